Background: an optimization exercise with open tools, aiming at small area, a short achievable clock period and few clock cycles per item. Do not read the settings as production practice.
In this exercise RTL edits were held to simulation tests only and were not proved equivalent to the original.
Runs are listed by start time; runs that overlapped did not see each other's results, and the first one shown may already differ from the original design.
Not every run is shown, and edits may drop behaviour that the tests do not exercise.

==> design.v <==
module wto_fp_add (
    input  wire [31:0] a,
    input  wire [31:0] b,
    output reg  [31:0] y
);
    reg        big_s, sml_s;
    reg  [7:0] big_e, sml_e;
    reg [23:0] big_m, sml_m;
    reg  [7:0] ediff;
    reg [26:0] big_x, sml_x;    
    reg [26:0] shifted;
    reg        sticky;
    reg [27:0] sum;
    reg  [9:0] e;
    reg  [4:0] lz;
    reg  [4:0] sh;
    reg        rnd;
    reg [30:0] pk;
    integer    i;
    always @(*) begin
        if (a[30:0] >= b[30:0]) begin
            big_s = a[31]; big_e = a[30:23]; big_m = {a[30:23] != 8'd0, a[22:0]};
            sml_s = b[31]; sml_e = b[30:23]; sml_m = {b[30:23] != 8'd0, b[22:0]};
        end else begin
            big_s = b[31]; big_e = b[30:23]; big_m = {b[30:23] != 8'd0, b[22:0]};
            sml_s = a[31]; sml_e = a[30:23]; sml_m = {a[30:23] != 8'd0, a[22:0]};
        end
        if (big_e == 8'd0) big_e = 8'd1;
        if (sml_e == 8'd0) sml_e = 8'd1;
        ediff = big_e - sml_e;
        big_x = {big_m, 3'b000};
        sml_x = {sml_m, 3'b000};
        if (ediff >= 8'd27) begin
            shifted = 27'd0;
            sticky  = (sml_x != 27'd0);
        end else begin
            shifted = sml_x >> ediff;
            sticky  = ((sml_x & ~(27'h7FFFFFF << ediff)) != 27'd0);
        end
        shifted[0] = shifted[0] | sticky;
        if (big_s == sml_s) sum = {1'b0, big_x} + {1'b0, shifted};
        else                sum = {1'b0, big_x} - {1'b0, shifted};
        e  = {2'b00, big_e};
        lz = 5'd0;
        sh = 5'd0;
        if (sum[27]) begin
            sum = {1'b0, sum[27:2], sum[1] | sum[0]};
            e   = e + 10'd1;
        end else begin
            lz = 5'd27;
            for (i = 0; i <= 26; i = i + 1)
                if (sum[i]) lz = 5'd26 - i[4:0];
            if ({5'd0, lz} < e) sh = lz;
            else                sh = e[4:0] - 5'd1;
            sum = sum << sh;
            e   = e - {5'd0, sh};
        end
        rnd    = sum[2] & (sum[1] | sum[0] | sum[3]);
        pk = {(sum[26] ? e[7:0] : 8'd0), sum[25:3]} + {30'd0, rnd};
        if (sum[26:0] == 27'd0)
            y = {big_s & sml_s, 31'd0};            
        else if (e >= 10'd255 || pk[30:23] == 8'hFF)
            y = {big_s, 8'hFF, 23'd0};             
        else
            y = {big_s, pk};
    end
endmodule
module wto_fp_mul (
    input  wire [31:0] a,
    input  wire [31:0] b,
    output reg  [31:0] y
);
    reg         s;
    reg  [23:0] ma, mb;
    reg  [47:0] p;
    reg  [47:0] pn;
    reg  [5:0]  lz;
    reg  signed [11:0] e;
    reg  [11:0] rsh;
    reg         sticky;
    reg         rnd;
    reg  [30:0] pk;
    integer     i;
    always @(*) begin
        s  = a[31] ^ b[31];
        ma = {a[30:23] != 8'd0, a[22:0]};
        mb = {b[30:23] != 8'd0, b[22:0]};
        p  = ma * mb;
        lz = 6'd48;
        for (i = 0; i <= 47; i = i + 1)
            if (p[i]) lz = 6'd47 - i[5:0];
        pn = p << lz;
        e = $signed({4'd0, (a[30:23] == 8'd0) ? 8'd1 : a[30:23]})
          + $signed({4'd0, (b[30:23] == 8'd0) ? 8'd1 : b[30:23]})
          - 12'sd126 - $signed({6'd0, lz});
        sticky = 1'b0;
        rsh    = 12'd0;
        if (e < 12'sd1) begin
            rsh = 12'd1 - e;
            if (rsh >= 12'd48) begin
                sticky = (pn != 48'd0);
                pn     = 48'd0;
            end else begin
                sticky = ((pn & ~(48'hFFFFFFFFFFFF << rsh)) != 48'd0);
                pn     = pn >> rsh;
            end
        end
        sticky = sticky | (pn[22:0] != 23'd0);
        rnd    = pn[23] & (sticky | pn[24]);
        pk = {(pn[47] ? e[7:0] : 8'd0), pn[46:24]} + {30'd0, rnd};
        if (p == 48'd0)
            y = {s, 31'd0};
        else if (e >= 12'sd255 || pk[30:23] == 8'hFF)
            y = {s, 8'hFF, 23'd0};
        else
            y = {s, pk};
    end
endmodule
module wto_wt_rom (
    input  wire [6:0]  addr,    
    output reg  [31:0] data
);
    always @(*) begin
        case (addr)
            7'd0: data = 32'h3F58D499;
            7'd1: data = 32'h3F7AE148;
            7'd2: data = 32'h3F56EF10;
            7'd3: data = 32'h3F54E4FB;
            7'd4: data = 32'h3F37A0F5;
            7'd5: data = 32'h3F331E2B;
            7'd6: data = 32'h3F170BA6;
            7'd7: data = 32'h3F11DE04;
            7'd8: data = 32'h3EEC68B1;
            7'd9: data = 32'h3EE1846C;
            7'd10: data = 32'h3EAA8E78;
            7'd11: data = 32'h3E9F68D1;
            7'd12: data = 32'h3E514260;
            7'd13: data = 32'h3E3AB5CF;
            7'd14: data = 32'h3D9AA60C;
            7'd15: data = 32'h3D5AAAED;
            7'd16: data = 32'h3F145553;
            7'd17: data = 32'h3F7AE148;
            7'd18: data = 32'h3F3224BD;
            7'd19: data = 32'h3F343EBD;
            7'd20: data = 32'h3F32C910;
            7'd21: data = 32'h3F0C560D;
            7'd22: data = 32'h3F0EE46B;
            7'd23: data = 32'h3EFE0E55;
            7'd24: data = 32'h3EC9470B;
            7'd25: data = 32'h3ECA2568;
            7'd26: data = 32'h3E9DE1F3;
            7'd27: data = 32'h3E71D5D5;
            7'd28: data = 32'h3E667188;
            7'd29: data = 32'h3E01A55E;
            7'd30: data = 32'h3DA14795;
            7'd31: data = 32'h3D512A15;
            7'd32: data = 32'h3EE78EB0;
            7'd33: data = 32'h3F7AE148;
            7'd34: data = 32'h3F6331F5;
            7'd35: data = 32'h3F26F943;
            7'd36: data = 32'h3F243767;
            7'd37: data = 32'h3F2E9E82;
            7'd38: data = 32'h3F128F41;
            7'd39: data = 32'h3EE5D2CC;
            7'd40: data = 32'h3EE2167D;
            7'd41: data = 32'h3EDA3DB0;
            7'd42: data = 32'h3EA1770B;
            7'd43: data = 32'h3E699229;
            7'd44: data = 32'h3E62B48C;
            7'd45: data = 32'h3E36E155;
            7'd46: data = 32'h3D8A0FF7;
            7'd47: data = 32'h3B57B1D2;
            7'd48: data = 32'h3EB33EE4;
            7'd49: data = 32'h3F5D41BF;
            7'd50: data = 32'h3F7AE148;
            7'd51: data = 32'h3F4D722D;
            7'd52: data = 32'h3F1B1B1D;
            7'd53: data = 32'h3F0E2BAA;
            7'd54: data = 32'h3F180F48;
            7'd55: data = 32'h3F13A5C9;
            7'd56: data = 32'h3EEC6235;
            7'd57: data = 32'h3EACFCF0;
            7'd58: data = 32'h3E94D81E;
            7'd59: data = 32'h3E967AB9;
            7'd60: data = 32'h3E83D680;
            7'd61: data = 32'h3E1C63E0;
            7'd62: data = 32'h3D3A83A4;
            7'd63: data = 32'h3B0196F6;
            7'd64: data = 32'h3E808CD5;
            7'd65: data = 32'h3F2F0DDD;
            7'd66: data = 32'h3F702DA1;
            7'd67: data = 32'h3F7AE148;
            7'd68: data = 32'h3F5B7A00;
            7'd69: data = 32'h3F2B4B5A;
            7'd70: data = 32'h3F03402B;
            7'd71: data = 32'h3EE0A91D;
            7'd72: data = 32'h3EDF6B2B;
            7'd73: data = 32'h3EE77AD0;
            7'd74: data = 32'h3EDC2805;
            7'd75: data = 32'h3EB16530;
            7'd76: data = 32'h3E62D2D2;
            7'd77: data = 32'h3DCF4CDB;
            7'd78: data = 32'h3CCFCD73;
            7'd79: data = 32'h3A848B02;
            7'd80: data = 32'h3E4E8237;
            7'd81: data = 32'h3F11D560;
            7'd82: data = 32'h3F57431F;
            7'd83: data = 32'h3F7A9100;
            7'd84: data = 32'h3F7AE148;
            7'd85: data = 32'h3F5F687A;
            7'd86: data = 32'h3F34B7B4;
            7'd87: data = 32'h3F08A6CB;
            7'd88: data = 32'h3ECC64BB;
            7'd89: data = 32'h3EA5327F;
            7'd90: data = 32'h3E992019;
            7'd91: data = 32'h3E9B53FB;
            7'd92: data = 32'h3E9AB36B;
            7'd93: data = 32'h3E88D564;
            7'd94: data = 32'h3E3EDBAE;
            7'd95: data = 32'h3D896100;
            7'd96: data = 32'h3E173C18;
            7'd97: data = 32'h3EDBA74C;
            7'd98: data = 32'h3F2B8311;
            7'd99: data = 32'h3F59755E;
            7'd100: data = 32'h3F7441FD;
            7'd101: data = 32'h3F7AE148;
            7'd102: data = 32'h3F6EB6A3;
            7'd103: data = 32'h3F5342CF;
            7'd104: data = 32'h3F2D8B25;
            7'd105: data = 32'h3F034DA2;
            7'd106: data = 32'h3EB44236;
            7'd107: data = 32'h3E5A8EC0;
            7'd108: data = 32'h3DDEB889;
            7'd109: data = 32'h3D2C2E48;
            7'd110: data = 32'h3C1AA93F;
            7'd111: data = 32'h39BAE0E6;
            7'd112: data = 32'h3DC5AD1B;
            7'd113: data = 32'h3E925BA5;
            7'd114: data = 32'h3EEDAC28;
            7'd115: data = 32'h3F1FED3B;
            7'd116: data = 32'h3F42DF08;
            7'd117: data = 32'h3F5E53B4;
            7'd118: data = 32'h3F713D23;
            7'd119: data = 32'h3F7AE148;
            7'd120: data = 32'h3F7AE148;
            7'd121: data = 32'h3F713D23;
            7'd122: data = 32'h3F5E53B4;
            7'd123: data = 32'h3F42DF08;
            7'd124: data = 32'h3F1FED3B;
            7'd125: data = 32'h3EEDAC28;
            7'd126: data = 32'h3E925BA5;
            7'd127: data = 32'h3DC5AD1B;
            default: data = 32'h00000000;
        endcase
    end
endmodule
module wto_nb_rom (
    input  wire [2:0]  addr,
    output reg  [31:0] data
);
    always @(*) begin
        case (addr)
            3'd0: data = 32'h42100000;   
            3'd1: data = 32'h42400000;   
            3'd2: data = 32'h42700000;   
            3'd3: data = 32'h42870000;   
            3'd4: data = 32'h429E0000;   
            3'd5: data = 32'h42B60000;   
            3'd6: data = 32'h42CE0000;   
            3'd7: data = 32'h42E60000;   
            default: data = 32'h00000000;
        endcase
    end
endmodule
module wavetable_osc (
    input  wire        clk,
    input  wire        rst,             
    input  wire        cmd_valid,
    output wire        cmd_ready,
    input  wire [31:0] cmd_word,
    input  wire [31:0] cmd_w0,
    output reg         smp_valid,
    output reg  [31:0] smp_data,
    output wire        idle,
    output reg  [31:0] phase,
    output reg         reset_pending,
    output reg         err_cmd,
    output reg         err_w0
);
    localparam K = 8;                   
    localparam L = 16;                  
    localparam [31:0] F_ZERO   = 32'h00000000;
    localparam [31:0] F_HALF   = 32'h3F000000;
    localparam [31:0] F_ONE    = 32'h3F800000;
    localparam [31:0] F_TWO    = 32'h40000000;
    localparam [31:0] F_1_256  = 32'h3B800000;    
    localparam [31:0] F_TWO_L  = 32'h42000000;    
    localparam [3:0] OP_INIT = 4'd1, OP_FILL = 4'd2, OP_NOTE_ON = 4'd3,
                     OP_NOTE_OFF = 4'd4, OP_PARAM = 4'd5;
    localparam [4:0] S_IDLE    = 5'd0,
                     S_SEL_FR  = 5'd1,    
                     S_SEL_N   = 5'd2,    
                     S_SEL_N1  = 5'd3,    
                     S_SEL_W   = 5'd4,    
                     S_FR_T    = 5'd5,    
                     S_FR_X0F  = 5'd6,    
                     S_FR_K    = 5'd7,    
                     S_FR_A    = 5'd8,    
                     S_FR_D    = 5'd9,    
                     S_FR_M    = 5'd10,   
                     S_FR_S    = 5'd11,   
                     S_FR_BD   = 5'd12,   
                     S_FR_BM   = 5'd13,   
                     S_FR_BS   = 5'd14,   
                     S_FR_PH   = 5'd15,   
                     S_FR_WRAP = 5'd16;   
    function f_ge;
        input [31:0] x, y;
        begin
            if (x[30:0] == 31'd0 && y[30:0] == 31'd0) f_ge = 1'b1;
            else if (x[31] != y[31])                  f_ge = y[31];
            else if (!x[31])                          f_ge = (x[30:0] >= y[30:0]);
            else                                      f_ge = (x[30:0] <= y[30:0]);
        end
    endfunction
    function [31:0] f_from_int;
        input signed [31:0] n;
        reg [31:0] mag;
        reg [7:0]  msb;
        reg [54:0] norm;
        integer    j;
        begin
            mag = n[31] ? -n : n;
            msb = 8'd0;
            for (j = 0; j < 32; j = j + 1)
                if (mag[j]) msb = j[7:0];
            norm = {mag, 23'd0} >> msb;    
            if (mag == 32'd0) f_from_int = F_ZERO;
            else              f_from_int = {n[31], msb + 8'd127, norm[22:0]};
        end
    endfunction
    function signed [31:0] f_floor_int;
        input [31:0] x;
        reg [55:0] fixed;    
        reg [31:0] ip;
        reg        fr;
        begin
            if (x[30:23] < 8'd127) begin           
                ip = 32'd0;
                fr = (x[30:0] != 31'd0);
            end else begin
                fixed = {32'd0, 1'b1, x[22:0]} << (x[30:23] - 8'd126);
                ip    = fixed[55:24];
                fr    = (fixed[23:0] != 24'd0);
            end
            if (x[31]) f_floor_int = -$signed(ip) - (fr ? 32'sd1 : 32'sd0);
            else       f_floor_int = $signed(ip);
        end
    endfunction
    function [31:0] f_trunc;
        input [31:0] x;
        reg [22:0] mask;
        begin
            if (x[30:23] < 8'd127)       f_trunc = {x[31], 31'd0};
            else if (x[30:23] >= 8'd150) f_trunc = x;
            else begin
                mask    = 23'h7FFFFF >> (x[30:23] - 8'd127);
                f_trunc = {x[31:23], x[22:0] & ~mask};
            end
        end
    endfunction
    function [31:0] q31_encode;
        input [31:0] x;
        reg [31:0] mag;
        begin
            if (x[30:23] >= 8'd127)
                q31_encode = x[31] ? 32'h80000000 : 32'h7FFFFFFF;
            else begin
                if (x[30:23] >= 8'd119)
                    mag = {8'd0, 1'b1, x[22:0]} << (x[30:23] - 8'd119);
                else if (x[30:23] >= 8'd95)
                    mag = {8'd0, 1'b1, x[22:0]} >> (8'd119 - x[30:23]);
                else
                    mag = 32'd0;
                q31_encode = x[31] ? -mag : mag;
            end
        end
    endfunction
    reg  [4:0]  state;
    reg  [31:0] wl;                  
    reg  [11:0] frames_left;
    reg  [15:0] pitch;
    reg  [2:0]  sel_i;
    reg  [31:0] sel_f;
    reg  [31:0] wgt;                 
    reg  [31:0] tmp;                 
    reg  [31:0] nn;                  
    reg  [31:0] kf;                  
    reg  [3:0]  xa, xb;              
    reg         na, nb;              
    reg  [2:0]  row;
    reg         pass;                
    reg  [31:0] ra;                  
    reg  [31:0] s0, s1;
    assign idle      = (state == S_IDLE);
    assign cmd_ready = idle;
    reg  [31:0] add_a, add_b, mul_a, mul_b;
    wire [31:0] add_y, mul_y;
    reg  [6:0]  wt_addr;
    wire [31:0] wt_data;
    wire [31:0] wt_signed;
    wto_fp_add u_add (.a(add_a), .b(add_b), .y(add_y));
    wto_fp_mul u_mul (.a(mul_a), .b(mul_b), .y(mul_y));
    wto_wt_rom u_wt  (.addr(wt_addr), .data(wt_data));
    wire [31:0] nb_rom [0:K-1];
    genvar g;
    generate
        for (g = 0; g < K; g = g + 1) begin : g_nb
            wto_nb_rom u_nb (.addr(g[2:0]), .data(nb_rom[g]));
        end
    endgenerate
    reg [2:0] i0, i1;
    integer   si;
    always @(*) begin
        i0 = 3'd7;
        i1 = 3'd7;
        for (si = K - 1; si >= 0; si = si - 1) begin
            if (f_ge(nb_rom[si], nn))    i0 = si[2:0];
            if (f_ge(nb_rom[si], add_y)) i1 = si[2:0];
        end
    end
    reg signed [31:0] x0i;
    reg signed [31:0] x0w;
    reg signed [31:0] x0m;
    reg [3:0]         fx0, fx1;
    reg               fn0, fn1;
    always @(*) begin
        x0i = f_floor_int(tmp);
        x0w = (x0i < 0) ? x0i + 2 * L : x0i;
        if (x0w >= L) begin
            x0m = 2 * L - 1 - x0w;
            fx0 = x0m[3:0];
            fn0 = 1'b1;
        end else begin
            x0m = x0w;
            fx0 = x0m[3:0];
            fn0 = 1'b0;
        end
        fn1 = fn0;
        if (fn0 && fx0 == 4'd0) begin           
            fx1 = 4'd0;
            fn1 = 1'b0;
        end else if (!fn0 && fx0 == 4'd15) begin   
            fx1 = 4'd15;
            fn1 = 1'b1;
        end else if (fn0) begin
            fx1 = fx0 - 4'd1;
        end else begin
            fx1 = fx0 + 4'd1;
        end
    end
    assign wt_signed = {wt_data[31] ^ ((state == S_FR_A) ? na : nb), wt_data[30:0]};
    always @(*) begin
        add_a = tmp;
        add_b = F_ZERO;
        mul_a = tmp;
        mul_b = F_ZERO;
        wt_addr = {row, xa};
        case (state)
            S_SEL_FR:  begin mul_a = f_from_int({24'd0, pitch[7:0]}); mul_b = F_1_256; end
            S_SEL_N:   begin add_a = f_from_int({24'd0, pitch[15:8]}); add_b = tmp; end
            S_SEL_N1:  begin add_a = nn; add_b = F_ONE; end
            S_SEL_W:   begin mul_a = F_TWO; mul_b = sel_f; end
            S_FR_T:    begin mul_a = phase; mul_b = F_TWO_L; end
            S_FR_X0F:  begin add_a = tmp; add_b = {1'b1, F_HALF[30:0]}; end
            S_FR_K:    begin
                           add_a = tmp;
                           add_b = f_from_int(x0i);
                           add_b[31] = ~add_b[31];
                       end
            S_FR_A:    wt_addr = {row, xa};
            S_FR_D:    begin
                           wt_addr = {row, xb};
                           add_a = wt_signed;
                           add_b = {~ra[31], ra[30:0]};
                       end
            S_FR_M:    begin mul_a = kf; mul_b = tmp; end
            S_FR_S:    begin add_a = ra; add_b = tmp; end
            S_FR_BD:   begin add_a = s1; add_b = {~s0[31], s0[30:0]}; end
            S_FR_BM:   begin mul_a = wgt; mul_b = tmp; end
            S_FR_BS:   begin add_a = s0; add_b = tmp; end
            S_FR_PH:   begin add_a = phase; add_b = wl; end
            S_FR_WRAP: begin
                           add_a = tmp;
                           add_b = f_trunc(tmp);
                           add_b[31] = ~add_b[31];
                       end
            default: ;
        endcase
    end
    wire w0_ok = (cmd_w0[30:23] != 8'hFF) && (!cmd_w0[31] || cmd_w0[30:0] == 31'd0);
    always @(posedge clk) begin
        smp_valid <= 1'b0;
        if (rst) begin
            state         <= S_IDLE;
            phase         <= F_ZERO;
            reset_pending <= 1'b0;
            err_cmd       <= 1'b0;
            err_w0        <= 1'b0;
            smp_data      <= 32'd0;
        end else begin
            case (state)
                S_IDLE: if (cmd_valid) begin
                    case (cmd_word[31:28])
                        OP_INIT: begin
                            phase         <= F_ZERO;
                            reset_pending <= 1'b0;
                        end
                        OP_NOTE_ON:  reset_pending <= 1'b1;
                        OP_NOTE_OFF: ;
                        OP_PARAM:    ;
                        OP_FILL: begin
                            if (!w0_ok) begin
                                err_w0 <= 1'b1;
                            end else begin
                                wl          <= cmd_w0;
                                frames_left <= cmd_word[27:16];
                                pitch       <= cmd_word[15:0];
                                if (reset_pending) phase <= F_ZERO;
                                reset_pending <= 1'b0;
                                state       <= S_SEL_FR;
                            end
                        end
                        default: err_cmd <= 1'b1;
                    endcase
                end
                S_SEL_FR: begin
                    tmp   <= mul_y;
                    state <= S_SEL_N;
                end
                S_SEL_N: begin
                    nn    <= add_y;
                    state <= S_SEL_N1;
                end
                S_SEL_N1: begin
                    sel_i <= i0;
                    sel_f <= (i0 == i1) ? F_ZERO : tmp;
                    state <= S_SEL_W;
                end
                S_SEL_W: begin
                    wgt   <= f_ge(sel_f, F_HALF) && sel_f != F_HALF ? F_ONE : mul_y;
                    state <= (frames_left == 12'd0) ? S_IDLE : S_FR_T;
                end
                S_FR_T: begin
                    tmp   <= mul_y;
                    state <= S_FR_X0F;
                end
                S_FR_X0F: begin
                    tmp   <= add_y;
                    state <= S_FR_K;
                end
                S_FR_K: begin
                    kf    <= add_y;
                    xa    <= fx0;
                    na    <= fn0;
                    xb    <= fx1;
                    nb    <= fn1;
                    row   <= sel_i;
                    pass  <= 1'b0;
                    state <= S_FR_A;
                end
                S_FR_A: begin
                    ra    <= wt_signed;
                    state <= S_FR_D;
                end
                S_FR_D: begin
                    tmp   <= add_y;
                    state <= S_FR_M;
                end
                S_FR_M: begin
                    tmp   <= mul_y;
                    state <= S_FR_S;
                end
                S_FR_S: begin
                    if (!pass) begin
                        s0 <= add_y;
                        if (sel_f[30:0] != 31'd0) begin
                            row   <= row + 3'd1;
                            pass  <= 1'b1;
                            state <= S_FR_A;
                        end else begin
                            smp_valid <= 1'b1;
                            smp_data  <= q31_encode(add_y);
                            state     <= S_FR_PH;
                        end
                    end else begin
                        s1    <= add_y;
                        state <= S_FR_BD;
                    end
                end
                S_FR_BD: begin
                    tmp   <= add_y;
                    state <= S_FR_BM;
                end
                S_FR_BM: begin
                    tmp   <= mul_y;
                    state <= S_FR_BS;
                end
                S_FR_BS: begin
                    smp_valid <= 1'b1;
                    smp_data  <= q31_encode(add_y);
                    state     <= S_FR_PH;
                end
                S_FR_PH: begin
                    tmp   <= add_y;
                    state <= S_FR_WRAP;
                end
                S_FR_WRAP: begin
                    phase       <= add_y;
                    frames_left <= frames_left - 12'd1;
                    state       <= (frames_left == 12'd1) ? S_IDLE : S_FR_T;
                end
                default: state <= S_IDLE;
            endcase
        end
    end
endmodule
==> run.sh <==
#!/bin/bash
# synth_recipe.tcl (not shown) runs the flow's synth.tcl, then flattens the netlist and writes it again
# the make line also repeats each setting of config.mk as NAME=value (left out here)
make -C /OpenROAD-flow-scripts/flow DESIGN_CONFIG=/design/flow/config.mk WORK_HOME=/design/flow/orfs CLKGATE_MAP_FILE= SYNTH_SCRIPT=/design/flow/synth_recipe.tcl finish
==> config.mk <==
export PLATFORM = sky130hd
export DESIGN_NAME = wavetable_osc
export DESIGN_NICKNAME = wavetable_osc
export VERILOG_FILES = /design/flow/design.v
export SDC_FILE = /design/flow/constraint.sdc
export NUM_CORES = 4
export LEC_CHECK = 0
export CAP_MARGIN = 20
export CORE_MARGIN = 2
export CORE_UTILIZATION = 30
export PLACE_DENSITY = 0.5
export SLEW_MARGIN = 20
==> constraint.sdc <==
create_clock -name core_clock -period 30.0 [get_ports {clk}]
set_input_delay 6.0000 -clock core_clock [delete_from_list [all_inputs] [get_ports {clk}]]
set_output_delay 6.0000 -clock core_clock [all_outputs]
set_load 0.01 [all_outputs]
==> impl_metrics.env, run 1 <==
export IMPL_status="finished clean"
export IMPL_yosysSeqAreaShare_pct=13.7
export IMPL_grt_usage_pct=32.8
export IMPL_layout_drive_gt1_share_pct=15.4
export IMPL_synth_distinct_cells=149
export IMPL_syn_avg_cell_area_um2=7.53
export IMPL_drv_cap=0
export IMPL_htree_levels=2
export IMPL_grt_pass1_wl_mm=684
export IMPL_cts_sinks=402
export IMPL_drc=0
export IMPL_die_h_um=529
export IMPL_slew_violations=0
export IMPL_setup_viol=0
export IMPL_post_route_util_pct=35.5
export IMPL_synth_edf_count=329
export IMPL_fin_tns_setup_ns=0
export IMPL_critical_path_top_delay_family="compound AO/OA/AOI/OAI gates"
export IMPL_worst_path_buf_inv=19
export IMPL_place_hpwl_mm=383
export IMPL_synth_most_common_cell="nor2_1"
export IMPL_clockBufferDepth=3
export IMPL_fmax_mhz=34.9
export IMPL_fp_row_count=192
export IMPL_yosysTopAreaCellShare_pct=11.9
export IMPL_ioPinCount=137
export IMPL_grt_pass1_vias=93236
export IMPL_via_per_inst=6.44
export IMPL_synthTopCellsByArea="edfxtp_1 (12%), fa_1 (12%), ha_1 (6.0%)"
export IMPL_drt_iter0_drc=13386
export IMPL_finalCritPeriodShare_pct=95.5
export IMPL_start_util_pct=30.2
export IMPL_routed_wl_mm=480
export IMPL_port_buffers=136
export IMPL_arrival_ns=29.12
export IMPL_wl_per_cell_um=31.5
export IMPL_worstMarginPinSlew_ns=1.27
export IMPL_numCtsBuffers=48
export IMPL_synthTopCellsByCount="nor2_1 (1168), nand2_1 (1163), inv_1 (712)"
export IMPL_hold_class="register to register"
export IMPL_async_reset_ff_share_pct=0
export IMPL_placedInstanceArea_mm2=0.0944
export IMPL_crit_top_cell="buf_4"
export IMPL_multi_input_area_mm2=0.0665
export IMPL_required_ns=30.47
export IMPL_slowest_delay_ns=1.02
export IMPL_yosysTopAreaCell="edfxtp_1"
export IMPL_area_delta_synth_final_pct=17.4
export IMPL_cts_root_buffer="clkbuf_16"
export IMPL_fill_cells=29130
export IMPL_ys_ff_latch=402
export IMPL_final_area_mm2=0.0971
export IMPL_clk_pin_slew_ns=0.07
export IMPL_nets=12532
export IMPL_vias=97967
export IMPL_slew_limit_headroom_pct=14.5
export IMPL_syn_area_mm2=0.0827
export IMPL_drtPass1Iterations=9
export IMPL_drtAntennaViolNets=0
export IMPL_finalWeightedCongestion=1.04
export IMPL_ff_latch_area_mm2=0.0113
export IMPL_period_needed_ns=28.64
export IMPL_end_kind="register"
export IMPL_clock_latency_ns=0.63
export IMPL_crit_type="register to register"
export IMPL_grt_max_degree=110
export IMPL_die_area_mm2=0.280
export IMPL_grt_ovfl_total=0
export IMPL_core_area_mm2=0.274
export IMPL_die_w_um=529
export IMPL_ys_flop_type="edfxtp_1"
export IMPL_finalHoldViolations=0
export IMPL_startpoint_type="register"
export IMPL_finalClockSkew_ns=0.0398
export IMPL_cts_tree="done"
export IMPL_crit_slowest_cell="a311oi_1"
export IMPL_cp_max_fo=15
export IMPL_synthCells=10986
export IMPL_dpl_cell_count=15067
export IMPL_yosys_warnings=5
export IMPL_antenna_found_initial=13
export IMPL_finalNonFillerCells=15217
[worst register-to-register path: cells and delay by family (launching register included)]
| kind | cells | cell delay, ns |
|---|---|---|
| adder cells (fa/ha/maj) | 7 | 2.10 |
| multiplexers | 2 | 0.68 |
| XOR/XNOR | 2 | 0.31 |
| buffers and inverters | 19 | 3.29 |
| AO/OA/AOI/OAI | 66 | 14.29 |
| AND/OR/NAND/NOR | 33 | 7.51 |
| flip-flops | 1 | 0.39 |
[layout by cell type, fill, tap and decap left out, types with 104 or more instances in the layout]
cell type,count
and2_1,147
a22oi_1,141
nor4_1,104
nor2_1,1152
a21oi_1,619
and3_1,104
fa_1,487
buf_4,1143
mux2i_1,155
nand2_1,1160
o211ai_1,197
nor3_1,339
clkdlybuf4s50_1,135
o21ai_0,622
a31oi_1,152
xnor2_1,177
inv_1,709
nand3_1,393
a21o_1,119
nand4_1,155
ha_1,394
a211oi_1,144
edfxtp_1,329
[stage by stage]
stage                     hold slack (ns)  setup WS, ns
after CTS                           0.463         0.122
final                               0.461          1.36
after global placement              0.448        -0.512
after global routing                0.481       -0.0292
after floorplan                     0.471         0.986
after detailed placement            0.448        0.0174
[cells by family after synthesis]
family | count (synthesis) | synth area share, %
DFF | 402 | 13.7
and+or+nand+nor | 4134 | 23.9
muxes | 264 | 4.04
xor gates and xnor gates | 246 | 2.61
buffers and inverters | 1491 | 7.18
AOI/OAI and AO/OA | 3563 | 30.7
adders and majority gates | 886 | 17.8
[cell type report]
cell class | count | area share [%]
multi-input cells | 9093 | 68.5
well taps | 3589 | 4.62
diodes | 9 | 0.0232
clock inverters | 29 | 0.339
flip-flops and latches | 402 | 11.7
clock buffers | 61 | 1.33
inverters | 732 | 2.84
repair buffers | 1302 | 10.7
[repair_timing]
item	CTS	global route
hold buffers	0	0
setup buffers	0	51
pin swaps	0	18
resized for setup	3	135
setup endpoints to repair	13	184
hold endpoints to repair	0	0
[final timing paths]
path,startpoint,endpoint,slack [ns],depth (start not counted)
worst max register to register,tmp[25]$_DFFE_PP_,smp_data[30]$_SDFFE_PP0P_,1.36,129
worst max-delay path,tmp[25]$_DFFE_PP_,smp_data[30]$_SDFFE_PP0P_,1.36,129
worst min register to register,smp_data[10]$_SDFFE_PP0P_,smp_data[10]$_SDFFE_PP0P_,0.46,2
worst min-delay path,smp_data[10]$_SDFFE_PP0P_,smp_data[10]$_SDFFE_PP0P_,0.46,2
[layer usage]
| metal | share of wire [%] | vias to the layer above | GRT usage [%] |
|---|---|---|---|
| met5 | 0.017 | - | 0.0866 |
| met4 | 5.6 | 10 | 15.1 |
| met3 | 9.5 | 1149 | 5.92 |
| met2 | 43 | 6075 | 49.8 |
| met1 | 42 | 48498 | 45.0 |
| li1 | - | 42235 | - |
Testbench counts, summed over its fixed seeds: cycles 561,641, items 41,154.
Power of run 1 is left out: the tool's default activity adds up to more than one toggle a clock period on the data nets, which glitch-free logic cannot reach.
==> run 2, diff against run 1 <==
==> design.v (replaced) <==
module wto_fadd1 (
    input  wire [31:0] a,
    input  wire [31:0] b,
    output wire        bs,        
    output wire        zs,        
    output wire [7:0]  be,        
    output wire [27:0] sum        
);
    wire        swap = a[30:0] < b[30:0];
    wire [7:0]  ea   = (a[30:23] == 8'd0) ? 8'd1 : a[30:23];
    wire [7:0]  eb   = (b[30:23] == 8'd0) ? 8'd1 : b[30:23];
    wire [7:0]  dab  = ea - eb;
    wire [7:0]  dba  = eb - ea;
    wire [23:0] ma   = {a[30:23] != 8'd0, a[22:0]};
    wire [23:0] mb   = {b[30:23] != 8'd0, b[22:0]};
    wire [7:0]  ed   = swap ? dba : dab;
    wire [23:0] bm   = swap ? mb : ma;
    wire [23:0] sm   = swap ? ma : mb;
    reg  [25:0] v;
    reg         st;
    always @(*) begin
        v  = {sm, 2'b00};
        st = 1'b0;
        if (ed[4]) begin st = st | (v[15:0] != 16'd0); v = v >> 16; end
        if (ed[3]) begin st = st | (v[7:0]  != 8'd0);  v = v >> 8;  end
        if (ed[2]) begin st = st | (v[3:0]  != 4'd0);  v = v >> 4;  end
        if (ed[1]) begin st = st | (v[1:0]  != 2'd0);  v = v >> 2;  end
        if (ed[0]) begin st = st | v[0];               v = v >> 1;  end
        if (ed[7:5] != 3'd0) begin
            v  = 26'd0;
            st = (sm != 24'd0);
        end
    end
    assign bs  = swap ? b[31] : a[31];
    assign zs  = a[31] & b[31];
    assign be  = swap ? eb : ea;
    assign sum = (a[31] != b[31]) ? {1'b0, bm, 3'b000} - {2'b00, v, st}
                                  : {1'b0, bm, 3'b000} + {2'b00, v, st};
endmodule
module wto_fadd2 #(
    parameter SUBN = 1           
) (
    input  wire        bs,
    input  wire        zs,
    input  wire [7:0]  be,
    input  wire [27:0] sum,
    output wire [31:0] y
);
    wire        hold = (SUBN != 0) && (be == 8'd1);
    reg [26:0] v;
    reg  [4:0] lz;
    always @(*) begin
        v  = sum[26:0];
        lz = 5'd0;
        if (!hold) begin
            if (v[26:11] == 16'd0) begin v = v << 16; lz = lz + 5'd16; end
            if (v[26:19] == 8'd0)  begin v = v << 8;  lz = lz + 5'd8;  end
            if (v[26:23] == 4'd0)  begin v = v << 4;  lz = lz + 5'd4;  end
            if (v[26:25] == 2'd0)  begin v = v << 2;  lz = lz + 5'd2;  end
            if (v[26] == 1'b0)     begin v = v << 1;  lz = lz + 5'd1;  end
        end
    end
    wire [26:0] nrm = sum[27] ? {sum[27:2], sum[1] | sum[0]} : v;
    wire [7:0]  e   = sum[27] ? be + 8'd1 : be - {3'd0, lz};
    wire        rnd = nrm[2] & (nrm[1] | nrm[0] | nrm[3]);
    wire [30:0] pk  = {(nrm[26] ? e : 8'd0), nrm[25:3]} + {30'd0, rnd};
    assign y = (sum == 28'd0) ? {zs, 31'd0} : {bs, pk};
endmodule
module wto_fstep (
    input  wire [37:0] p,
    input  wire        pst,
    input  wire [37:0] w,
    output wire [37:0] y
);
    wire [38:0] x = {1'b0, p} + {1'b0, w};
    reg  [38:0] t;                                   
    always @(*) begin
        t = x;
        t = t | (t >> 1);
        t = t | (t >> 2);
        t = t | (t >> 4);
        t = t | (t >> 8);
        t = t | (t >> 16);
        t = t | (t >> 32);
    end
    wire [37:0] m    = {23'd0, t[38:24]};
    wire [37:0] gsel = {23'd0, t[38:24] & ~{1'b0, t[38:25]}};
    wire        g    = |(x[37:0] & gsel);
    wire        l    = |(x[38:1] & gsel);
    wire        s    = pst | (|(x[36:0] & {23'd0, t[38:25]}));
    wire        rnd  = g & (s | l);
    wire [37:0] up   = (x[37:0] | m) + 38'd1;
    assign y = rnd ? up : (x[37:0] & ~m);
endmodule
module wto_f2x (
    input  wire [31:0] f,
    output wire [37:0] x,
    output wire        st
);
    wire [7:0]  e  = (f[30:23] == 8'd0) ? 8'd1 : f[30:23];
    wire [7:0]  rs = 8'd126 - e;                     
    wire [5:0]  sh = (rs > 8'd63) ? 6'd63 : rs[5:0];
    wire [101:0] v = {f[30:23] != 8'd0, f[22:0], 78'd0} >> sh;
    assign x  = v[101:64];
    assign st = (v[63:0] != 64'd0);
endmodule
module wto_x2f (
    input  wire [37:0] x,
    output reg  [31:0] f
);
    reg [5:0]  lz;
    reg [37:0] n;
    always @(*) begin
        n  = x;
        lz = 6'd0;
        if (n[37:6]  == 32'd0) begin n = n << 32; lz = lz + 6'd32; end
        if (n[37:22] == 16'd0) begin n = n << 16; lz = lz + 6'd16; end
        if (n[37:30] == 8'd0)  begin n = n << 8;  lz = lz + 6'd8;  end
        if (n[37:34] == 4'd0)  begin n = n << 4;  lz = lz + 6'd4;  end
        if (n[37:36] == 2'd0)  begin n = n << 2;  lz = lz + 6'd2;  end
        if (n[37] == 1'b0)     begin n = n << 1;  lz = lz + 6'd1;  end
        if (x == 38'd0) f = 32'd0;
        else            f = {1'b0, 8'd126 - {2'd0, lz}, n[36:14]};
    end
endmodule
module wto_kunit (
    input  wire [37:0] p,
    input  wire        pst,
    output wire [4:0]  u,
    output wire [23:0] kn,
    output wire [4:0]  kl,
    output wire        kone,
    output wire        kzero
);
    wire        big = (p[37:32] != 6'd0);
    wire [4:0]  ub  = p[37:33] - {4'd0, ~p[32]};
    reg  [32:0] kb;
    reg  [4:0]  lz;
    always @(*) begin
        kb = {~p[32], p[31:0]};
        lz = 5'd0;
        if (kb[32:17] == 16'd0) begin kb = kb << 16; lz = lz + 5'd16; end
        if (kb[32:25] == 8'd0)  begin kb = kb << 8;  lz = lz + 5'd8;  end
        if (kb[32:29] == 4'd0)  begin kb = kb << 4;  lz = lz + 5'd4;  end
        if (kb[32:31] == 2'd0)  begin kb = kb << 2;  lz = lz + 5'd2;  end
        if (kb[32] == 1'b0)     begin kb = kb << 1;  lz = lz + 5'd1;  end
    end
    wire [23:0] a   = p[31:8];
    wire        g   = p[7];
    wire        st  = pst | (p[6:0] != 7'd0);
    wire [24:0] b   = {1'b0, a} + {24'd0, g & (st | a[0])};
    wire [24:0] kf  = 25'h0800000 + {1'b0, b[24:1]} + {24'd0, b[0] & b[1]};
    assign u     = big ? ub : 5'd31;
    assign kn    = big ? kb[32:9] : (kf[24] ? 24'h800000 : kf[23:0]);
    assign kl    = big ? lz : 5'd0;
    assign kone  = ~big & kf[24];
    assign kzero = big & p[32] & (p[31:0] == 32'd0);
endmodule
module wto_mul24 (
    input  wire [23:0] a,
    input  wire [23:0] b,
    output wire [47:0] p
);
    wire [25:0] y = {2'd0, a};
    wire o0 = y[0] ^ 1'b0;
    wire t0 = (y[1] & ~y[0] & ~1'b0) | (~y[1] & y[0] & 1'b0);
    wire n0 = y[1];
    wire [25:0] m0 = (o0 ? {2'b00, b} : 26'd0) | (t0 ? {1'b0, b, 1'b0} : 26'd0);
    wire [25:0] q0 = m0 ^ {26{n0}};
    wire [47:0] r0 = {19'd0, {~n0, n0, n0, q0}};
    wire o1 = y[2] ^ y[1];
    wire t1 = (y[3] & ~y[2] & ~y[1]) | (~y[3] & y[2] & y[1]);
    wire n1 = y[3];
    wire [25:0] m1 = (o1 ? {2'b00, b} : 26'd0) | (t1 ? {1'b0, b, 1'b0} : 26'd0);
    wire [25:0] q1 = m1 ^ {26{n1}};
    wire [47:0] r1 = {18'd0, {1'b1, ~n1, q1}, 2'd0};
    wire o2 = y[4] ^ y[3];
    wire t2 = (y[5] & ~y[4] & ~y[3]) | (~y[5] & y[4] & y[3]);
    wire n2 = y[5];
    wire [25:0] m2 = (o2 ? {2'b00, b} : 26'd0) | (t2 ? {1'b0, b, 1'b0} : 26'd0);
    wire [25:0] q2 = m2 ^ {26{n2}};
    wire [47:0] r2 = {16'd0, {1'b1, ~n2, q2}, 4'd0};
    wire o3 = y[6] ^ y[5];
    wire t3 = (y[7] & ~y[6] & ~y[5]) | (~y[7] & y[6] & y[5]);
    wire n3 = y[7];
    wire [25:0] m3 = (o3 ? {2'b00, b} : 26'd0) | (t3 ? {1'b0, b, 1'b0} : 26'd0);
    wire [25:0] q3 = m3 ^ {26{n3}};
    wire [47:0] r3 = {14'd0, {1'b1, ~n3, q3}, 6'd0};
    wire o4 = y[8] ^ y[7];
    wire t4 = (y[9] & ~y[8] & ~y[7]) | (~y[9] & y[8] & y[7]);
    wire n4 = y[9];
    wire [25:0] m4 = (o4 ? {2'b00, b} : 26'd0) | (t4 ? {1'b0, b, 1'b0} : 26'd0);
    wire [25:0] q4 = m4 ^ {26{n4}};
    wire [47:0] r4 = {12'd0, {1'b1, ~n4, q4}, 8'd0};
    wire o5 = y[10] ^ y[9];
    wire t5 = (y[11] & ~y[10] & ~y[9]) | (~y[11] & y[10] & y[9]);
    wire n5 = y[11];
    wire [25:0] m5 = (o5 ? {2'b00, b} : 26'd0) | (t5 ? {1'b0, b, 1'b0} : 26'd0);
    wire [25:0] q5 = m5 ^ {26{n5}};
    wire [47:0] r5 = {10'd0, {1'b1, ~n5, q5}, 10'd0};
    wire o6 = y[12] ^ y[11];
    wire t6 = (y[13] & ~y[12] & ~y[11]) | (~y[13] & y[12] & y[11]);
    wire n6 = y[13];
    wire [25:0] m6 = (o6 ? {2'b00, b} : 26'd0) | (t6 ? {1'b0, b, 1'b0} : 26'd0);
    wire [25:0] q6 = m6 ^ {26{n6}};
    wire [47:0] r6 = {8'd0, {1'b1, ~n6, q6}, 12'd0};
    wire o7 = y[14] ^ y[13];
    wire t7 = (y[15] & ~y[14] & ~y[13]) | (~y[15] & y[14] & y[13]);
    wire n7 = y[15];
    wire [25:0] m7 = (o7 ? {2'b00, b} : 26'd0) | (t7 ? {1'b0, b, 1'b0} : 26'd0);
    wire [25:0] q7 = m7 ^ {26{n7}};
    wire [47:0] r7 = {6'd0, {1'b1, ~n7, q7}, 14'd0};
    wire o8 = y[16] ^ y[15];
    wire t8 = (y[17] & ~y[16] & ~y[15]) | (~y[17] & y[16] & y[15]);
    wire n8 = y[17];
    wire [25:0] m8 = (o8 ? {2'b00, b} : 26'd0) | (t8 ? {1'b0, b, 1'b0} : 26'd0);
    wire [25:0] q8 = m8 ^ {26{n8}};
    wire [47:0] r8 = {4'd0, {1'b1, ~n8, q8}, 16'd0};
    wire o9 = y[18] ^ y[17];
    wire t9 = (y[19] & ~y[18] & ~y[17]) | (~y[19] & y[18] & y[17]);
    wire n9 = y[19];
    wire [25:0] m9 = (o9 ? {2'b00, b} : 26'd0) | (t9 ? {1'b0, b, 1'b0} : 26'd0);
    wire [25:0] q9 = m9 ^ {26{n9}};
    wire [47:0] r9 = {2'd0, {1'b1, ~n9, q9}, 18'd0};
    wire o10 = y[20] ^ y[19];
    wire t10 = (y[21] & ~y[20] & ~y[19]) | (~y[21] & y[20] & y[19]);
    wire n10 = y[21];
    wire [25:0] m10 = (o10 ? {2'b00, b} : 26'd0) | (t10 ? {1'b0, b, 1'b0} : 26'd0);
    wire [25:0] q10 = m10 ^ {26{n10}};
    wire [47:0] r10 = {{1'b1, ~n10, q10}, 20'd0};
    wire o11 = y[22] ^ y[21];
    wire t11 = (y[23] & ~y[22] & ~y[21]) | (~y[23] & y[22] & y[21]);
    wire n11 = y[23];
    wire [25:0] m11 = (o11 ? {2'b00, b} : 26'd0) | (t11 ? {1'b0, b, 1'b0} : 26'd0);
    wire [25:0] q11 = m11 ^ {26{n11}};
    wire [49:0] rw11 = {{1'b1, ~n11, q11}, 22'd0};
    wire [47:0] r11 = rw11[47:0];
    wire o12 = y[24] ^ y[23];
    wire t12 = (y[25] & ~y[24] & ~y[23]) | (~y[25] & y[24] & y[23]);
    wire n12 = y[25];
    wire [25:0] m12 = (o12 ? {2'b00, b} : 26'd0) | (t12 ? {1'b0, b, 1'b0} : 26'd0);
    wire [25:0] q12 = m12 ^ {26{n12}};
    wire [51:0] rw12 = {{1'b1, ~n12, q12}, 24'd0};
    wire [47:0] r12 = rw12[47:0];
    wire [47:0] r13 = {1'b0, 1'b0, 1'b0, 1'b0, 1'b0, 1'b0, 1'b0, 1'b0, 1'b0, 1'b0, 1'b0, 1'b0, 1'b0, 1'b0, 1'b0, 1'b0, 1'b0, 1'b0, 1'b0, 1'b0, 1'b0, 1'b0, 1'b0, n12, 1'b0, n11, 1'b0, n10, 1'b0, n9, 1'b0, n8, 1'b0, n7, 1'b0, n6, 1'b0, n5, 1'b0, n4, 1'b0, n3, 1'b0, n2, 1'b0, n1, 1'b0, n0};
    wire [47:0] s0 = r0 ^ r1 ^ r2;
    wire [47:0] c0w = (r0 & r1) | (r0 & r2) | (r1 & r2);
    wire [47:0] c0 = {c0w[46:0], 1'b0};
    wire [47:0] s1 = r3 ^ r4 ^ r5;
    wire [47:0] c1w = (r3 & r4) | (r3 & r5) | (r4 & r5);
    wire [47:0] c1 = {c1w[46:0], 1'b0};
    wire [47:0] s2 = r6 ^ r7 ^ r8;
    wire [47:0] c2w = (r6 & r7) | (r6 & r8) | (r7 & r8);
    wire [47:0] c2 = {c2w[46:0], 1'b0};
    wire [47:0] s3 = r9 ^ r10 ^ r11;
    wire [47:0] c3w = (r9 & r10) | (r9 & r11) | (r10 & r11);
    wire [47:0] c3 = {c3w[46:0], 1'b0};
    wire [47:0] s4 = s0 ^ c0 ^ s1;
    wire [47:0] c4w = (s0 & c0) | (s0 & s1) | (c0 & s1);
    wire [47:0] c4 = {c4w[46:0], 1'b0};
    wire [47:0] s5 = c1 ^ s2 ^ c2;
    wire [47:0] c5w = (c1 & s2) | (c1 & c2) | (s2 & c2);
    wire [47:0] c5 = {c5w[46:0], 1'b0};
    wire [47:0] s6 = s3 ^ c3 ^ r12;
    wire [47:0] c6w = (s3 & c3) | (s3 & r12) | (c3 & r12);
    wire [47:0] c6 = {c6w[46:0], 1'b0};
    wire [47:0] s7 = s4 ^ c4 ^ s5;
    wire [47:0] c7w = (s4 & c4) | (s4 & s5) | (c4 & s5);
    wire [47:0] c7 = {c7w[46:0], 1'b0};
    wire [47:0] s8 = c5 ^ s6 ^ c6;
    wire [47:0] c8w = (c5 & s6) | (c5 & c6) | (s6 & c6);
    wire [47:0] c8 = {c8w[46:0], 1'b0};
    wire [47:0] s9 = s7 ^ c7 ^ s8;
    wire [47:0] c9w = (s7 & c7) | (s7 & s8) | (c7 & s8);
    wire [47:0] c9 = {c9w[46:0], 1'b0};
    wire [47:0] s10 = s9 ^ c9 ^ c8;
    wire [47:0] c10w = (s9 & c9) | (s9 & c8) | (c9 & c8);
    wire [47:0] c10 = {c10w[46:0], 1'b0};
    wire [47:0] s11 = s10 ^ c10 ^ r13;
    wire [47:0] c11w = (s10 & c10) | (s10 & r13) | (c10 & r13);
    wire [47:0] c11 = {c11w[46:0], 1'b0};
    assign p = s11 + c11;
endmodule
module wto_mul7 (
    input  wire [6:0] a,
    input  wire [23:0] b,
    output wire [30:0] p
);
    wire [7:0] y = {1'd0, a};
    wire o0 = y[0] ^ 1'b0;
    wire t0 = (y[1] & ~y[0] & ~1'b0) | (~y[1] & y[0] & 1'b0);
    wire n0 = y[1];
    wire [25:0] m0 = (o0 ? {2'b00, b} : 26'd0) | (t0 ? {1'b0, b, 1'b0} : 26'd0);
    wire [25:0] q0 = m0 ^ {26{n0}};
    wire [30:0] r0 = {2'd0, {~n0, n0, n0, q0}};
    wire o1 = y[2] ^ y[1];
    wire t1 = (y[3] & ~y[2] & ~y[1]) | (~y[3] & y[2] & y[1]);
    wire n1 = y[3];
    wire [25:0] m1 = (o1 ? {2'b00, b} : 26'd0) | (t1 ? {1'b0, b, 1'b0} : 26'd0);
    wire [25:0] q1 = m1 ^ {26{n1}};
    wire [30:0] r1 = {1'd0, {1'b1, ~n1, q1}, 2'd0};
    wire o2 = y[4] ^ y[3];
    wire t2 = (y[5] & ~y[4] & ~y[3]) | (~y[5] & y[4] & y[3]);
    wire n2 = y[5];
    wire [25:0] m2 = (o2 ? {2'b00, b} : 26'd0) | (t2 ? {1'b0, b, 1'b0} : 26'd0);
    wire [25:0] q2 = m2 ^ {26{n2}};
    wire [31:0] rw2 = {{1'b1, ~n2, q2}, 4'd0};
    wire [30:0] r2 = rw2[30:0];
    wire o3 = y[6] ^ y[5];
    wire t3 = (y[7] & ~y[6] & ~y[5]) | (~y[7] & y[6] & y[5]);
    wire n3 = y[7];
    wire [25:0] m3 = (o3 ? {2'b00, b} : 26'd0) | (t3 ? {1'b0, b, 1'b0} : 26'd0);
    wire [25:0] q3 = m3 ^ {26{n3}};
    wire [33:0] rw3 = {{1'b1, ~n3, q3}, 6'd0};
    wire [30:0] r3 = rw3[30:0];
    wire [30:0] r4 = {1'b0, 1'b0, 1'b0, 1'b0, 1'b0, 1'b0, 1'b0, 1'b0, 1'b0, 1'b0, 1'b0, 1'b0, 1'b0, 1'b0, 1'b0, 1'b0, 1'b0, 1'b0, 1'b0, 1'b0, 1'b0, 1'b0, 1'b0, 1'b0, n3, 1'b0, n2, 1'b0, n1, 1'b0, n0};
    wire [30:0] s0 = r0 ^ r1 ^ r2;
    wire [30:0] c0w = (r0 & r1) | (r0 & r2) | (r1 & r2);
    wire [30:0] c0 = {c0w[29:0], 1'b0};
    wire [30:0] s1 = s0 ^ c0 ^ r3;
    wire [30:0] c1w = (s0 & c0) | (s0 & r3) | (c0 & r3);
    wire [30:0] c1 = {c1w[29:0], 1'b0};
    wire [30:0] s2 = s1 ^ c1 ^ r4;
    wire [30:0] c2w = (s1 & c1) | (s1 & r4) | (c1 & r4);
    wire [30:0] c2 = {c2w[29:0], 1'b0};
    assign p = s2 + c2;
endmodule
module wto_kmul1 (
    input  wire [23:0] kn,
    input  wire [22:0] dm,
    output wire [25:0] ph,        
    output wire        pst        
);
    wire [47:0] p;
    wto_mul24 u_m (.a(kn), .b({1'b1, dm}), .p(p));
    assign ph  = p[47:22];
    assign pst = (p[21:0] != 22'd0);
endmodule
module wto_kmul2 (
    input  wire [25:0] ph,
    input  wire        pst,
    input  wire        ds,
    input  wire [7:0]  de,
    input  wire [4:0]  kl,
    input  wire        kone,
    input  wire        kzero,
    output wire [31:0] y
);
    wire [7:0]  e   = de - 8'd1 - {3'd0, kl} + {7'd0, ph[25]} + {7'd0, kone};
    wire [22:0] m   = ph[25] ? ph[24:2] : ph[23:1];
    wire        g   = ph[25] ? ph[1] : ph[0];
    wire        st  = ph[25] ? (ph[0] | pst) : pst;
    wire        lsb = m[0];
    wire        rnd = g & (st | lsb);
    wire [30:0] r   = {e, m} + {30'd0, rnd};
    assign y = (kzero || de == 8'd0) ? {ds, 31'd0} : {ds, r};
endmodule
module wto_wround (
    input  wire [30:0] p,                                   
    input  wire [2:0]  wc,
    input  wire [31:0] d,
    output wire [31:0] y
);
    wire [7:0]  e   = d[30:23] - {5'd0, wc} - {7'd0, ~p[30]};
    wire [22:0] m   = p[30] ? p[29:7] : p[28:6];
    wire        g   = p[30] ? p[6] : p[5];
    wire        st  = p[30] ? (p[5:0] != 6'd0) : (p[4:0] != 5'd0);
    wire        rnd = g & (st | m[0]);
    assign y = (d[30:0] == 31'd0) ? {d[31], 31'd0} : {d[31], {e, m} + {30'd0, rnd}};
endmodule
module wto_wt_rom (
    input  wire [6:0]  addr,    
    output reg  [31:0] data
);
    always @(*) begin
        case (addr)
            7'd0: data = 32'h3F58D499;
            7'd1: data = 32'h3F7AE148;
            7'd2: data = 32'h3F56EF10;
            7'd3: data = 32'h3F54E4FB;
            7'd4: data = 32'h3F37A0F5;
            7'd5: data = 32'h3F331E2B;
            7'd6: data = 32'h3F170BA6;
            7'd7: data = 32'h3F11DE04;
            7'd8: data = 32'h3EEC68B1;
            7'd9: data = 32'h3EE1846C;
            7'd10: data = 32'h3EAA8E78;
            7'd11: data = 32'h3E9F68D1;
            7'd12: data = 32'h3E514260;
            7'd13: data = 32'h3E3AB5CF;
            7'd14: data = 32'h3D9AA60C;
            7'd15: data = 32'h3D5AAAED;
            7'd16: data = 32'h3F145553;
            7'd17: data = 32'h3F7AE148;
            7'd18: data = 32'h3F3224BD;
            7'd19: data = 32'h3F343EBD;
            7'd20: data = 32'h3F32C910;
            7'd21: data = 32'h3F0C560D;
            7'd22: data = 32'h3F0EE46B;
            7'd23: data = 32'h3EFE0E55;
            7'd24: data = 32'h3EC9470B;
            7'd25: data = 32'h3ECA2568;
            7'd26: data = 32'h3E9DE1F3;
            7'd27: data = 32'h3E71D5D5;
            7'd28: data = 32'h3E667188;
            7'd29: data = 32'h3E01A55E;
            7'd30: data = 32'h3DA14795;
            7'd31: data = 32'h3D512A15;
            7'd32: data = 32'h3EE78EB0;
            7'd33: data = 32'h3F7AE148;
            7'd34: data = 32'h3F6331F5;
            7'd35: data = 32'h3F26F943;
            7'd36: data = 32'h3F243767;
            7'd37: data = 32'h3F2E9E82;
            7'd38: data = 32'h3F128F41;
            7'd39: data = 32'h3EE5D2CC;
            7'd40: data = 32'h3EE2167D;
            7'd41: data = 32'h3EDA3DB0;
            7'd42: data = 32'h3EA1770B;
            7'd43: data = 32'h3E699229;
            7'd44: data = 32'h3E62B48C;
            7'd45: data = 32'h3E36E155;
            7'd46: data = 32'h3D8A0FF7;
            7'd47: data = 32'h3B57B1D2;
            7'd48: data = 32'h3EB33EE4;
            7'd49: data = 32'h3F5D41BF;
            7'd50: data = 32'h3F7AE148;
            7'd51: data = 32'h3F4D722D;
            7'd52: data = 32'h3F1B1B1D;
            7'd53: data = 32'h3F0E2BAA;
            7'd54: data = 32'h3F180F48;
            7'd55: data = 32'h3F13A5C9;
            7'd56: data = 32'h3EEC6235;
            7'd57: data = 32'h3EACFCF0;
            7'd58: data = 32'h3E94D81E;
            7'd59: data = 32'h3E967AB9;
            7'd60: data = 32'h3E83D680;
            7'd61: data = 32'h3E1C63E0;
            7'd62: data = 32'h3D3A83A4;
            7'd63: data = 32'h3B0196F6;
            7'd64: data = 32'h3E808CD5;
            7'd65: data = 32'h3F2F0DDD;
            7'd66: data = 32'h3F702DA1;
            7'd67: data = 32'h3F7AE148;
            7'd68: data = 32'h3F5B7A00;
            7'd69: data = 32'h3F2B4B5A;
            7'd70: data = 32'h3F03402B;
            7'd71: data = 32'h3EE0A91D;
            7'd72: data = 32'h3EDF6B2B;
            7'd73: data = 32'h3EE77AD0;
            7'd74: data = 32'h3EDC2805;
            7'd75: data = 32'h3EB16530;
            7'd76: data = 32'h3E62D2D2;
            7'd77: data = 32'h3DCF4CDB;
            7'd78: data = 32'h3CCFCD73;
            7'd79: data = 32'h3A848B02;
            7'd80: data = 32'h3E4E8237;
            7'd81: data = 32'h3F11D560;
            7'd82: data = 32'h3F57431F;
            7'd83: data = 32'h3F7A9100;
            7'd84: data = 32'h3F7AE148;
            7'd85: data = 32'h3F5F687A;
            7'd86: data = 32'h3F34B7B4;
            7'd87: data = 32'h3F08A6CB;
            7'd88: data = 32'h3ECC64BB;
            7'd89: data = 32'h3EA5327F;
            7'd90: data = 32'h3E992019;
            7'd91: data = 32'h3E9B53FB;
            7'd92: data = 32'h3E9AB36B;
            7'd93: data = 32'h3E88D564;
            7'd94: data = 32'h3E3EDBAE;
            7'd95: data = 32'h3D896100;
            7'd96: data = 32'h3E173C18;
            7'd97: data = 32'h3EDBA74C;
            7'd98: data = 32'h3F2B8311;
            7'd99: data = 32'h3F59755E;
            7'd100: data = 32'h3F7441FD;
            7'd101: data = 32'h3F7AE148;
            7'd102: data = 32'h3F6EB6A3;
            7'd103: data = 32'h3F5342CF;
            7'd104: data = 32'h3F2D8B25;
            7'd105: data = 32'h3F034DA2;
            7'd106: data = 32'h3EB44236;
            7'd107: data = 32'h3E5A8EC0;
            7'd108: data = 32'h3DDEB889;
            7'd109: data = 32'h3D2C2E48;
            7'd110: data = 32'h3C1AA93F;
            7'd111: data = 32'h39BAE0E6;
            7'd112: data = 32'h3DC5AD1B;
            7'd113: data = 32'h3E925BA5;
            7'd114: data = 32'h3EEDAC28;
            7'd115: data = 32'h3F1FED3B;
            7'd116: data = 32'h3F42DF08;
            7'd117: data = 32'h3F5E53B4;
            7'd118: data = 32'h3F713D23;
            7'd119: data = 32'h3F7AE148;
            7'd120: data = 32'h3F7AE148;
            7'd121: data = 32'h3F713D23;
            7'd122: data = 32'h3F5E53B4;
            7'd123: data = 32'h3F42DF08;
            7'd124: data = 32'h3F1FED3B;
            7'd125: data = 32'h3EEDAC28;
            7'd126: data = 32'h3E925BA5;
            7'd127: data = 32'h3DC5AD1B;
            default: data = 32'h00000000;
        endcase
    end
endmodule
module wto_nb_rom (
    input  wire [2:0]  addr,
    output reg  [31:0] data
);
    always @(*) begin
        case (addr)
            3'd0: data = 32'h42100000;   
            3'd1: data = 32'h42400000;   
            3'd2: data = 32'h42700000;   
            3'd3: data = 32'h42870000;   
            3'd4: data = 32'h429E0000;   
            3'd5: data = 32'h42B60000;   
            3'd6: data = 32'h42CE0000;   
            3'd7: data = 32'h42E60000;   
            default: data = 32'h00000000;
        endcase
    end
endmodule
module wto_d_rom (
    input  wire [6:0]  addr,    
    output reg  [31:0] data
);
    always @(*) begin
        case (addr)
            7'd0: data = 32'h3E0832BC;
            7'd1: data = 32'hBE0FC8E0;
            7'd2: data = 32'hBC028540;
            7'd3: data = 32'hBDEA2030;
            7'd4: data = 32'hBC905940;
            7'd5: data = 32'hBDE09428;
            7'd6: data = 32'hBCA5B440;
            7'd7: data = 32'hBDDD4D5C;
            7'd8: data = 32'hBCAE4450;
            7'd9: data = 32'hBDDBD7D0;
            7'd10: data = 32'hBCB25A70;
            7'd11: data = 32'hBDDB1E84;
            7'd12: data = 32'hBCB46488;
            7'd13: data = 32'hBDDAC592;
            7'd14: data = 32'hBCB54256;
            7'd15: data = 32'hBDDAAAED;
            7'd16: data = 32'h3ECD17EA;
            7'd17: data = 32'hBE917916;
            7'd18: data = 32'h3C068000;
            7'd19: data = 32'hBBBAD680;
            7'd20: data = 32'hBE19CC0C;
            7'd21: data = 32'h3C239780;
            7'd22: data = 32'hBD7DD408;
            7'd23: data = 32'hBDD31D28;
            7'd24: data = 32'h3ADE5D00;
            7'd25: data = 32'hBDB10DD4;
            7'd26: data = 32'hBD93DC22;
            7'd27: data = 32'hBC3644D0;
            7'd28: data = 32'hBDC99854;
            7'd29: data = 32'hBD44064E;
            7'd30: data = 32'hBCE2CA2A;
            7'd31: data = 32'hBDD12A15;
            7'd32: data = 32'h3F0719F0;
            7'd33: data = 32'hBDBD7A98;
            7'd34: data = 32'hBE70E2C8;
            7'd35: data = 32'hBC307700;
            7'd36: data = 32'h3D2671B0;
            7'd37: data = 32'hBDE07A08;
            7'd38: data = 32'hBDFD2ED8;
            7'd39: data = 32'hBBEF13C0;
            7'd40: data = 32'hBC7B19A0;
            7'd41: data = 32'hBDE31A94;
            7'd42: data = 32'hBDB2B7DA;
            7'd43: data = 32'hBBDBB3A0;
            7'd44: data = 32'hBD2F4CDC;
            7'd45: data = 32'hBDE3B2B3;
            7'd46: data = 32'hBD835268;
            7'd47: data = 32'hBBD7B1D2;
            7'd48: data = 32'h3F03A24D;
            7'd49: data = 32'h3DECFC48;
            7'd50: data = 32'hBE35BC6C;
            7'd51: data = 32'hBE495C40;
            7'd52: data = 32'hBD4EF730;
            7'd53: data = 32'h3D1E39E0;
            7'd54: data = 32'hBC8D2FE0;
            7'd55: data = 32'hBDEBA574;
            7'd56: data = 32'hBDFD9514;
            7'd57: data = 32'hBD412690;
            7'd58: data = 32'h3B514D80;
            7'd59: data = 32'hBD1521C8;
            7'd60: data = 32'hBDD69240;
            7'd61: data = 32'hBDDB85EE;
            7'd62: data = 32'hBD326A35;
            7'd63: data = 32'hBB8196F6;
            7'd64: data = 32'h3EDD8EE5;
            7'd65: data = 32'h3E823F88;
            7'd66: data = 32'h3D2B3A70;
            7'd67: data = 32'hBDFB3A40;
            7'd68: data = 32'hBE40BA98;
            7'd69: data = 32'hBE202CBC;
            7'd70: data = 32'hBD975CE4;
            7'd71: data = 32'hBB1EF900;
            7'd72: data = 32'h3C80FA50;
            7'd73: data = 32'hBCB52CB0;
            7'd74: data = 32'hBDAB0B54;
            7'd75: data = 32'hBDFFEF1C;
            7'd76: data = 32'hBDF658C9;
            7'd77: data = 32'hBD9B597E;
            7'd78: data = 32'hBCC784C3;
            7'd79: data = 32'hBB048B02;
            7'd80: data = 32'h3EBC69A4;
            7'd81: data = 32'h3E8ADB7E;
            7'd82: data = 32'h3E0D3784;
            7'd83: data = 32'h3AA09000;
            7'd84: data = 32'hBDDBC670;
            7'd85: data = 32'hBE2AC318;
            7'd86: data = 32'hBE3043A4;
            7'd87: data = 32'hBE09D1B6;
            7'd88: data = 32'hBD9CC8F0;
            7'd89: data = 32'hBCC12660;
            7'd90: data = 32'h3B8CF880;
            7'd91: data = 32'hBAA09000;
            7'd92: data = 32'hBD0EF038;
            7'd93: data = 32'hBDA59E34;
            7'd94: data = 32'hBDF4565C;
            7'd95: data = 32'hBE096100;
            7'd96: data = 32'h3E900940;
            7'd97: data = 32'h3E76BDAC;
            7'd98: data = 32'h3E37C934;
            7'd99: data = 32'h3DD664F8;
            7'd100: data = 32'h3CD3E960;
            7'd101: data = 32'hBD42AA50;
            7'd102: data = 32'hBDDB9EA0;
            7'd103: data = 32'hBE16DEA8;
            7'd104: data = 32'hBE28F60C;
            7'd105: data = 32'hBE24B21C;
            7'd106: data = 32'hBE0DF5AC;
            7'd107: data = 32'hBDD664F7;
            7'd108: data = 32'hBD88A165;
            7'd109: data = 32'hBD0583F8;
            7'd110: data = 32'hBC14D238;
            7'd111: data = 32'hBA3AE0E6;
            7'd112: data = 32'h3E41E0BC;
            7'd113: data = 32'h3E36A106;
            7'd114: data = 32'h3E245C9C;
            7'd115: data = 32'h3E0BC734;
            7'd116: data = 32'h3DDBA560;
            7'd117: data = 32'h3D974B78;
            7'd118: data = 32'h3D1A4250;
            7'd119: data = 32'h00000000;
            7'd120: data = 32'hBD1A4250;
            7'd121: data = 32'hBD974B78;
            7'd122: data = 32'hBDDBA560;
            7'd123: data = 32'hBE0BC734;
            7'd124: data = 32'hBE245C9C;
            7'd125: data = 32'hBE36A106;
            7'd126: data = 32'hBE41E0BC;
            7'd127: data = 32'hBE45AD1B;
            default: data = 32'h00000000;
        endcase
    end
endmodule
module wto_d0_rom (
    input  wire [2:0]  addr,    
    output reg  [31:0] data
);
    always @(*) begin
        case (addr)
            3'd0: data = 32'h3FD8D499;
            3'd1: data = 32'h3F945553;
            3'd2: data = 32'h3F678EB0;
            3'd3: data = 32'h3F333EE4;
            3'd4: data = 32'h3F008CD5;
            3'd5: data = 32'h3ECE8237;
            3'd6: data = 32'h3E973C18;
            3'd7: data = 32'h3E45AD1B;
            default: data = 32'h00000000;
        endcase
    end
endmodule
module wavetable_osc (
    input  wire        clk,
    input  wire        rst,             
    input  wire        cmd_valid,
    output wire        cmd_ready,
    input  wire [31:0] cmd_word,
    input  wire [31:0] cmd_w0,
    output reg         smp_valid,
    output reg  [31:0] smp_data,
    output wire        idle,
    output reg  [31:0] phase,
    output reg         reset_pending,
    output reg         err_cmd,
    output reg         err_w0
);
    localparam [3:0] OP_INIT = 4'd1, OP_FILL = 4'd2, OP_NOTE_ON = 4'd3,
                     OP_NOTE_OFF = 4'd4, OP_PARAM = 4'd5;
    function [31:0] q31_encode;
        input [31:0] x;
        reg [31:0] mag;
        begin
            if (x[30:23] >= 8'd127)
                q31_encode = x[31] ? 32'h80000000 : 32'h7FFFFFFF;
            else begin
                if (x[30:23] >= 8'd119)
                    mag = {8'd0, 1'b1, x[22:0]} << (x[30:23] - 8'd119);
                else if (x[30:23] >= 8'd95)
                    mag = {8'd0, 1'b1, x[22:0]} >> (8'd119 - x[30:23]);
                else
                    mag = 32'd0;
                q31_encode = x[31] ? -mag : mag;
            end
        end
    endfunction
    reg         rdy_q, idle_q;
    reg         h_full;
    reg  [31:0] h_cw, h_w0;
    assign cmd_ready = rdy_q;
    assign idle      = idle_q;
    wire acc = cmd_valid & rdy_q;
    reg  [37:0] pf;                  
    reg         pst;                 
    reg  [11:0] g_left;              
    reg         g_slow;              
    reg         g_big;               
    reg         g_zero;              
    reg  [37:0] g_wx;                
    reg  [31:0] g_wf;                
    reg  [2:0]  g_row;               
    reg         g_xf;                
    reg  [6:0]  g_wn;                
    reg  [2:0]  g_wc;                
    reg         g_w1;
    reg  [2:0]  sc;                  
    reg         jB2, jB3, jC, jD;    
    wire [3:0] op     = h_cw[31:28];
    reg        free_q, emit_q;
    wire       free   = free_q;
    wire       exec   = h_full & free;
    wire       emit   = emit_q;
    wire cap_en = ~h_full | free;
    always @(posedge clk)
        if (cap_en) begin
            h_cw <= cmd_word;
            h_w0 <= cmd_w0;
        end
    wire       inject = emit & g_slow;
    wire       w0_ok  = (h_w0[30:23] != 8'hFF) && (!h_w0[31] || h_w0[30:0] == 31'd0);
    wire       fillok = (op == OP_FILL) && w0_ok;
    wire       fill   = exec && fillok;
    wire       zphase = (exec && op == OP_INIT) || (fill && reset_pending);
    wire [15:0] pitch = h_cw[15:0];
    function [2:0] nb_scan;
        input [16:0] v;
        begin
            if      (v <= 17'd9216)  nb_scan = 3'd0;    
            else if (v <= 17'd12288) nb_scan = 3'd1;    
            else if (v <= 17'd15360) nb_scan = 3'd2;    
            else if (v <= 17'd17280) nb_scan = 3'd3;    
            else if (v <= 17'd20224) nb_scan = 3'd4;    
            else if (v <= 17'd23296) nb_scan = 3'd5;    
            else if (v <= 17'd26368) nb_scan = 3'd6;    
            else                     nb_scan = 3'd7;    
        end
    endfunction
    wire [2:0] sel_i0 = nb_scan({1'b0, pitch});
    wire [2:0] sel_i1 = nb_scan({1'b0, pitch} + 17'd256);
    wire       sel_xf = (sel_i0 != sel_i1) && (pitch[7:0] != 8'd0);
    wire       sel_w1 = (pitch[7:0] >= 8'd128);
    reg  [2:0] sel_wc;
    integer    wi;
    always @(*) begin
        sel_wc = 3'd6;
        for (wi = 0; wi <= 6; wi = wi + 1)
            if (pitch[wi]) sel_wc = 3'd6 - wi[2:0];
    end
    wire [6:0] sel_wn = pitch[6:0] << sel_wc;
    wire [7:0]  w_e    = h_w0[30:23];
    wire        w_zero = (h_w0[30:0] == 31'd0);
    wire        w_big  = (w_e >= 8'd150);
    wire        w_slow = !w_zero && !w_big && (w_e < 8'd113 || w_e > 8'd126);
    wire [7:0]  w_sh   = w_e - 8'd112;                                   
    wire [37:0] w_x    = {14'd0, 1'b1, h_w0[22:0]} << w_sh[3:0];
    wire [37:0] pf_step;
    wto_fstep u_fs (.p(pf), .pst(pst), .w(g_wx), .y(pf_step));
    reg  [31:0] C_s1;
    reg  [31:0] S_q;                 
    always @(posedge clk)
        if (jC) S_q <= C_s1;
    wire [37:0] s_x;
    wire        s_st;
    wto_f2x u_f2x (.f(S_q), .x(s_x), .st(s_st));
    wire        s_ge1 = (S_q[30:23] >= 8'd127);
    wire        s_int = (S_q[30:23] >= 8'd150);
    wire [7:0]  s_ni  = S_q[30:23] - 8'd127;                  
    wire [22:0] s_fr  = S_q[22:0] << s_ni[4:0];               
    wire [31:0] pf_float;
    wto_x2f u_x2f (.x(pf), .f(pf_float));
    wire [11:0] frames    = h_cw[27:16];
    wire        f_eq0     = (frames == 12'd0);
    wire        f_le1     = (frames[11:1] == 11'd0);
    wire        gl_eq0    = (g_left == 12'd0);
    wire        gl_eq1    = (g_left == 12'd1);
    wire        gl_eq2    = (g_left == 12'd2);
    wire        gd_eq0    = gl_eq0 | (gl_eq1 & emit);
    wire        gd_le1    = gl_eq0 | gl_eq1 | (gl_eq2 & emit);
    wire [11:0] g_left_nx = fill ? frames : (emit ? g_left - 12'd1 : g_left);
    wire        gn_eq0    = fill ? f_eq0 : gd_eq0;
    wire        h_full_nx = acc | (h_full & ~exec);
    wire        slow_nx   = fill ? w_slow : g_slow;
    wire        free_f    = w_slow ? f_eq0 : f_le1;
    wire        free_g    = g_slow ? (gd_eq0 & ~inject & ~jB2 & ~jB3) : gd_le1;
    wire        free_nx   = fill ? free_f : free_g;
    wire [2:0]  sc_nx     = fill ? (w_slow ? 3'd2 : 3'd0) : inject ? 3'd5 : (sc != 3'd0) ? sc - 3'd1 : 3'd0;
    wire        emit_nx   = ~gn_eq0 & (sc_nx == 3'd0);
    reg vA, vB1, vB2, vB3, vC, vD1, vD2, vE0, vE1, vE2, vF;
    reg rst_q;
    always @(posedge clk)
        rst_q <= rst;
    always @(posedge clk) begin
        if (rst) begin
            rdy_q  <= 1'b0;
            idle_q <= 1'b0;
        end else if (rst_q) begin
            rdy_q  <= 1'b1;
            idle_q <= 1'b0;
        end else begin
            rdy_q  <= ~h_full_nx | free_nx;
            idle_q <= ~h_full_nx & gn_eq0 & ~inject & ~jB2 & ~jB3 & ~jC & ~emit
                      & ~vA & ~vB1 & ~vB2 & ~vB3 & ~vC & ~vD1 & ~vD2 & ~vE0 & ~vE1 & ~vE2 & ~vF;
        end
    end
    always @(posedge clk) begin
        if (rst_q) begin
            h_full        <= 1'b0;
            g_left        <= 12'd0;
            g_slow        <= 1'b0;
            sc            <= 3'd0;
            free_q        <= 1'b1;
            emit_q        <= 1'b0;
            jB2           <= 1'b0;
            jB3           <= 1'b0;
            jC            <= 1'b0;
            jD            <= 1'b0;
            pf            <= 38'd0;
            pst           <= 1'b0;
            phase         <= 32'd0;
            reset_pending <= 1'b0;
            err_cmd       <= 1'b0;
            err_w0        <= 1'b0;
        end else begin
            h_full <= h_full_nx;
            g_left <= g_left_nx;
            g_slow <= slow_nx;
            jB2    <= inject;
            jB3    <= jB2;
            jC     <= jB3;
            jD     <= jC;
            sc     <= sc_nx;
            free_q <= free_nx;
            emit_q <= emit_nx;
            if (zphase) begin
                pf    <= 38'd0;
                pst   <= 1'b0;
                phase <= 32'd0;
            end else if (jD) begin
                if (s_int) begin
                    pf    <= 38'd0;
                    pst   <= 1'b0;
                    phase <= 32'd0;
                end else if (s_ge1) begin
                    pf    <= {s_fr, 15'd0};
                    pst   <= 1'b0;
                end else begin
                    pf    <= s_x;
                    pst   <= s_st;
                    phase <= S_q;
                end
            end else begin
                if (emit && !g_slow) begin
                    if (!g_zero) begin
                        pf  <= g_big ? 38'd0 : pf_step;
                        pst <= 1'b0;
                    end
                end
                if (!pst) phase <= pf_float;
            end
            if (exec) begin
                case (op)
                    OP_INIT:     reset_pending <= 1'b0;
                    OP_NOTE_ON:  reset_pending <= 1'b1;
                    OP_NOTE_OFF: ;
                    OP_PARAM:    ;
                    OP_FILL: begin
                        if (!w0_ok) err_w0 <= 1'b1;
                        else        reset_pending <= 1'b0;
                    end
                    default:     err_cmd <= 1'b1;
                endcase
            end
        end
    end
    always @(posedge clk)
        if (free) begin
            g_big  <= w_big;
            g_zero <= w_zero;
            g_wx   <= w_x;
            g_wf   <= {1'b0, h_w0[30:0]};
            g_row  <= sel_i0;
            g_xf   <= sel_xf;
            g_wn   <= sel_wn;
            g_wc   <= sel_wc;
            g_w1   <= sel_w1;
        end
    wire [4:0]  k_u, k_l;
    wire [23:0] k_n;
    wire        k_one, k_zero;
    wto_kunit u_k (.p(pf), .pst(pst), .u(k_u), .kn(k_n), .kl(k_l), .kone(k_one), .kzero(k_zero));
    wire [3:0]  k_j   = k_u[4] ? 4'd14 - k_u[3:0] : k_u[3:0];
    wire        k_u31 = (k_u == 5'd31);
    wire [2:0]  row1  = g_row + 3'd1;
    wire [31:0] dm_r0, dm_r1, ds_r0, ds_r1;
    wto_d_rom  u_d0 (.addr({g_row, k_j}), .data(dm_r0));
    wto_d_rom  u_d1 (.addr({row1, k_j}),  .data(dm_r1));
    wto_d0_rom u_e0 (.addr(g_row),        .data(ds_r0));
    wto_d0_rom u_e1 (.addr(row1),         .data(ds_r1));
    wire [31:0] d_r0 = k_u31 ? ds_r0 : dm_r0;
    wire [31:0] d_r1 = k_u31 ? ds_r1 : dm_r1;
    reg  [23:0] A_kn;
    reg  [4:0]  A_kl;
    reg         A_kone, A_kzero;
    reg  [31:0] A_d0, A_d1;
    reg  [4:0]  A_u;
    reg  [2:0]  A_row;
    reg         A_xf;
    reg  [10:0] A_wt;
    always @(posedge clk) begin
        A_kn    <= k_n;
        A_kl    <= k_l;
        A_kone  <= k_one;
        A_kzero <= k_zero;
        A_d0    <= d_r0;
        A_d1    <= d_r1;
        A_u     <= k_u;
        A_row   <= g_row;
        A_xf    <= g_xf;
        A_wt    <= {g_w1, g_wc, g_wn};
    end
    wire [25:0] p0h, p1h;
    wire        p0s, p1s;
    wto_kmul1 u_p0 (.kn(A_kn), .dm(A_d0[22:0]), .ph(p0h), .pst(p0s));
    wto_kmul1 u_p1 (.kn(A_kn), .dm(A_d1[22:0]), .ph(p1h), .pst(p1s));
    reg  [25:0] B1_p0, B1_p1;
    reg         B1_p0s, B1_p1s;
    reg  [8:0]  B1_d0, B1_d1;        
    reg  [4:0]  B1_kl;
    reg         B1_kone, B1_kzero;
    reg  [4:0]  B1_u;
    reg  [2:0]  B1_row;
    reg         B1_xf;
    reg  [10:0] B1_wt;
    always @(posedge clk) begin
        B1_p0    <= p0h;
        B1_p1    <= p1h;
        B1_p0s   <= p0s;
        B1_p1s   <= p1s;
        B1_d0    <= A_d0[31:23];
        B1_d1    <= A_d1[31:23];
        B1_kl    <= A_kl;
        B1_kone  <= A_kone;
        B1_kzero <= A_kzero;
        B1_u     <= A_u;
        B1_row   <= A_row;
        B1_xf    <= A_xf;
        B1_wt    <= A_wt;
    end
    wire [31:0] m_r0, m_r1, wt_r0, wt_r1;
    wto_kmul2 u_r0 (.ph(B1_p0), .pst(B1_p0s), .ds(B1_d0[8]), .de(B1_d0[7:0]),
                    .kl(B1_kl), .kone(B1_kone), .kzero(B1_kzero), .y(m_r0));
    wto_kmul2 u_r1 (.ph(B1_p1), .pst(B1_p1s), .ds(B1_d1[8]), .de(B1_d1[7:0]),
                    .kl(B1_kl), .kone(B1_kone), .kzero(B1_kzero), .y(m_r1));
    wire [3:0] x0 = B1_u[3:0] ^ {4{B1_u[4]}};
    wto_wt_rom u_w0 (.addr({B1_row, x0}),        .data(wt_r0));
    wto_wt_rom u_w1 (.addr({B1_row + 3'd1, x0}), .data(wt_r1));
    wire [31:0] a_r0 = {wt_r0[31] ^ B1_u[4], wt_r0[30:0]};
    wire [31:0] a_r1 = {wt_r1[31] ^ B1_u[4], wt_r1[30:0]};
    reg  [31:0] B2_a0, B2_m0, B2_a1, B2_m1;
    reg         B2_xf;
    reg  [10:0] B2_wt;
    always @(posedge clk) begin
        B2_a0 <= a_r0;
        B2_m0 <= m_r0;
        B2_a1 <= inject ? phase : a_r1;
        B2_m1 <= inject ? g_wf  : m_r1;
        B2_xf <= B1_xf;
        B2_wt <= B1_wt;
    end
    wire        x0_bs, x0_zs, x1_bs, x1_zs;
    wire [7:0]  x0_be, x1_be;
    wire [27:0] x0_sum, x1_sum;
    wto_fadd1 u_a0 (.a(B2_a0), .b(B2_m0), .bs(x0_bs), .zs(x0_zs), .be(x0_be), .sum(x0_sum));
    wto_fadd1 u_a1 (.a(B2_a1), .b(B2_m1), .bs(x1_bs), .zs(x1_zs), .be(x1_be), .sum(x1_sum));
    reg         B3_bs0, B3_zs0, B3_bs1, B3_zs1;
    reg  [7:0]  B3_be0, B3_be1;
    reg  [27:0] B3_sum0, B3_sum1;
    reg         B3_xf;
    reg  [10:0] B3_wt;
    always @(posedge clk) begin
        B3_bs0 <= x0_bs; B3_zs0 <= x0_zs; B3_be0 <= x0_be; B3_sum0 <= x0_sum;
        B3_bs1 <= x1_bs; B3_zs1 <= x1_zs; B3_be1 <= x1_be; B3_sum1 <= x1_sum;
        B3_xf  <= B2_xf;
        B3_wt  <= B2_wt;
    end
    wire [31:0] s_r0, s_r1;
    wto_fadd2 #(.SUBN(0)) u_c0 (.bs(B3_bs0), .zs(B3_zs0), .be(B3_be0), .sum(B3_sum0), .y(s_r0));
    wto_fadd2             u_c1 (.bs(B3_bs1), .zs(B3_zs1), .be(B3_be1), .sum(B3_sum1), .y(s_r1));
    reg  [31:0] C_s0;
    reg         C_xf;
    reg  [10:0] C_wt;
    always @(posedge clk) begin
        C_s0 <= s_r0;
        C_s1 <= s_r1;
        C_xf <= B3_xf;
        C_wt <= B3_wt;
    end
    wire        y0_bs, y0_zs;
    wire [7:0]  y0_be;
    wire [27:0] y0_sum;
    wto_fadd1 u_d2a (.a(C_s1), .b({~C_s0[31], C_s0[30:0]}), .bs(y0_bs), .zs(y0_zs), .be(y0_be), .sum(y0_sum));
    reg         D1_bs, D1_zs;
    reg  [7:0]  D1_be;
    reg  [27:0] D1_sum;
    reg  [31:0] D1_s0;
    reg         D1_xf;
    reg  [10:0] D1_wt;
    always @(posedge clk) begin
        D1_bs <= y0_bs; D1_zs <= y0_zs; D1_be <= y0_be; D1_sum <= y0_sum;
        D1_s0 <= C_s0;
        D1_xf <= C_xf;
        D1_wt <= C_wt;
    end
    wire [31:0] d2;
    wto_fadd2 #(.SUBN(0)) u_d2b (.bs(D1_bs), .zs(D1_zs), .be(D1_be), .sum(D1_sum), .y(d2));
    reg  [31:0] D2_d2, D2_s0;
    reg         D2_xf;
    reg  [10:0] D2_wt;
    always @(posedge clk) begin
        D2_d2 <= d2;
        D2_s0 <= D1_s0;
        D2_xf <= D1_xf;
        D2_wt <= D1_wt;
    end
    wire [30:0] wp;
    wto_mul7 u_m2 (.a(D2_wt[6:0]), .b({1'b1, D2_d2[22:0]}), .p(wp));
    reg  [30:0] E0_p;
    reg  [31:0] E0_d2, E0_s0;
    reg         E0_xf;
    reg  [3:0]  E0_wt;
    always @(posedge clk) begin
        E0_p  <= wp;
        E0_d2 <= D2_d2;
        E0_s0 <= D2_s0;
        E0_xf <= D2_xf;
        E0_wt <= D2_wt[10:7];
    end
    wire [31:0] m2;
    wto_wround u_wr (.p(E0_p), .wc(E0_wt[2:0]), .d(E0_d2), .y(m2));
    reg  [31:0] E1_m2, E1_s0;
    always @(posedge clk) begin
        E1_m2 <= !E0_xf ? 32'd0 : E0_wt[3] ? E0_d2 : m2;
        E1_s0 <= E0_s0;
    end
    wire        z0_bs, z0_zs;
    wire [7:0]  z0_be;
    wire [27:0] z0_sum;
    wto_fadd1 u_sxa (.a(E1_s0), .b(E1_m2), .bs(z0_bs), .zs(z0_zs), .be(z0_be), .sum(z0_sum));
    reg         E2_bs, E2_zs;
    reg  [7:0]  E2_be;
    reg  [27:0] E2_sum;
    always @(posedge clk) begin
        E2_bs <= z0_bs; E2_zs <= z0_zs; E2_be <= z0_be; E2_sum <= z0_sum;
    end
    wire [31:0] sx;
    wto_fadd2 #(.SUBN(0)) u_sxb (.bs(E2_bs), .zs(E2_zs), .be(E2_be), .sum(E2_sum), .y(sx));
    reg  [31:0] F_s;
    always @(posedge clk)
        F_s <= sx;
    always @(posedge clk)
        smp_data <= q31_encode(F_s);
    always @(posedge clk) begin
        if (rst_q) begin
            vA <= 1'b0; vB1 <= 1'b0; vB2 <= 1'b0; vB3 <= 1'b0; vC <= 1'b0; vD1 <= 1'b0;
            vD2 <= 1'b0; vE0 <= 1'b0; vE1 <= 1'b0; vE2 <= 1'b0; vF <= 1'b0;
        end else begin
            vA <= emit; vB1 <= vA; vB2 <= vB1; vB3 <= vB2; vC <= vB3; vD1 <= vC;
            vD2 <= vD1; vE0 <= vD2; vE1 <= vE0; vE2 <= vE1; vF <= vE2;
        end
    end
    always @(posedge clk)
        smp_valid <= vF & ~rst & ~rst_q;
endmodule
--- a/config.mk
+++ b/config.mk
@@ -6,7 +6,10 @@
 export NUM_CORES = 4
 export LEC_CHECK = 0
+export ABC_AREA = 1
 export CAP_MARGIN = 20
 export CORE_MARGIN = 2
-export CORE_UTILIZATION = 30
-export PLACE_DENSITY = 0.5
+export CORE_UTILIZATION = 40
+export PLACE_DENSITY = 0.55
 export SLEW_MARGIN = 20
+export SYNTH_HIERARCHICAL = 1
+export SYNTH_MEMORY_MAX_BITS = 16384
==> impl_metrics.env, run 2 <==
export IMPL_end_kind="output port"
export IMPL_worstMarginPinSlew_ns=1.22
export IMPL_fin_ws_ns=22.03
export IMPL_yosys_warnings=16
export IMPL_die_area_mm2=0.409
export IMPL_port_buffers=136
export IMPL_drtAntennaViolNets=0
export IMPL_cp_max_fo=3
export IMPL_grt_pass1_wl_mm=995
export IMPL_ys_ff_latch=1236
export IMPL_start_util_pct=40.2
export IMPL_slew_limit_headroom_pct=17.9
export IMPL_synthTopCellsByCount="nand2_1 (8157), inv_1 (3374), nand3_1 (2308)"
export IMPL_ioPinCount=137
export IMPL_top_regs="g_wx x38, pf x38"
export IMPL_core_area_mm2=0.403
export IMPL_worst_path_buf_inv=1
export IMPL_synthAdderAreaFrac_pct=15.0
export IMPL_finalHoldViolations=0
export IMPL_yosysTopAreaCell="nand2_1"
export IMPL_ys_flop_type="dfxtp_1"
export IMPL_antenna_found_initial=41
export IMPL_finalCritPeriodShare_pct=26.6
export IMPL_numCtsBuffers=160
export IMPL_synth_compound_area_share_pct=11.6
export IMPL_place_hpwl_mm=524
export IMPL_fmax_mhz=125
export IMPL_synth_comb_area_leader="simple AND/OR/NAND/NOR gates"
export IMPL_critical_path_top_delay_family="buffers and inverters"
export IMPL_synth_distinct_cells=89
export IMPL_die_w_um=640
export IMPL_synthSimpleGateAreaFrac_pct=37.9
export IMPL_final_common_cell="nand2_1"
export IMPL_die_h_um=640
export IMPL_synth_area_mux_share_pct=0.620
export IMPL_crit_type="register to output port"
export IMPL_syn_avg_cell_area_um2=6.19
export IMPL_yosysSeqAreaShare_pct=16.4
export IMPL_ff_latch_area_mm2=0.0266
export IMPL_slowest_delay_ns=0.60
export IMPL_drtPass1Iterations=9
export IMPL_nets=27038
export IMPL_postCtsSetupRepairBufs=0
export IMPL_cts_root_buffer="clkbuf_16"
export IMPL_area_delta_synth_final_pct=5.56
export IMPL_cts_tree="done"
export IMPL_fp_row_count=233
export IMPL_synthTopCellsByArea="nand2_1 (19%), dfxtp_1 (13%), inv_1 (7.8%)"
export IMPL_r2r_slack_ns=22.22
export IMPL_yosysTopAreaCellShare_pct=18.9
export IMPL_place_ws_ns=22.39
export IMPL_hold_class="register to register"
export IMPL_finalWeightedCongestion=0.980
export IMPL_cts_resized=0
export IMPL_drc=0
export IMPL_htree_levels=4
export IMPL_startpoint_type="register"
export IMPL_clockBufferDepth=4
export IMPL_grt_max_degree=155
export IMPL_clk_pin_slew_ns=0.06
export IMPL_cts_sinks=1236
export IMPL_setup_viol=0
export IMPL_via_per_inst=5.43
export IMPL_multi_input_area_mm2=0.115
export IMPL_cp_cell_sequence="clkdlybuf4s50_1"
export IMPL_synth_edf_count=182
export IMPL_timing_hold_ws_ns=0.319
export IMPL_status="finished clean"
export IMPL_hold_buffers=0
export IMPL_rsz0062_at_grt="no"
export IMPL_grt_pass1_vias=157558
export IMPL_drt_iter0_drc=17772
export IMPL_synth_most_common_cell="nand2_1"
export IMPL_required_ns=24.00
export IMPL_period_needed_ns=7.97
export IMPL_syn_area_mm2=0.162
export IMPL_clock_latency_ns=0.91
export IMPL_grt_ovfl_total=0
export IMPL_fin_tns_setup_ns=0
export IMPL_synthCells=26114
export IMPL_finalClockSkew_ns=0.0615
export IMPL_synth_xor_area_share_pct=5.77
export IMPL_slew_violations=0
export IMPL_final_cell_mix="nand2_1 (8155), inv_1 (3365), nand3_1 (2308)"
export IMPL_wl_per_cell_um=21.6
export IMPL_routed_wl_mm=668
export IMPL_async_reset_ff_share_pct=0
export IMPL_vias=168157
export IMPL_crit_slowest_cell="clkdlybuf4s50_1"
export IMPL_grt_usage_pct=31.5
export IMPL_layout_drive_gt1_share_pct=7.42
export IMPL_post_route_util_pct=42.4
export IMPL_arrival_ns=1.97
export IMPL_fill_cells=44106
export IMPL_drv_cap=0
[run 2: stage by stage]
stage          instances  instance area, µm²
6_report           30947              171000
3_5_place_dp       30642              165000
2_1_floorplan      26142              162000
5_1_grt            30941              171000
3_3_place_gp       30642              165000
4_1_cts            30935              171000
[run 2: path summary, 6_finish.rpt]
path	start	endpoint	cells past startpoint
setup / recovery	phase[29]$_SDFFE_PP0P_	phase[29]	1
hold reg to reg	D1_s0[1]$_DFF_P_	D2_s0[1]$_DFF_P_	0
setup reg to reg	C_s0[24]$_DFF_P_	D1_sum[25]$_DFF_P_	39
hold / removal	D1_s0[1]$_DFF_P_	D2_s0[1]$_DFF_P_	0
[run 2: kinds of logic after synthesis]
group	Yosys count
simple gates	14106
xor+xnor	1062
other cells	14
fa+ha+maj	1568
mux	92
buf+inv	4868
compound gates	3168
flops	1236
[run 2: modules after synthesis (local to each module, per instance), excerpt]
| module | cell area, µm² | cells inside |
|---|---|---|
| wavetable_osc | 40100 | 4016 |
| wto_mul24 | 17600 | 2342 |
| wto_fadd1 | 6890 | 1345 |
| wto_fstep | 5540 | 1139 |
| wto_mul7 | 5360 | 804 |
| wto_wt_rom | 4530 | 962 |
| wto_d_rom | 4430 | 996 |
| wto_fadd2 | 3820 | 772 |
| wto_kunit | 3410 | 686 |
| wto_f2x | 2650 | 588 |
| wto_x2f | 2190 | 501 |
| wto_kmul2 | 2060 | 379 |
| wto_wround | 1880 | 369 |
| wto_d0_rom | 389 | 70 |
| wto_kmul1 | 82.6 | 21 |
[run 2: per-layer routing]
layer / global-route usage, % / wire length, µm / vias to the layer above
met4: 12.6 / 30100 / 38
met2: 50.1 / 296000 / 6728
met3: 4.46 / 49900 / 1329
li1: - / - / 81527
met1: 42.6 / 292000 / 78535
met5: 0 / 257 / -
[run 2: cell type report]
type	count	share of cell area (%)
Antenna cell	8	0.0117
Clock buffer	205	2.61
Clock inverter	88	0.686
Inverter	3609	7.97
Multi-Input combinational cell	20038	67.3
Sequential cell	1236	15.6
Tap cell	5405	3.96
Timing Repair Buffer	358	1.83
Testbench counts for the RTL of run 2, summed over its fixed seeds: cycles 41,414, items 41,154.
Power of run 2 is left out for the same reason.
==> run 3, diff against run 2 <==
--- a/design.v
+++ b/design.v
@@ -1,9 +1,6 @@
-module wto_fadd1 (
+module wto_fadd1a (
     input  wire [31:0] a,
     input  wire [31:0] b,
-    output wire        bs,        
-    output wire        zs,        
-    output wire [7:0]  be,        
-    output wire [27:0] sum        
+    output wire [66:0] x          
 );
     wire        swap = a[30:0] < b[30:0];
@@ -14,7 +11,23 @@
     wire [23:0] ma   = {a[30:23] != 8'd0, a[22:0]};
     wire [23:0] mb   = {b[30:23] != 8'd0, b[22:0]};
-    wire [7:0]  ed   = swap ? dba : dab;
-    wire [23:0] bm   = swap ? mb : ma;
-    wire [23:0] sm   = swap ? ma : mb;
+    assign x = {swap ? b[31] : a[31],            
+                a[31] & b[31],                   
+                a[31] ^ b[31],                   
+                swap ? eb : ea,                  
+                swap ? dba : dab,                
+                swap ? mb : ma,                  
+                swap ? ma : mb};                 
+endmodule
+module wto_fadd1b (
+    input  wire [66:0] x,
+    output wire        bs,
+    output wire        zs,
+    output wire [7:0]  be,
+    output wire [27:0] sum        
+);
+    wire        sub = x[64];
+    wire [7:0]  ed  = x[55:48];
+    wire [23:0] bm  = x[47:24];
+    wire [23:0] sm  = x[23:0];
     reg  [25:0] v;
     reg         st;
@@ -32,9 +45,9 @@
         end
     end
-    assign bs  = swap ? b[31] : a[31];
-    assign zs  = a[31] & b[31];
-    assign be  = swap ? eb : ea;
-    assign sum = (a[31] != b[31]) ? {1'b0, bm, 3'b000} - {2'b00, v, st}
-                                  : {1'b0, bm, 3'b000} + {2'b00, v, st};
+    assign bs  = x[66];
+    assign zs  = x[65];
+    assign be  = x[63:56];
+    assign sum = sub ? {1'b0, bm, 3'b000} - {2'b00, v, st}
+                     : {1'b0, bm, 3'b000} + {2'b00, v, st};
 endmodule
 module wto_fadd2 #(
@@ -816,5 +829,5 @@
     wire [2:0]  sc_nx     = fill ? (w_slow ? 3'd2 : 3'd0) : inject ? 3'd5 : (sc != 3'd0) ? sc - 3'd1 : 3'd0;
     wire        emit_nx   = ~gn_eq0 & (sc_nx == 3'd0);
-    reg vA, vB1, vB2, vB3, vC, vD1, vD2, vE0, vE1, vE2, vF;
+    reg vA, vB1, vB2, vB3, vC, vD0, vD1, vD2, vE0, vE1, vE2, vE3, vF;
     reg rst_q;
     always @(posedge clk)
@@ -830,5 +843,6 @@
             rdy_q  <= ~h_full_nx | free_nx;
             idle_q <= ~h_full_nx & gn_eq0 & ~inject & ~jB2 & ~jB3 & ~jC & ~emit
-                      & ~vA & ~vB1 & ~vB2 & ~vB3 & ~vC & ~vD1 & ~vD2 & ~vE0 & ~vE1 & ~vE2 & ~vF;
+                      & ~vA & ~vB1 & ~vB2 & ~vB3 & ~vC & ~vD0 & ~vD1 & ~vD2 & ~vE0 & ~vE1
+                      & ~vE2 & ~vE3 & ~vF;
         end
     end
@@ -987,12 +1001,13 @@
     wire [31:0] a_r0 = {wt_r0[31] ^ B1_u[4], wt_r0[30:0]};
     wire [31:0] a_r1 = {wt_r1[31] ^ B1_u[4], wt_r1[30:0]};
-    reg  [31:0] B2_a0, B2_m0, B2_a1, B2_m1;
+    wire [66:0] o_r0, o_r1;
+    wto_fadd1a u_o0 (.a(a_r0), .b(m_r0), .x(o_r0));
+    wto_fadd1a u_o1 (.a(inject ? phase : a_r1), .b(inject ? g_wf : m_r1), .x(o_r1));
+    reg  [66:0] B2_o0, B2_o1;
     reg         B2_xf;
     reg  [10:0] B2_wt;
     always @(posedge clk) begin
-        B2_a0 <= a_r0;
-        B2_m0 <= m_r0;
-        B2_a1 <= inject ? phase : a_r1;
-        B2_m1 <= inject ? g_wf  : m_r1;
+        B2_o0 <= o_r0;
+        B2_o1 <= o_r1;
         B2_xf <= B1_xf;
         B2_wt <= B1_wt;
@@ -1001,6 +1016,6 @@
     wire [7:0]  x0_be, x1_be;
     wire [27:0] x0_sum, x1_sum;
-    wto_fadd1 u_a0 (.a(B2_a0), .b(B2_m0), .bs(x0_bs), .zs(x0_zs), .be(x0_be), .sum(x0_sum));
-    wto_fadd1 u_a1 (.a(B2_a1), .b(B2_m1), .bs(x1_bs), .zs(x1_zs), .be(x1_be), .sum(x1_sum));
+    wto_fadd1b u_a0 (.x(B2_o0), .bs(x0_bs), .zs(x0_zs), .be(x0_be), .sum(x0_sum));
+    wto_fadd1b u_a1 (.x(B2_o1), .bs(x1_bs), .zs(x1_zs), .be(x1_be), .sum(x1_sum));
     reg         B3_bs0, B3_zs0, B3_bs1, B3_zs1;
     reg  [7:0]  B3_be0, B3_be1;
@@ -1026,8 +1041,20 @@
         C_wt <= B3_wt;
     end
+    wire [66:0] y0_o;
+    wto_fadd1a u_d2o (.a(C_s1), .b({~C_s0[31], C_s0[30:0]}), .x(y0_o));
+    reg  [66:0] D0_o;
+    reg  [31:0] D0_s0;
+    reg         D0_xf;
+    reg  [10:0] D0_wt;
+    always @(posedge clk) begin
+        D0_o  <= y0_o;
+        D0_s0 <= C_s0;
+        D0_xf <= C_xf;
+        D0_wt <= C_wt;
+    end
     wire        y0_bs, y0_zs;
     wire [7:0]  y0_be;
     wire [27:0] y0_sum;
-    wto_fadd1 u_d2a (.a(C_s1), .b({~C_s0[31], C_s0[30:0]}), .bs(y0_bs), .zs(y0_zs), .be(y0_be), .sum(y0_sum));
+    wto_fadd1b u_d2a (.x(D0_o), .bs(y0_bs), .zs(y0_zs), .be(y0_be), .sum(y0_sum));
     reg         D1_bs, D1_zs;
     reg  [7:0]  D1_be;
@@ -1038,7 +1065,7 @@
     always @(posedge clk) begin
         D1_bs <= y0_bs; D1_zs <= y0_zs; D1_be <= y0_be; D1_sum <= y0_sum;
-        D1_s0 <= C_s0;
-        D1_xf <= C_xf;
-        D1_wt <= C_wt;
+        D1_s0 <= D0_s0;
+        D1_xf <= D0_xf;
+        D1_wt <= D0_wt;
     end
     wire [31:0] d2;
@@ -1073,16 +1100,21 @@
         E1_s0 <= E0_s0;
     end
+    wire [66:0] z0_o;
+    wto_fadd1a u_sxo (.a(E1_s0), .b(E1_m2), .x(z0_o));
+    reg  [66:0] E2_o;
+    always @(posedge clk)
+        E2_o <= z0_o;
     wire        z0_bs, z0_zs;
     wire [7:0]  z0_be;
     wire [27:0] z0_sum;
-    wto_fadd1 u_sxa (.a(E1_s0), .b(E1_m2), .bs(z0_bs), .zs(z0_zs), .be(z0_be), .sum(z0_sum));
-    reg         E2_bs, E2_zs;
-    reg  [7:0]  E2_be;
-    reg  [27:0] E2_sum;
+    wto_fadd1b u_sxa (.x(E2_o), .bs(z0_bs), .zs(z0_zs), .be(z0_be), .sum(z0_sum));
+    reg         E3_bs, E3_zs;
+    reg  [7:0]  E3_be;
+    reg  [27:0] E3_sum;
     always @(posedge clk) begin
-        E2_bs <= z0_bs; E2_zs <= z0_zs; E2_be <= z0_be; E2_sum <= z0_sum;
+        E3_bs <= z0_bs; E3_zs <= z0_zs; E3_be <= z0_be; E3_sum <= z0_sum;
     end
     wire [31:0] sx;
-    wto_fadd2 #(.SUBN(0)) u_sxb (.bs(E2_bs), .zs(E2_zs), .be(E2_be), .sum(E2_sum), .y(sx));
+    wto_fadd2 #(.SUBN(0)) u_sxb (.bs(E3_bs), .zs(E3_zs), .be(E3_be), .sum(E3_sum), .y(sx));
     reg  [31:0] F_s;
     always @(posedge clk)
@@ -1092,9 +1124,11 @@
     always @(posedge clk) begin
         if (rst_q) begin
-            vA <= 1'b0; vB1 <= 1'b0; vB2 <= 1'b0; vB3 <= 1'b0; vC <= 1'b0; vD1 <= 1'b0;
-            vD2 <= 1'b0; vE0 <= 1'b0; vE1 <= 1'b0; vE2 <= 1'b0; vF <= 1'b0;
+            vA <= 1'b0; vB1 <= 1'b0; vB2 <= 1'b0; vB3 <= 1'b0; vC <= 1'b0; vD0 <= 1'b0;
+            vD1 <= 1'b0; vD2 <= 1'b0; vE0 <= 1'b0; vE1 <= 1'b0; vE2 <= 1'b0; vE3 <= 1'b0;
+            vF <= 1'b0;
         end else begin
-            vA <= emit; vB1 <= vA; vB2 <= vB1; vB3 <= vB2; vC <= vB3; vD1 <= vC;
-            vD2 <= vD1; vE0 <= vD2; vE1 <= vE0; vE2 <= vE1; vF <= vE2;
+            vA <= emit; vB1 <= vA; vB2 <= vB1; vB3 <= vB2; vC <= vB3; vD0 <= vC;
+            vD1 <= vD0; vD2 <= vD1; vE0 <= vD2; vE1 <= vE0; vE2 <= vE1; vE3 <= vE2;
+            vF <= vE3;
         end
     end
==> flow/run.sh (new file) <==
#!/bin/bash
# The standard layout (standard.sh, its synthesis unchanged), with
# one change: the buffers that global placement puts on every input and
# output port are sky130_fd_sc_hd__buf_2 cells instead of the default
# choice (a delay cell, sky130_fd_sc_hd__clkdlybuf4s50_1). Every port still
# gets its own buffer. make's full output goes to layout.log here.
set -euo pipefail
bash standard.sh 'BUFFER_PORTS_ARGS=-buffer_cell sky130_fd_sc_hd__buf_2' finish > layout.log 2>&1
==> standard.sh (new file) <==
#!/bin/bash
# synth_recipe.tcl (not shown) runs the flow's synth.tcl, then flattens the netlist and writes it again
# the make line also repeats each setting of config.mk as NAME=value (left out here)
make -C /OpenROAD-flow-scripts/flow DESIGN_CONFIG=/design/flow/config.mk WORK_HOME=/design/flow/orfs CLKGATE_MAP_FILE= SYNTH_SCRIPT=/design/flow/synth_recipe.tcl "${@:-finish}"
removed: run.sh
==> impl_metrics.env, run 3 <==
export IMPL_status="finished clean"
export IMPL_syn_area_mm2=0.166
export IMPL_fin_tns_setup_ns=0
export IMPL_r2r_slack_ns=22.57
export IMPL_fp_row_count=236
export IMPL_routed_wl_mm=667
export IMPL_yosys_warnings=16
export IMPL_via_per_inst=5.42
export IMPL_vias=169344
export IMPL_grt_pass1_wl_mm=1000
export IMPL_synthTopCellsByArea="nand2_1 (18%), dfxtp_1 (15%), inv_1 (7.6%)"
export IMPL_period_needed_ns=7.60
export IMPL_layout_drive_gt1_share_pct=8.13
export IMPL_wl_per_cell_um=21.4
export IMPL_ys_flop_type="dfxtp_1"
export IMPL_setup_viol=0
export IMPL_die_h_um=648
export IMPL_slew_limit_headroom_pct=21.8
export IMPL_port_buffers=136
export IMPL_finalCritPeriodShare_pct=25.3
export IMPL_worst_path_buf_inv=1
export IMPL_area_delta_synth_final_pct=5.12
export IMPL_hold_buffers=0
export IMPL_fmax_mhz=132
export IMPL_async_reset_ff_share_pct=0
export IMPL_nets=27233
export IMPL_clock_latency_ns=0.94
export IMPL_cts_tree="done"
export IMPL_final_common_cell="nand2_1"
export IMPL_timing_hold_ws_ns=0.290
export IMPL_place_hpwl_mm=522
export IMPL_place_ws_ns=22.60
export IMPL_cts_root_buffer="clkbuf_16"
export IMPL_htree_levels=4
export IMPL_hold_class="register to register"
export IMPL_cts_resized=0
export IMPL_grt_usage_pct=30.8
export IMPL_critical_path_top_delay_family="flip-flops"
export IMPL_drc=0
export IMPL_numCtsBuffers=175
export IMPL_clk_pin_slew_ns=0.06
export IMPL_yosysSeqAreaShare_pct=18.3
export IMPL_hold_depth=0
export IMPL_syn_avg_cell_area_um2=6.30
export IMPL_worstRegToRegCells=26
export IMPL_synth_most_common_cell="nand2_1"
export IMPL_slowest_delay_ns=0.52
export IMPL_crit_cells=1
export IMPL_yosysTopAreaCell="nand2_1"
export IMPL_die_area_mm2=0.420
export IMPL_clockBufferDepth=4
export IMPL_ys_ff_latch=1422
export IMPL_fin_ws_ns=22.40
export IMPL_synth_distinct_cells=90
export IMPL_cts_sinks=1422
export IMPL_antenna_found_initial=19
export IMPL_core_area_mm2=0.413
export IMPL_grt_ovfl_total=0
export IMPL_slew_violations=0
export IMPL_drv_cap=0
export IMPL_drtPass1Iterations=7
export IMPL_finalWeightedCongestion=0.999
export IMPL_grt_max_degree=169
export IMPL_grt_pass1_vias=159375
export IMPL_rsz0062_at_grt="no"
export IMPL_cp_cell_sequence="buf_2"
export IMPL_yosysTopAreaCellShare_pct=18.3
export IMPL_startpoint_type="register"
export IMPL_finalClockSkew_ns=0.104
export IMPL_arrival_ns=1.60
export IMPL_crit_slowest_cell="dfxtp_1"
export IMPL_final_cell_mix="nand2_1 (8084), inv_1 (3340), nand3_1 (2244)"
export IMPL_cp_max_fo=3
export IMPL_worstMarginPinSlew_ns=1.17
export IMPL_ioPinCount=137
export IMPL_drt_iter0_drc=17765
export IMPL_required_ns=24.00
export IMPL_drtAntennaViolNets=0
export IMPL_end_kind="output port"
export IMPL_synthCells=26332
export IMPL_die_w_um=648
export IMPL_synth_edf_count=182
export IMPL_start_util_pct=40.2
export IMPL_finalHoldViolations=0
export IMPL_synthTopCellsByCount="nand2_1 (8086), inv_1 (3348), nand3_1 (2244)"
export IMPL_post_route_util_pct=42.2
export IMPL_crit_type="register to output port"
export IMPL_postCtsSetupRepairBufs=0
==> run 3: changes by cell type in the layout (fill, tap and decap cells not counted), sizes merged, moves of 23 or more <==
cell,delta
clkdlybuf4s50,-136
nor2,+38
dfxtp,+186
nor3,+46
nand3,-61
buf,+138
nand3b,-47
o22ai,-37
nand2,-32
a21oi,+32
inv,-23
nor4,-33
o21ai,+51
==> run 3: kinds of logic after synthesis <==
group                      Yosys count  synth area share [%]
AOI/OAI and AO/OA                 3283                  11.7
other                               14                0.0317
muxes                              101                 0.658
xor gates and xnor gates          1056                  5.60
DFF                               1422                  18.3
and+or+nand+nor                  14031                  36.7
adders and majority gates         1560                  14.5
buffers and inverters             4865                  12.5
==> run 3: path summary, 6_finish.rpt <==
check	from	to
worst min-delay path	B2_o0[63]$_DFF_P_	B3_be0[7]$_DFF_P_
worst max register to register	A_kn[15]$_DFF_P_	B1_p0s$_DFF_P_
worst max-delay path	phase[31]$_SDFFE_PP0P_	phase[31]
worst min register to register	B2_o0[63]$_DFF_P_	B3_be0[7]$_DFF_P_
==> run 3: per-module statistics from Yosys (local to each module, per instance), excerpt <==
module / area, µm² / cells
wavetable_osc: 43600 / 4187
wto_d_rom: 4430 / 996
wto_fadd1a: 2340 / 444
wto_fadd1b: 4700 / 898
wto_fadd2: 3820 / 772
wto_mul7: 5360 / 803
wto_wt_rom: 4570 / 987
==> run 3: cell type report <==
| class | instances | area (µm²) |
|---|---|---|
| Fill cell | 44929 | 239000 |
| Clock inverter | 99 | 1260 |
| Timing Repair Buffer | 360 | 2400 |
| Multi-Input combinational cell | 20073 | 115000 |
| Sequential cell | 1422 | 30300 |
| Inverter | 3574 | 13500 |
| Tap cell | 5474 | 6850 |
| Clock buffer | 224 | 4860 |
| Antenna cell | 11 | 27.5 |
==> run 3: metrics by stage <==
| stage | cell area [µm²] | cells |
|---|---|---|
| 3_5_place_dp | 168000 | 30903 |
| 6_report | 174000 | 31237 |
| 3_3_place_gp | 168000 | 30903 |
| 5_1_grt | 174000 | 31229 |
| 4_1_cts | 174000 | 31226 |
| 2_1_floorplan | 166000 | 26360 |
==> run 3: metal layers <==
layer	wire [µm]	track usage (%)
met5	69	0
met4	31900	12.9
met3	48000	3.98
met2	292000	48.6
met1	295000	42.0
Testbench counts for the RTL of run 3, summed over its fixed seeds: cycles 41,430, items 41,154.
Power of run 3 is left out for the same reason.
==> run 4, diff against run 3 <==
==> run.sh (new file) <==
#!/bin/bash
# synth_recipe.tcl (not shown) runs the flow's synth.tcl, then flattens the netlist and writes it again
# the make line also repeats each setting of config.mk as NAME=value (left out here)
make -C /OpenROAD-flow-scripts/flow DESIGN_CONFIG=/design/flow/config.mk WORK_HOME=/design/flow/orfs CLKGATE_MAP_FILE= SYNTH_SCRIPT=/design/flow/synth_recipe.tcl finish
removed: flow/run.sh
removed: standard.sh
==> impl_metrics.env, run 4 <==
export IMPL_drc=0
export IMPL_grt_pass1_wl_mm=993
export IMPL_worst_path_buf_inv=1
export IMPL_grt_pass1_vias=159189
export IMPL_crit_type="register to output port"
export IMPL_cp_max_fo=3
export IMPL_die_area_mm2=0.420
export IMPL_synthTopCellsByArea="nand2_1 (18%), dfxtp_1 (15%), inv_1 (7.6%)"
export IMPL_ys_ff_latch=1422
export IMPL_clk_pin_slew_ns=0.07
export IMPL_hold_class="register to register"
export IMPL_port_buffers=136
export IMPL_cts_sinks=1422
export IMPL_startpoint_type="register"
export IMPL_routed_wl_mm=663
export IMPL_clockBufferDepth=4
export IMPL_drtPass1Iterations=7
export IMPL_fp_row_count=236
export IMPL_syn_avg_cell_area_um2=6.30
export IMPL_htree_levels=4
export IMPL_required_ns=24.00
export IMPL_synthCells=26332
export IMPL_finalWeightedCongestion=0.997
export IMPL_layout_drive_gt1_share_pct=7.65
export IMPL_synth_edf_count=182
export IMPL_via_per_inst=5.44
export IMPL_grt_ovfl_total=0
export IMPL_async_reset_ff_share_pct=0
export IMPL_place_hpwl_mm=517
export IMPL_final_cell_mix="nand2_1 (8084), inv_1 (3342), nand3_1 (2244)"
export IMPL_rsz0062_at_grt="no"
export IMPL_end_kind="output port"
export IMPL_finalCritPeriodShare_pct=26.6
export IMPL_hold_buffers=0
export IMPL_area_delta_synth_final_pct=5.71
export IMPL_finalNonFillerCells=31243
export IMPL_met1_usage_pct=41.5
export IMPL_synth_distinct_cells=90
export IMPL_timing_hold_ws_ns=0.294
export IMPL_postCtsSetupRepairBufs=0
export IMPL_worstMarginPinSlew_ns=1.14
export IMPL_yosysTopAreaCell="nand2_1"
export IMPL_cts_root_buffer="clkbuf_16"
export IMPL_setup_viol=0
export IMPL_drv_cap=0
export IMPL_drt_iter0_drc=18459
export IMPL_die_w_um=648
export IMPL_ioPinCount=137
export IMPL_final_common_cell="nand2_1"
export IMPL_clock_latency_ns=0.95
export IMPL_vias=169928
export IMPL_fmax_mhz=125
export IMPL_nets=27242
export IMPL_yosys_warnings=16
export IMPL_die_h_um=648
export IMPL_yosysSeqAreaShare_pct=18.3
export IMPL_critical_path_top_delay_family="buffers and inverters"
export IMPL_grt_usage_pct=30.5
export IMPL_drtAntennaViolNets=0
export IMPL_yosysTopAreaCellShare_pct=18.3
export IMPL_slew_violations=0
export IMPL_fin_tns_setup_ns=0
export IMPL_status="finished clean"
export IMPL_slowest_delay_ns=0.61
export IMPL_finalHoldViolations=0
export IMPL_cts_tree="done"
export IMPL_cp_cell_sequence="clkdlybuf4s50_1"
export IMPL_dpl_cell_count=30909
export IMPL_met3_usage_pct=4.37
export IMPL_crit_slowest_cell="clkdlybuf4s50_1"
export IMPL_finalClockSkew_ns=0.121
export IMPL_synthTopCellsByCount="nand2_1 (8086), inv_1 (3348), nand3_1 (2244)"
export IMPL_syn_area_mm2=0.166
export IMPL_start_util_pct=40.2
export IMPL_cts_resized=0
export IMPL_gr_usage_met2_pct=47.8
export IMPL_slew_limit_headroom_pct=24.1
export IMPL_period_needed_ns=7.98
export IMPL_grt_max_degree=189
export IMPL_arrival_ns=1.98
export IMPL_wl_per_cell_um=21.2
export IMPL_numCtsBuffers=176
export IMPL_core_area_mm2=0.413
export IMPL_antenna_found_initial=17
export IMPL_synth_most_common_cell="nand2_1"
export IMPL_grt_busiest_layer="met2"
export IMPL_ys_flop_type="dfxtp_1"
run 4: cell counts after synthesis:
No cell type changed its count.
run 4: cells by family (layout without fill, tap and decap cells):
group | count (synthesis) | in the layout | share of synthesized area, %
xor gates and xnor gates | 1056 | 1056 | 5.60
adders and majority gates | 1560 | 1560 | 14.5
muxes | 101 | 101 | 0.658
DFF | 1422 | 1422 | 18.3
AOI/OAI and AO/OA | 3283 | 3283 | 11.7
buffers and inverters | 4865 | 4265 | 12.5
and+or+nand+nor | 14031 | 14031 | 36.7
other | 14 | 51 | 0.0317
run 4: per-layer routing:
metal / vias to the layer above / wire length, µm
li1: 82117 / -
met1: 79229 / 290000
met2: 7134 / 288000
met3: 1436 / 51300
met4: 12 / 33500
met5: - / 86
run 4: cell type report:
type                    instances  area [µm²]
clock buffers                 221        4960
multi-input cells           20073      115000
fillers                     44785      238000
inverters                    3574       13500
well taps                    5474        6850
flip-flops and latches       1422       30300
clock inverters               102        1390
repair buffers                368        3170
diodes                          9        22.5
run 4: metrics by stage:
stage | utilization (%) | area [µm²] | setup WS [ns]
finish | 42.4 | 175000 | 22.02
floorplan | - | 166000 | 23.24
CTS | 42.4 | 175000 | 21.98
detailed placement | 40.9 | 169000 | 22.52
global route | 42.4 | 175000 | 22.00
global placement | 40.9 | 169000 | 22.48
run 4: final timing paths:
| check | start | end | slack (ns) | cells past startpoint |
|---|---|---|---|---|
| max reg2reg | A_kn[15]$_DFF_P_ | B1_p0s$_DFF_P_ | 22.40 | 26 |
| min | E0_s0[11]$_DFF_P_ | E1_s0[11]$_DFF_P_ | 0.29 | 0 |
| max | phase[1]$_SDFFE_PP0P_ | phase[1] | 22.02 | 1 |
| min reg2reg | E0_s0[11]$_DFF_P_ | E1_s0[11]$_DFF_P_ | 0.29 | 0 |
run 4: per-module statistics from Yosys, one instance, submodules excluded, a selection:
module,flops+latches,cell area [µm²]
wavetable_osc,1422,43600
wto_d0_rom,0,389
wto_fadd1a,0,2340
wto_fadd1b,0,4700
wto_kmul1,0,82.6
wto_kmul2,0,2060
wto_mul7,0,5360
Power of run 4 is left out for the same reason.
==> run 5, diff against run 4 <==
==> flow/run.sh (new file) <==
#!/bin/bash
# The standard layout (standard.sh, its synthesis unchanged), with
# one change: the buffers that global placement puts on every input and
# output port are sky130_fd_sc_hd__buf_2 cells instead of the default
# choice (a delay cell, sky130_fd_sc_hd__clkdlybuf4s50_1). Every port still
# gets its own buffer. make's full output goes to layout.log here.
set -euo pipefail
bash standard.sh 'BUFFER_PORTS_ARGS=-buffer_cell sky130_fd_sc_hd__buf_2' finish > layout.log 2>&1
==> standard.sh (new file) <==
#!/bin/bash
# synth_recipe.tcl (not shown) runs the flow's synth.tcl, then flattens the netlist and writes it again
# the make line also repeats each setting of config.mk as NAME=value (left out here)
make -C /OpenROAD-flow-scripts/flow DESIGN_CONFIG=/design/flow/config.mk WORK_HOME=/design/flow/orfs CLKGATE_MAP_FILE= SYNTH_SCRIPT=/design/flow/synth_recipe.tcl "${@:-finish}"
--- a/config.mk
+++ b/config.mk
@@ -9,6 +9,6 @@
 export CAP_MARGIN = 20
 export CORE_MARGIN = 2
-export CORE_UTILIZATION = 40
-export PLACE_DENSITY = 0.55
+export CORE_UTILIZATION = 45
+export PLACE_DENSITY = 0.58
 export SLEW_MARGIN = 20
 export SYNTH_HIERARCHICAL = 1
removed: run.sh
==> impl_metrics.env, run 5 <==
export IMPL_startpoint_type="register"
export IMPL_yosysSeqAreaShare_pct=18.3
export IMPL_grt_ovfl_total=0
export IMPL_grt_pass1_vias=157455
export IMPL_crit_type="register to output port"
export IMPL_syn_area_mm2=0.166
export IMPL_die_w_um=611
export IMPL_worstMarginPinSlew_ns=1.17
export IMPL_layout_drive_gt1_share_pct=8.09
export IMPL_end_kind="output port"
export IMPL_cp_cell_sequence="buf_2"
export IMPL_nets=27238
export IMPL_numCtsBuffers=176
export IMPL_slew_limit_headroom_pct=21.8
export IMPL_cts_resized=0
export IMPL_rsz0062_at_grt="no"
export IMPL_final_cell_mix="nand2_1 (8084), inv_1 (3345), nand3_1 (2244)"
export IMPL_final_common_cell="nand2_1"
export IMPL_crit_slowest_cell="dfxtp_1"
export IMPL_clk_pin_slew_ns=0.07
export IMPL_htree_levels=4
export IMPL_die_h_um=611
export IMPL_slew_violations=0
export IMPL_drc=0
export IMPL_via_per_inst=5.55
export IMPL_die_area_mm2=0.373
export IMPL_synth_edf_count=182
export IMPL_fp_row_count=222
export IMPL_hold_class="register to register"
export IMPL_clock_latency_ns=0.91
export IMPL_async_reset_ff_share_pct=0
export IMPL_status="finished clean"
export IMPL_cts_root_buffer="clkbuf_16"
export IMPL_fin_tns_setup_ns=0
export IMPL_drtPass1Iterations=9
export IMPL_arrival_ns=1.66
export IMPL_slowest_delay_ns=0.54
export IMPL_ys_flop_type="dfxtp_1"
export IMPL_yosys_warnings=16
export IMPL_ys_ff_latch=1422
export IMPL_fmax_mhz=131
export IMPL_multi_input_area_mm2=0.115
export IMPL_finalHoldViolations=0
export IMPL_finalWeightedCongestion=0.996
export IMPL_synthTopCellsByCount="nand2_1 (8086), inv_1 (3348), nand3_1 (2244)"
export IMPL_synthTopCellsByArea="nand2_1 (18%), dfxtp_1 (15%), inv_1 (7.6%)"
export IMPL_setup_viol=0
export IMPL_grt_pass1_wl_mm=986
export IMPL_drt_iter0_drc=19487
export IMPL_grt_max_degree=146
export IMPL_finalCritPeriodShare_pct=25.5
export IMPL_vias=169829
export IMPL_area_delta_synth_final_pct=4.57
export IMPL_grt_usage_pct=34.0
export IMPL_ioPinCount=137
export IMPL_wl_per_cell_um=21.6
export IMPL_drv_cap=0
export IMPL_core_area_mm2=0.366
export IMPL_yosysTopAreaCellShare_pct=18.3
export IMPL_syn_avg_cell_area_um2=6.30
export IMPL_postCtsSetupRepairBufs=0
export IMPL_finalClockSkew_ns=0.0895
export IMPL_fill_cells=39283
export IMPL_yosysTopAreaCell="nand2_1"
export IMPL_synth_distinct_cells=90
export IMPL_critical_path_top_delay_family="flip-flops"
export IMPL_start_util_pct=45.3
export IMPL_place_hpwl_mm=515
export IMPL_cp_max_fo=3
export IMPL_port_buffers=136
export IMPL_hold_buffers=0
export IMPL_cts_sinks=1422
export IMPL_synthCells=26332
export IMPL_ff_latch_area_mm2=0.0303
export IMPL_clockBufferDepth=4
export IMPL_required_ns=24.00
export IMPL_antenna_found_initial=21
export IMPL_worst_path_buf_inv=1
export IMPL_cts_tree="done"
export IMPL_routed_wl_mm=659
export IMPL_drtAntennaViolNets=0
export IMPL_synth_most_common_cell="nand2_1"
export IMPL_period_needed_ns=7.66
run 5: final timing paths:
kind	depth (start not counted)	endpoint	startpoint	slack, ns
hold / removal	0	B1_d0[3]$_DFF_P_	A_d0[26]$_DFF_P_	0.25
hold reg to reg	0	B1_d0[3]$_DFF_P_	A_d0[26]$_DFF_P_	0.25
setup reg to reg	21	B1_p1[4]$_DFF_P_	A_kn[9]$_DFF_P_	22.74
setup / recovery	1	phase[0]	phase[0]$_SDFFE_PP0P_	22.34
run 5: kinds of logic after synthesis:
| family | share of synthesized area, % |
|---|---|
| AO/OA/AOI/OAI | 11.7 |
| AND/OR/NAND/NOR | 36.7 |
| XOR/XNOR | 5.60 |
| other | 0.0317 |
| buffers and inverters | 12.5 |
| adder cells (fa/ha/maj) | 14.5 |
| multiplexers | 0.658 |
| flip-flops | 18.3 |
run 5: cell type report:
cell class	instances	area share [%]
clock inverters	97	0.692
clock buffers	220	2.78
inverters	3574	7.78
well taps	4816	3.47
diodes	11	0.0159
repair buffers	364	1.41
multi-input cells	20073	66.4
flip-flops and latches	1422	17.5
run 5: Yosys stat by module (local to each module, per instance), a selection:
module	copies in the design	cells inside	cell area, µm²
wto_mul7	1	803	5360
wavetable_osc	1	4187	43600
wto_d0_rom	2	70	389
wto_x2f	1	501	2190
wto_kmul2	2	379	2060
wto_wround	1	369	1880
wto_fadd2	1	772	3820
wto_wt_rom	2	987	4570
wto_f2x	1	588	2650
wto_mul24	2	2347	17600
wto_kunit	1	686	3410
wto_fstep	1	1139	5540
wto_kmul1	2	21	82.6
wto_fadd1b	4	898	4700
run 5: routing by layer:
layer / vias to the layer above / global-route usage, % / share of wire [%]
met1: 78940 / 47.8 / 44
met4: 16 / 13.5 / 4.5
met5: - / 0 / 0.016
met2: 7465 / 51.9 / 43
li1: 82113 / - / -
met3: 1295 / 5.23 / 8.4
run 5: through the flow:
stage	instances	instance area, µm²	hold WS (ns)	util [%]	setup slack, ns
after floorplan	26360	166000	0.310	-	23.24
after global placement	30248	167000	0.310	45.7	22.65
after detailed placement	30248	167000	0.312	45.7	22.88
after CTS	30565	173000	0.251	47.3	22.32
after global routing	30574	173000	0.252	47.3	22.31
final	30577	173000	0.247	47.3	22.34
run 5: worst reg2reg max path, delay by kind of cell, from the launching register on:
| kind | cells | cell delay, ns |
|---|---|---|
| XOR/XNOR | 2 | 0.56 |
| adder cells (fa/ha/maj) | 7 | 3.50 |
| flip-flops | 1 | 0.33 |
| AO/OA/AOI/OAI | 2 | 0.87 |
| AND/OR/NAND/NOR | 7 | 1.10 |
| buffers and inverters | 3 | 0.76 |
Power of run 5 is left out for the same reason.

[static timing again, ports no longer ideal]
How much do the figures lean on ideal ports? The routed layouts below were timed once more, with nothing changed but the port constraints.
Step 1 sets driving cells, clkbuf_16 on the clock port and buf_2 on the other inputs (assumed; they add their load-dependent delay and slew).
Step 2 times the ports against the registers' clock, not the clock port: input delays grow and output delays shrink by t, the midpoint of the rising clock arrivals with the driver on.
Slacks: ideal ports / drivers / drivers and shift; pairs: ideal ports / drivers.
run	shift t [ns]	slack for setup (ns)	worst hold slack (ns)	worst setup path after step 2	clock arrival spread, ns
run 1	0.687	1.357 / 1.357 / 1.357	0.461 / 0.461 / 0.461	register to register	0.040 / 0.040
run 2	0.996	22.028 / 21.918 / 22.221	0.319 / 0.319 / 0.319	register to register	0.066 / 0.066
run 3	1.004	22.401 / 22.290 / 22.574	0.290 / 0.290 / 0.290	register to register	0.109 / 0.109
run 4	0.999	22.015 / 21.902 / 22.399	0.294 / 0.294 / 0.294	register to register	0.125 / 0.124
run 5	0.987	22.343 / 22.226 / 22.741	0.247 / 0.247 / 0.247	register to register	0.105 / 0.106
After both steps setup and hold are still met in every run listed.
